This design comes from an exercise in tuning for a short achievable clock period and few clock cycles on the open sky130 flow, not from production work.
Where RTL was checked, it was by simulation tests only, not by an equivalence proof against the original.
Order is by start time. A run may have started before the one above it ended, and the first run may already hold edits.
Some runs may be left out. An edit can pass the tests and still lose a function that they never use.
No functional check of the RTL was part of runs 2 to 4.
Power and IR drop assume default switching activity.

### design/flow/config.mk
export PLATFORM = sky130hd
export DESIGN_NAME = tlv_engine
export DESIGN_NICKNAME = tlv_engine
export VERILOG_FILES = /design/flow/design.v
export SDC_FILE = /design/flow/constraint.sdc
export NUM_CORES = 4
export LEC_CHECK = 0
export CAP_MARGIN = 20
export CORE_MARGIN = 2
export CORE_UTILIZATION = 40
export SLEW_MARGIN = 20
### design/flow/constraint.sdc
create_clock -name core_clock -period 12.0 [get_ports {clk}]
set_input_delay 2.4000 -clock core_clock [delete_from_list [all_inputs] [get_ports {clk}]]
set_output_delay 2.4000 -clock core_clock [all_outputs]
set_load 0.01 [all_outputs]
### design/flow/design.v
module tlv_engine (
    input             clk,
    input             rst,
    input             req_valid,
    output            req_ready,
    input             req_write,
    input      [1:0]  req_space,    
    input      [15:0] req_addr,
    input      [63:0] req_wdata,
    output reg        rsp_valid,
    output reg [63:0] rsp_rdata
);
    localparam BUF_CAP = 32;
    localparam IW      = 6;            
    localparam K_NONE = 4'd0, K_BOOL = 4'd1, K_INT = 4'd2,
               K_F32  = 4'd3, K_F64  = 4'd4, K_QUAL = 4'd5;
    localparam E_OK        = 8'h00, E_TYPE     = 8'h10, E_UNEG      = 8'h20,
               E_UBIG      = 8'h21, E_ACC      = 8'h23, E_RLEN      = 8'h24,
               E_RTS       = 8'h25, E_ACCW     = 8'h26, E_TAG       = 8'h30,
               E_TRUNC     = 8'h31, E_MALF     = 8'h32, E_INCOMPL   = 8'h33,
               E_EXTRA     = 8'h34, E_DISC     = 8'h35, E_BADLEN    = 8'h36,
               E_ILLEGAL   = 8'h50, E_CAP      = 8'h51;
    localparam OP_LENENC = 8'h01, OP_LENDEC = 8'h02, OP_TLVENC = 8'h03,
               OP_TLVDEC = 8'h04, OP_WRAP   = 8'h05,
               OP_BOOLENC = 8'h10, OP_BOOLDEC = 8'h11, OP_SINTENC = 8'h12,
               OP_SINTDEC = 8'h13, OP_UINTENC = 8'h14, OP_UINTDEC = 8'h15,
               OP_FLTENC  = 8'h16, OP_FLTDEC  = 8'h17,
               OP_QUALENC = 8'h20, OP_QUALDEC = 8'h21, OP_TSENC = 8'h22,
               OP_TSDEC   = 8'h23,
               OP_CLROUT  = 8'h30, OP_CLRST  = 8'h31, OP_MOVOI = 8'h32;
    localparam [7:0] SINGLE_DISC = 8'h08, DOUBLE_DISC = 8'h11;
    localparam S_IDLE = 4'd0,  S_EXEC = 4'd1,  S_HLEN = 4'd2,  S_HLB  = 4'd3,
               S_HCHK = 4'd4,  S_VAL  = 4'd5,  S_VFIN = 4'd6,  S_EMIT = 4'd7,
               S_COPY = 4'd8,  S_DONE = 4'd9;
    reg [3:0]    opa_kind, opb_kind;
    reg [63:0]   opa_val,  opb_val;
    reg [IW-1:0] in_len, out_len;
    reg [7:0]    inbuf  [0:BUF_CAP-1];
    reg [7:0]    outbuf [0:BUF_CAP-1];
    reg [7:0]    st_code, st_lastop;
    reg          st_sticky;
    reg [3:0]    state;
    reg [7:0]    c_op, c_tag, c_mod;
    reg [7:0]    c_rsv;
    reg [IW-1:0] p;           
    reg [IW-1:0] q;           
    reg [31:0]   hl;          
    reg [2:0]    hcnt;        
    reg [IW-1:0] vcnt;        
    reg [71:0]   vb;          
    reg [7:0]    v0;          
    reg [87:0]   eb;          
    reg [3:0]    en;          
    reg [IW-1:0] wp;          
    reg          c_src_out;   
    reg          c_dst_in;    
    reg          c_down;      
    reg [IW-1:0] si, di, ccnt;
    reg [IW-1:0] nlen;        
    assign req_ready = (state == S_IDLE);
    wire c_raw  = c_mod[0];
    wire c_prec = c_mod[1];
    reg c_legal;
    always @* begin
        c_legal = 1'b0;
        if (c_rsv == 8'd0) begin
            case (c_op)
                OP_LENENC, OP_LENDEC, OP_CLROUT, OP_CLRST, OP_MOVOI:
                    c_legal = (c_tag == 8'd0) && (c_mod == 8'd0);
                OP_TLVENC, OP_TLVDEC, OP_WRAP:
                    c_legal = (c_mod == 8'd0);
                OP_BOOLENC, OP_BOOLDEC, OP_SINTENC, OP_SINTDEC,
                OP_UINTENC, OP_UINTDEC, OP_QUALENC, OP_QUALDEC,
                OP_TSENC, OP_TSDEC:
                    c_legal = (c_mod[7:1] == 7'd0) && (!c_mod[0] || c_tag == 8'd0);
                OP_FLTENC, OP_FLTDEC:
                    c_legal = (c_mod[7:2] == 6'd0) && (!c_mod[0] || c_tag == 8'd0);
                default: c_legal = 1'b0;
            endcase
        end
    end
    wire is_valdec = (c_op == OP_BOOLDEC) || (c_op == OP_SINTDEC) ||
                     (c_op == OP_UINTDEC) || (c_op == OP_FLTDEC)  ||
                     (c_op == OP_QUALDEC) || (c_op == OP_TSDEC);
    wire signed [63:0] opa_s = opa_val;
    wire [7:0] q_acc     = opb_val[15:8];
    wire       q_acc_ok  = (q_acc <= 8'd24) || (q_acc == 8'd31);
    wire [7:0] q_byte    = {opb_val[0], opb_val[1], opb_val[2], q_acc[4:0]};
    wire        ts_sign = opa_val[63];
    wire [10:0] ts_exp  = opa_val[62:52];
    wire [51:0] ts_frac = opa_val[51:0];
    wire        ts_bad  = (ts_exp == 11'h7FF) ||
                          (ts_sign && (ts_exp != 11'd0 || ts_frac != 52'd0)) ||
                          (ts_exp >= 11'd1055);
    reg  [56:0]  ts_x;         
    reg          ts_sticky;    
    reg  [116:0] ts_sh;
    reg  [10:0]  ts_rs;
    reg  [31:0]  ts_sec;
    reg  [24:0]  ts_r;
    reg  [32:0]  ts_sec_c;
    always @* begin
        ts_x      = 57'd0;
        ts_sticky = 1'b0;
        ts_sh     = 117'd0;
        ts_rs     = 11'd0;
        if (ts_exp == 11'd0) begin
            ts_x      = 57'd0;
            ts_sticky = (ts_frac != 52'd0);
        end else if (ts_exp >= 11'd1050) begin
            ts_x = {4'd0, 1'b1, ts_frac} << (ts_exp - 11'd1050);
        end else begin
            ts_rs = 11'd1050 - ts_exp;
            if (ts_rs > 11'd63) begin
                ts_x      = 57'd0;
                ts_sticky = 1'b1;
            end else begin
                ts_sh     = {1'b1, ts_frac, 64'd0} >> ts_rs;
                ts_x      = {4'd0, ts_sh[116:64]};
                ts_sticky = (ts_sh[63:0] != 64'd0);
            end
        end
        ts_r     = {1'b0, ts_x[24:1]} +
                   {24'd0, ts_x[0] & (ts_sticky | ts_x[1])};
        ts_sec_c = {1'b0, ts_x[56:25]} + {32'd0, ts_r[24]};
        ts_sec   = ts_sec_c[31:0];
    end
    wire [23:0] ts_r24 = ts_r[24] ? 24'd0 : ts_r[23:0];
    reg [71:0] enc_v;
    reg [3:0]  enc_n;
    reg [7:0]  enc_err;
    always @* begin
        enc_v   = 72'd0;
        enc_n   = 4'd0;
        enc_err = E_OK;
        case (c_op)
            OP_BOOLENC: begin
                if (opa_kind == K_NONE) begin
                    enc_n = 4'd0;
                end else if (opa_kind == K_BOOL) begin
                    enc_n = 4'd1;
                    enc_v = (opa_val != 64'd0) ? 72'h0F : 72'h00;
                end else begin
                    enc_err = E_TYPE;
                end
            end
            OP_SINTENC: begin
                if (opa_kind != K_INT) begin
                    enc_err = E_TYPE;
                end else if (opa_s >= -64'sd128 && opa_s <= 64'sd127) begin
                    enc_n = 4'd1;
                    enc_v = {64'd0, opa_val[7:0]};
                end else if (opa_s >= -64'sd32768 && opa_s <= 64'sd32767) begin
                    enc_n = 4'd2;
                    enc_v = {56'd0, opa_val[15:0]};
                end else if (opa_s >= -64'sd2147483648 && opa_s <= 64'sd2147483647) begin
                    enc_n = 4'd4;
                    enc_v = {40'd0, opa_val[31:0]};
                end else begin
                    enc_n = 4'd8;
                    enc_v = {8'd0, opa_val};
                end
            end
            OP_UINTENC: begin
                if (opa_kind != K_INT) begin
                    enc_err = E_TYPE;
                end else if (opa_val[63]) begin
                    enc_err = E_UNEG;
                end else if (opa_val[62:32] != 31'd0) begin
                    enc_err = E_UBIG;
                end else if (opa_val[31:8] == 24'd0) begin
                    enc_n = 4'd1;
                    enc_v = {64'd0, opa_val[7:0]};
                end else if (opa_val[31:16] == 16'd0) begin
                    enc_n = 4'd2;
                    enc_v = {56'd0, opa_val[15:0]};
                end else begin
                    enc_n = 4'd4;
                    enc_v = {40'd0, opa_val[31:0]};
                end
            end
            OP_FLTENC: begin
                if (!c_prec) begin
                    if (opa_kind != K_F32) begin
                        enc_err = E_TYPE;
                    end else begin
                        enc_n = 4'd5;
                        enc_v = {32'd0, SINGLE_DISC, opa_val[31:0]};
                    end
                end else begin
                    if (opa_kind != K_F64) begin
                        enc_err = E_TYPE;
                    end else begin
                        enc_n = 4'd9;
                        enc_v = {DOUBLE_DISC, opa_val};
                    end
                end
            end
            OP_QUALENC: begin
                if (opb_kind != K_QUAL) begin
                    enc_err = E_TYPE;
                end else if (!q_acc_ok) begin
                    enc_err = E_ACC;
                end else begin
                    enc_n = 4'd1;
                    enc_v = {64'd0, q_byte};
                end
            end
            OP_TSENC: begin
                if (opa_kind != K_F64) begin
                    enc_err = E_TYPE;
                end else if (opb_kind != K_QUAL) begin
                    enc_err = E_TYPE;
                end else if (ts_bad || ts_sec_c[32]) begin
                    enc_err = E_RTS;
                end else if (!q_acc_ok) begin
                    enc_err = E_ACC;
                end else begin
                    enc_n = 4'd8;
                    enc_v = {8'd0, ts_sec, ts_r24, q_byte};
                end
            end
            default: ;
        endcase
    end
    wire [71:0] enc_vl = enc_v << (8 * (9 - enc_n));
    reg [39:0] ber_v;       
    reg [3:0]  ber_n;
    always @* begin
        if (opa_val[31:7] == 25'd0) begin
            ber_n = 4'd1;
            ber_v = {32'd0, opa_val[7:0]};
        end else if (opa_val[31:8] == 24'd0) begin
            ber_n = 4'd2;
            ber_v = {24'd0, 8'h81, opa_val[7:0]};
        end else if (opa_val[31:16] == 16'd0) begin
            ber_n = 4'd3;
            ber_v = {16'd0, 8'h82, opa_val[15:0]};
        end else begin
            ber_n = 4'd5;
            ber_v = {8'h84, opa_val[31:0]};
        end
    end
    wire [IW-1:0] vlen = in_len - q;
    wire [55:0] td_n = vb[63:8];
    reg  [5:0]  td_k;
    integer     ti;
    always @* begin
        td_k = 6'd0;
        for (ti = 0; ti < 56; ti = ti + 1)
            if (td_n[ti]) td_k = ti[5:0];
    end
    wire [55:0] td_norm = td_n << (6'd55 - td_k);
    wire        td_up   = td_norm[2] & (td_norm[3] | td_norm[1] | td_norm[0]);
    wire [53:0] td_m    = {1'b0, td_norm[55:3]} + {53'd0, td_up};
    wire [10:0] td_e    = 11'd999 + {5'd0, td_k} + {10'd0, td_m[53]};
    wire [51:0] td_f    = td_m[53] ? td_m[52:1] : td_m[51:0];
    wire [63:0] td_bits = (td_n == 56'd0) ? 64'd0 : {1'b0, td_e, td_f};
    wire [4:0]  w_acc    = vb[4:0];
    wire        w_acc_ok = !(w_acc >= 5'd25 && w_acc <= 5'd30);
    wire [63:0] w_qual   = {48'd0, 3'd0, w_acc, 5'd0, vb[5], vb[6], vb[7]};
    reg [7:0]  dec_err;
    reg [3:0]  dec_kind;
    reg [63:0] dec_val;
    always @* begin
        dec_err  = E_OK;
        dec_kind = K_NONE;
        dec_val  = 64'd0;
        case (c_op)
            OP_BOOLDEC: begin
                if (vlen == 0) begin
                    dec_kind = K_NONE;
                end else if (vlen != 1) begin
                    dec_err = E_BADLEN;
                end else begin
                    dec_kind = K_BOOL;
                    dec_val  = (v0 != 8'd0) ? 64'd1 : 64'd0;
                end
            end
            OP_SINTDEC: begin
                dec_kind = K_INT;
                case (vlen)
                    1: dec_val = {{56{vb[7]}},  vb[7:0]};
                    2: dec_val = {{48{vb[15]}}, vb[15:0]};
                    4: dec_val = {{32{vb[31]}}, vb[31:0]};
                    8: dec_val = vb[63:0];
                    default: dec_err = E_BADLEN;
                endcase
            end
            OP_UINTDEC: begin
                dec_kind = K_INT;
                case (vlen)
                    1: dec_val = {56'd0, vb[7:0]};
                    2: dec_val = {48'd0, vb[15:0]};
                    4: dec_val = {32'd0, vb[31:0]};
                    default: dec_err = E_BADLEN;
                endcase
            end
            OP_FLTDEC: begin
                if (vlen == 0) begin
                    dec_err = E_BADLEN;
                end else if (v0 != (c_prec ? DOUBLE_DISC : SINGLE_DISC)) begin
                    dec_err = E_DISC;
                end else if (vlen != (c_prec ? 9 : 5)) begin
                    dec_err = E_BADLEN;
                end else if (c_prec) begin
                    dec_kind = K_F64;
                    dec_val  = vb[63:0];
                end else begin
                    dec_kind = K_F32;
                    dec_val  = {32'd0, vb[31:0]};
                end
            end
            OP_QUALDEC: begin
                if (vlen != 1) begin
                    dec_err = E_BADLEN;
                end else if (!w_acc_ok) begin
                    dec_err = E_ACCW;
                end else begin
                    dec_kind = K_QUAL;
                    dec_val  = w_qual;
                end
            end
            OP_TSDEC: begin
                if (vlen != 8) begin
                    dec_err = E_BADLEN;
                end else if (!w_acc_ok) begin
                    dec_err = E_ACCW;
                end else begin
                    dec_kind = K_F64;
                    dec_val  = td_bits;
                end
            end
            default: ;
        endcase
    end
    wire [7:0] in_p   = inbuf[p[4:0]];
    wire [7:0] src_b  = c_src_out ? outbuf[si[4:0]] : inbuf[si[4:0]];
    reg [63:0] host_rd;
    always @* begin
        host_rd = 64'd0;
        case (req_space)
            2'd0: case (req_addr)
                16'd1: host_rd = {32'd0, st_sticky, 15'd0, st_lastop, st_code};
                16'd2: host_rd = {60'd0, opa_kind};
                16'd3: host_rd = opa_val;
                16'd4: host_rd = {60'd0, opb_kind};
                16'd5: host_rd = opb_val;
                16'd6: host_rd = {{(64-IW){1'b0}}, in_len};
                16'd7: host_rd = {{(64-IW){1'b0}}, out_len};
                16'd8: host_rd = BUF_CAP;
                default: host_rd = 64'd0;
            endcase
            2'd1: if (req_addr < BUF_CAP) host_rd = {56'd0, inbuf[req_addr[4:0]]};
            2'd2: if (req_addr < BUF_CAP) host_rd = {56'd0, outbuf[req_addr[4:0]]};
            default: host_rd = 64'd0;
        endcase
    end
    wire acc_rd = req_valid && req_ready && !req_write;
    wire acc_wr = req_valid && req_ready &&  req_write;
    always @(posedge clk) begin
        if (rst) begin
            rsp_valid <= 1'b0;
            rsp_rdata <= 64'd0;
        end else begin
            rsp_valid <= acc_rd;
            if (acc_rd) rsp_rdata <= host_rd;
        end
    end
    wire          in_we_host = acc_wr && (req_space == 2'd1) && (req_addr < BUF_CAP);
    wire          in_we_copy = (state == S_COPY) && (ccnt != 0) && c_dst_in;
    wire          out_we_emit = (state == S_EMIT) && (en != 0);
    wire          out_we_copy = (state == S_COPY) && (ccnt != 0) && !c_dst_in;
    always @(posedge clk) begin
        if (in_we_host)
            inbuf[req_addr[4:0]] <= req_wdata[7:0];
        else if (in_we_copy)
            inbuf[di[4:0]] <= src_b;
    end
    always @(posedge clk) begin
        if (out_we_emit)
            outbuf[wp[4:0]] <= eb[87:80];
        else if (out_we_copy)
            outbuf[di[4:0]] <= src_b;
    end
    always @(posedge clk) begin
        if (rst) begin
            state     <= S_IDLE;
            opa_kind  <= K_NONE;
            opa_val   <= 64'd0;
            opb_kind  <= K_NONE;
            opb_val   <= 64'd0;
            in_len    <= 0;
            out_len   <= 0;
            st_code   <= E_OK;
            st_lastop <= 8'd0;
            st_sticky <= 1'b0;
            c_op      <= 8'd0;
            c_tag     <= 8'd0;
            c_mod     <= 8'd0;
            c_rsv     <= 8'd0;
            p         <= 0;
            q         <= 0;
            hl        <= 32'd0;
            hcnt      <= 3'd0;
            vcnt      <= 0;
            vb        <= 72'd0;
            v0        <= 8'd0;
            eb        <= 88'd0;
            en        <= 4'd0;
            wp        <= 0;
            c_src_out <= 1'b0;
            c_dst_in  <= 1'b0;
            c_down    <= 1'b0;
            si        <= 0;
            di        <= 0;
            ccnt      <= 0;
            nlen      <= 0;
        end else begin
            case (state)
            S_IDLE: begin
                if (acc_wr && req_space == 2'd0) begin
                    case (req_addr)
                        16'd0: begin
                            c_op      <= req_wdata[7:0];
                            c_tag     <= req_wdata[15:8];
                            c_mod     <= req_wdata[23:16];
                            c_rsv     <= req_wdata[31:24];
                            st_lastop <= req_wdata[7:0];
                            state     <= S_EXEC;
                        end
                        16'd2: opa_kind <= req_wdata[3:0];
                        16'd3: opa_val  <= req_wdata;
                        16'd4: opb_kind <= req_wdata[3:0];
                        16'd5: opb_val  <= req_wdata;
                        16'd6: if (req_wdata[31:0] <= BUF_CAP) in_len <= req_wdata[IW-1:0];
                        default: ;
                    endcase
                end
            end
            S_EXEC: begin
                vb   <= 72'd0;
                v0   <= 8'd0;
                nlen <= out_len;
                if (!c_legal) begin
                    st_code   <= E_ILLEGAL;
                    st_sticky <= 1'b1;
                    state     <= S_IDLE;
                end else begin
                    case (c_op)
                    OP_LENENC: begin
                        if (opa_kind != K_INT) begin
                            st_code <= E_TYPE; st_sticky <= 1'b1; state <= S_IDLE;
                        end else if (opa_val[63:32] != 32'd0) begin
                            st_code <= E_RLEN; st_sticky <= 1'b1; state <= S_IDLE;
                        end else if ({1'b0, out_len} + {3'd0, ber_n} > BUF_CAP) begin
                            st_code <= E_CAP; st_sticky <= 1'b1; state <= S_IDLE;
                        end else begin
                            eb    <= {ber_v, 48'd0} << (8 * (5 - ber_n));
                            en    <= ber_n;
                            wp    <= out_len;
                            nlen  <= out_len + ber_n;
                            state <= S_EMIT;
                        end
                    end
                    OP_TLVENC: begin
                        if ({1'b0, out_len} + {1'b0, in_len} + 2 > BUF_CAP) begin
                            st_code <= E_CAP; st_sticky <= 1'b1; state <= S_IDLE;
                        end else begin
                            eb        <= {c_tag, {(8-IW){1'b0}}, in_len, 72'd0};
                            en        <= 4'd2;
                            wp        <= out_len;
                            c_src_out <= 1'b0;
                            c_dst_in  <= 1'b0;
                            c_down    <= 1'b0;
                            si        <= 0;
                            di        <= out_len + 2;
                            ccnt      <= in_len;
                            nlen      <= out_len + in_len + 2;
                            state     <= S_EMIT;
                        end
                    end
                    OP_WRAP: begin
                        if ({1'b0, out_len} + 2 > BUF_CAP) begin
                            st_code <= E_CAP; st_sticky <= 1'b1; state <= S_IDLE;
                        end else begin
                            eb        <= {c_tag, {(8-IW){1'b0}}, out_len, 72'd0};
                            en        <= 4'd2;
                            wp        <= 0;
                            c_src_out <= 1'b1;
                            c_dst_in  <= 1'b0;
                            c_down    <= 1'b1;
                            si        <= out_len - 1;
                            di        <= out_len + 1;
                            ccnt      <= out_len;
                            nlen      <= out_len + 2;
                            state     <= S_COPY;
                        end
                    end
                    OP_MOVOI: begin
                        c_src_out <= 1'b1;
                        c_dst_in  <= 1'b1;
                        c_down    <= 1'b0;
                        si        <= 0;
                        di        <= 0;
                        ccnt      <= out_len;
                        state     <= S_COPY;
                    end
                    OP_CLROUT: begin
                        out_len <= 0;
                        st_code <= E_OK;
                        state   <= S_IDLE;
                    end
                    OP_CLRST: begin
                        st_sticky <= 1'b0;
                        st_code   <= E_OK;
                        state     <= S_IDLE;
                    end
                    OP_LENDEC: begin
                        p     <= 0;
                        state <= S_HLEN;
                    end
                    OP_TLVDEC, OP_BOOLDEC, OP_SINTDEC, OP_UINTDEC,
                    OP_FLTDEC, OP_QUALDEC, OP_TSDEC: begin
                        if (is_valdec && c_raw) begin
                            q     <= 0;
                            p     <= 0;
                            vcnt  <= (in_len > 9) ? 9 : in_len;
                            state <= S_VAL;
                        end else if (in_len == 0) begin
                            st_code <= E_TRUNC; st_sticky <= 1'b1; state <= S_IDLE;
                        end else if (inbuf[0] != c_tag) begin
                            st_code <= E_TAG; st_sticky <= 1'b1; state <= S_IDLE;
                        end else begin
                            p     <= 1;
                            state <= S_HLEN;
                        end
                    end
                    default: begin
                        if (enc_err != E_OK) begin
                            st_code <= enc_err; st_sticky <= 1'b1; state <= S_IDLE;
                        end else if ({1'b0, out_len} + {3'd0, enc_n} + (c_raw ? 0 : 2) > BUF_CAP) begin
                            st_code <= E_CAP; st_sticky <= 1'b1; state <= S_IDLE;
                        end else begin
                            if (c_raw) begin
                                eb <= {enc_vl, 16'd0};
                                en <= enc_n;
                            end else begin
                                eb <= {c_tag, 4'd0, enc_n, enc_vl};
                                en <= enc_n + 2;
                            end
                            wp    <= out_len;
                            nlen  <= out_len + enc_n + (c_raw ? 0 : 2);
                            state <= S_EMIT;
                        end
                    end
                    endcase
                end
            end
            S_HLEN: begin
                if ({1'b0, in_len} < {1'b0, p} + 1) begin
                    st_code <= E_TRUNC; st_sticky <= 1'b1; state <= S_IDLE;
                end else if (!in_p[7]) begin
                    hl    <= {24'd0, in_p};
                    q     <= p + 1;
                    state <= S_HCHK;
                end else if (!(in_p[6:0] == 7'd1 || in_p[6:0] == 7'd2 || in_p[6:0] == 7'd4)) begin
                    st_code <= E_MALF; st_sticky <= 1'b1; state <= S_IDLE;
                end else if ({1'b0, in_len} < {1'b0, p} + 1 + in_p[2:0]) begin
                    st_code <= E_TRUNC; st_sticky <= 1'b1; state <= S_IDLE;
                end else begin
                    hl    <= 32'd0;
                    hcnt  <= in_p[2:0];
                    p     <= p + 1;
                    state <= S_HLB;
                end
            end
            S_HLB: begin
                hl   <= {hl[23:0], in_p};
                p    <= p + 1;
                hcnt <= hcnt - 1;
                if (hcnt == 3'd1) begin
                    q     <= p + 1;
                    state <= S_HCHK;
                end
            end
            S_HCHK: begin
                if (c_op == OP_LENDEC) begin
                    if (q < in_len) begin
                        st_code <= E_EXTRA; st_sticky <= 1'b1; state <= S_IDLE;
                    end else begin
                        opa_kind <= K_INT;
                        opa_val  <= {32'd0, hl};
                        st_code  <= E_OK;
                        state    <= S_IDLE;
                    end
                end else if ({26'd0, vlen} < hl) begin
                    st_code <= E_INCOMPL; st_sticky <= 1'b1; state <= S_IDLE;
                end else if ({26'd0, vlen} > hl) begin
                    st_code <= E_EXTRA; st_sticky <= 1'b1; state <= S_IDLE;
                end else if (c_op == OP_TLVDEC) begin
                    c_src_out <= 1'b0;
                    c_dst_in  <= 1'b0;
                    c_down    <= 1'b0;
                    si        <= q;
                    di        <= 0;
                    ccnt      <= vlen;
                    nlen      <= vlen;
                    state     <= S_COPY;
                end else begin
                    p     <= q;
                    vcnt  <= (vlen > 9) ? 9 : vlen;
                    state <= S_VAL;
                end
            end
            S_VAL: begin
                if (vcnt == 0) begin
                    state <= S_VFIN;
                end else begin
                    vb   <= {vb[63:0], in_p};
                    if (p == q) v0 <= in_p;
                    p    <= p + 1;
                    vcnt <= vcnt - 1;
                end
            end
            S_VFIN: begin
                if (dec_err != E_OK) begin
                    st_code <= dec_err; st_sticky <= 1'b1;
                end else begin
                    st_code <= E_OK;
                    if (c_op == OP_QUALDEC) begin
                        opb_kind <= K_QUAL;
                        opb_val  <= w_qual;
                    end else begin
                        opa_kind <= dec_kind;
                        opa_val  <= dec_val;
                        if (c_op == OP_TSDEC) begin
                            opb_kind <= K_QUAL;
                            opb_val  <= w_qual;
                        end
                    end
                end
                state <= S_IDLE;
            end
            S_EMIT: begin
                if (en == 0) begin
                    if (c_op == OP_TLVENC) state <= S_COPY;
                    else                   state <= S_DONE;
                end else begin
                    eb <= {eb[79:0], 8'd0};
                    en <= en - 1;
                    wp <= wp + 1;
                end
            end
            S_COPY: begin
                if (ccnt == 0) begin
                    if (c_op == OP_WRAP) state <= S_EMIT;
                    else                 state <= S_DONE;
                end else begin
                    ccnt <= ccnt - 1;
                    if (c_down) begin
                        si <= si - 1;
                        di <= di - 1;
                    end else begin
                        si <= si + 1;
                        di <= di + 1;
                    end
                end
            end
            S_DONE: begin
                st_code <= E_OK;
                if (c_op == OP_MOVOI) begin
                    in_len  <= out_len;
                    out_len <= 0;
                end else begin
                    out_len <= nlen;
                end
                if (c_op == OP_TLVDEC) begin
                    opa_kind <= K_INT;
                    opa_val  <= {{(64-IW){1'b0}}, nlen};
                end
                state <= S_IDLE;
            end
            default: state <= S_IDLE;
            endcase
        end
    end
endmodule
### design/flow/run.sh
#!/bin/bash
# synth_recipe.tcl (not shown) runs the flow's synth.tcl, then flattens the netlist and writes it again
# the make line also repeats each setting of config.mk as NAME=value (left out here)
make -C /OpenROAD-flow-scripts/flow DESIGN_CONFIG=/design/flow/config.mk WORK_HOME=/design/flow/orfs CLKGATE_MAP_FILE= SYNTH_SCRIPT=/design/flow/synth_recipe.tcl finish
==> results of run 1 <==
[cells in the final DEF (no fill, tap or decap), types with 113 or more instances in the layout]
cell type / count
nand2_1: 849
nor2_1: 839
a21oi_1: 710
edfxtp_1: 512
mux4_2: 504
dfxtp_1: 504
o21ai_0: 395
nand3_1: 348
buf_4: 346
nor3_1: 306
mux2i_1: 254
a211oi_1: 160
clkdlybuf4s50_1: 146
a22oi_1: 132
nor4_1: 118
mux2_2: 118
clkbuf_16: 117
inv_1: 113
[metal layers]
| layer | global-route usage | part of all wire | up-vias |
|---|---|---|---|
| li1 | - | - | 33900 |
| met1 | 0.525 | 0.38 | 40700 |
| met2 | 0.577 | 0.42 | 6398 |
| met3 | 0.110 | 0.12 | 1434 |
| met4 | 0.247 | 0.077 | 36 |
| met5 | 0 | 0.00063 | - |
[sequential cells by signal, indices dropped and copies added, names as in the netlist, 8 cells and up, named ones only]
register   count
opa_val       64
outbuf       256
opb_val       64
eb            88
c_op           8
rsp_rdata     64
c_tag          8
c_rsv          8
vb            64
v0             8
inbuf        256
hl            32
c_mod          8
[tightest hold or removal path, delay by kind of cell, from the launching register on]
kind / cells / cell delay, ps
compound gates: 1 / 50
simple gates: 1 / 50
flops: 1 / 310
[worst max path at each step]
stage             to  slack (ps)  cells after the start
2_1_floorplan  eb[4]        1840                     50
3_3_place_gp   eb[4]        1040                     34
3_5_place_dp   eb[4]        1000                     34
4_1_cts        eb[4]         910                     34
5_1_grt        eb[4]         110                     34
6_report       eb[4]         630                     34
[final cells by class]
cell class	count	area, um2
inverter	125	469
clock buffer	152	3210
sequential	1025	25700
timing repair buffer	514	4390
antenna	14	35.0
clock inverter	60	729
tap	2656	3320
multi-input combinational	6821	50800
fill	19300	111000
[power groups by stage]
stage | registers (mW) | clock network [mW] | logic [mW]
final | 3.91 | 3.72 | 3.30
after global routing | 3.92 | 3.89 | 3.41
after CTS | 3.90 | 3.74 | 3.19
after detailed placement | 3.98 | 0 | 3.18
after global placement | 3.98 | 0 | 3.17
after floorplan | 3.85 | 0 | 2.12
[logic make-up after synthesis]
family                   after synthesis
AO/OA/AOI/OAI                       2584
XOR/XNOR                             151
adder cells (fa/ha/maj)               95
buffers and inverters                933
flip-flops                          1025
multiplexers                         881
AND/OR/NAND/NOR                     3110
[per-stage QoR]
| stage | util | hold WS (ps) |
|---|---|---|
| after floorplan | - | 419 |
| after global placement | 0.423 | 437 |
| after detailed placement | 0.423 | 445 |
| after CTS | 0.443 | 451 |
| after global routing | 0.444 | 466 |
| final | 0.444 | 453 |
==> flow_metrics.env, run 1 <==
export IMPL_power_switching_mw=3.92
export IMPL_hpwl_um=310000
export IMPL_syn_inst=8779
export IMPL_period_needed_ps=11370
export IMPL_hold_path_endpoint="opb_val[63]"
export IMPL_clkPwrFrac=0.340
export IMPL_critical_path_buf_inv_count=4
export IMPL_start_util=0.402
export IMPL_clk_latency_ps=860
export IMPL_status="no timing/DRC/antenna violations"
export IMPL_post_cts_repair_setup_buffers=0
export IMPL_gp_congestion=1.08
export IMPL_ys_top_cells_by_count="nor2_1, nand2_1, a21oi_1"
export IMPL_clock_fmax_mhz=87.9
export IMPL_r2r_setup_slack_ps=630
export IMPL_cp_top_family="simple AND/OR/NAND/NOR gates"
export IMPL_grt_max_degree=155
export IMPL_cts_sinks=1025
export IMPL_finalWorstSetupSlack_ps=627
export IMPL_synth_area_leaders="edfxtp_1, mux4_2, dfxtp_1, a21oi_1, nor2_1"
export IMPL_fin_setup_tns_ps=0
export IMPL_synth_ff_type="dfxtp_1"
export IMPL_finClkSkew_ps=126
export IMPL_crit_type="reg2reg"
export IMPL_final_hold_violation_count=0
export IMPL_rr_startpoint="opa_val[52]"
export IMPL_num_rows=164
export IMPL_grt_usage=0.399
export IMPL_fp_dieArea_mm2=0.204
export IMPL_finalPower_mw=10.9
export IMPL_intPower_mw=7.02
export IMPL_synthAdderAreaFrac=0.0156
export IMPL_maxSlewViolCount=0
export IMPL_fin_area_mm2=0.0886
export IMPL_cts_tree="done"
export IMPL_max_stage_delay_ps=750
export IMPL_synth_area_mm2=0.0802
export IMPL_synth_avg_cell_area_um2=9.14
export IMPL_cp_start_kind="flip-flop"
export IMPL_worst_path_most_repeated_cell="ha_1"
export IMPL_syn_num_nets=8960
export IMPL_synth_most_common_cell="nor2_1"
export IMPL_vias_per_cell=7.25
export IMPL_core_mm2=0.200
export IMPL_wl_um=422000
export IMPL_tightest_slew_ps=1370
export IMPL_antenna_found_initial=33
export IMPL_ant_nets=0
export IMPL_power_frac_comb=0.302
export IMPL_cts_inserted_buffers=115
export IMPL_crit_start="opa_val[52]"
export IMPL_leakagePower_nw=27.8
export IMPL_ctsResizeCount=0
export IMPL_drv_cap=0
export IMPL_globalRouteOverflowTotal=0
export IMPL_synth_top_cell_area_share=0.192
export IMPL_path_max_fanout=43
export IMPL_num_vias=82400
export IMPL_grt_pass1_vias=76500
export IMPL_grt_first_pass_wirelength_um=590000
export IMPL_async_flop_share=0
export IMPL_chipWidth_um=452
export IMPL_synthToLayoutAreaGrowth_pct=10.4
export IMPL_holdBufCountCts=0
export IMPL_synth_mux_area_frac=0.190
export IMPL_synth_comb_area_leader="compound AO/OA/AOI/OAI gates"
export IMPL_p_per_area_mw_per_mm2=123
export IMPL_synth_edf_count=512
export IMPL_wire_per_inst_um=37.1
export IMPL_slowest_stage="nor4_2"
export IMPL_ir_worst_vdd_uv=125
export IMPL_drtIter0Drc=13500
export IMPL_yosys_register_bits=1025
export IMPL_p_sw_frac=0.358
export IMPL_p_seq_frac=0.358
export IMPL_reg2regPathDepth=34
export IMPL_synthDistinctLibCells=137
export IMPL_dp_cells=11100
export IMPL_critPathCaptureType="flip-flop"
export IMPL_slew_headroom=0.0805
export IMPL_io_buffer_count=151
export IMPL_synth_compound_area_share=0.220
export IMPL_place_ws_ps=997
export IMPL_clkTransAtPathRegs_ps=60
export IMPL_fin_nets=8783
export IMPL_synth_xor_area_frac=0.0174
export IMPL_placed_area_mm2=0.0845
export IMPL_min_path_cells=2
export IMPL_fin_crit_sh=0.948
export IMPL_die_h_um=452
export IMPL_htreeDepth=3
export IMPL_timing_rr_end="eb[4]"
export IMPL_cp_required_ps=12700
export IMPL_num_io_pins=152
export IMPL_cts_root_buffer="clkbuf_16"
export IMPL_cp_arrival_ps=12080
export IMPL_setup_violations=0
export IMPL_ys_warn_count=1
export IMPL_final_instance_count_excl_fill=11400
export IMPL_rsz0062_at_grt="false"
export IMPL_synth_top_area_cell="edfxtp_1"
export IMPL_layout_drive_gt1_share=0.162
export IMPL_synth_simple_area_share=0.185
export IMPL_drtPass1Iterations=9
export IMPL_holdCritStartpoint="opb_val[63]"
export IMPL_cts_path_max_buffers=3
export IMPL_yosysSeqAreaShare=0.320
export IMPL_drc=0
export IMPL_hold_path_class="reg2reg"
Testbench counts, summed over its fixed seeds: cycles 63,404.
==> inputs of run 2 (changes only) <==
==> design/flow/design.v (replaced) <==
module tlv_engine (
    input             clk,
    input             rst,
    input             req_valid,
    output            req_ready,
    input             req_write,
    input      [1:0]  req_space,    
    input      [15:0] req_addr,
    input      [63:0] req_wdata,
    output reg        rsp_valid,
    output reg [63:0] rsp_rdata
);
    localparam BUF_CAP = 32;
    localparam IW      = 6;
    localparam K_NONE = 4'd0, K_BOOL = 4'd1, K_INT = 4'd2,
               K_F32  = 4'd3, K_F64  = 4'd4, K_QUAL = 4'd5;
    localparam E_OK        = 8'h00, E_TYPE     = 8'h10, E_UNEG      = 8'h20,
               E_UBIG      = 8'h21, E_ACC      = 8'h23, E_RLEN      = 8'h24,
               E_RTS       = 8'h25, E_ACCW     = 8'h26, E_TAG       = 8'h30,
               E_TRUNC     = 8'h31, E_MALF     = 8'h32, E_INCOMPL   = 8'h33,
               E_EXTRA     = 8'h34, E_DISC     = 8'h35, E_BADLEN    = 8'h36,
               E_ILLEGAL   = 8'h50, E_CAP      = 8'h51;
    localparam OP_LENENC = 8'h01, OP_LENDEC = 8'h02, OP_TLVENC = 8'h03,
               OP_TLVDEC = 8'h04, OP_WRAP   = 8'h05,
               OP_BOOLENC = 8'h10, OP_BOOLDEC = 8'h11, OP_SINTENC = 8'h12,
               OP_SINTDEC = 8'h13, OP_UINTENC = 8'h14, OP_UINTDEC = 8'h15,
               OP_FLTENC  = 8'h16, OP_FLTDEC  = 8'h17,
               OP_QUALENC = 8'h20, OP_QUALDEC = 8'h21, OP_TSENC = 8'h22,
               OP_TSDEC   = 8'h23,
               OP_CLROUT  = 8'h30, OP_CLRST  = 8'h31, OP_MOVOI = 8'h32;
    localparam [7:0] SINGLE_DISC = 8'h08, DOUBLE_DISC = 8'h11;
    integer i, j;
    reg [3:0]    opa_kind, opb_kind;
    reg [63:0]   opa_val,  opb_val;
    reg [IW-1:0] in_len, out_len;
    reg [7:0]    inbuf  [0:BUF_CAP-1];
    reg [7:0]    outbuf [0:BUF_CAP-1];
    reg [7:0]    st_code, st_lastop;
    reg          st_sticky;
    reg          busy;
    reg [31:0]   cmd_r;
    assign req_ready = !busy;
    wire acc_rd  = req_valid && !busy && !req_write;
    wire acc_wr  = req_valid && !busy &&  req_write;
    wire reg_wr  = acc_wr && (req_space == 2'd0);
    wire a_hi0   = (req_addr[15:4] == 12'd0);
    wire cmd_in  = reg_wr && a_hi0 && (req_addr[3:0] == 4'd0);
    wire [31:0] cw   = busy ? cmd_r : req_wdata[31:0];
    wire [7:0]  c_op  = cw[7:0];
    wire [7:0]  c_tag = cw[15:8];
    wire [7:0]  c_mod = cw[23:16];
    wire [7:0]  c_rsv = cw[31:24];
    wire        c_raw  = c_mod[0];
    wire        c_prec = c_mod[1];
    wire tm0   = (c_tag == 8'd0);
    wire mod0  = (c_mod == 8'd0);
    wire rsv0  = (c_rsv == 8'd0);
    wire vlegal = (c_mod[7:1] == 7'd0) && (!c_mod[0] || tm0);
    wire flegal = (c_mod[7:2] == 6'd0) && (!c_mod[0] || tm0);
    wire o_lenenc  = rsv0 && (c_op == OP_LENENC)  && tm0 && mod0;
    wire o_lendec  = rsv0 && (c_op == OP_LENDEC)  && tm0 && mod0;
    wire o_tlvenc  = rsv0 && (c_op == OP_TLVENC)  && mod0;
    wire o_tlvdec  = rsv0 && (c_op == OP_TLVDEC)  && mod0;
    wire o_wrap    = rsv0 && (c_op == OP_WRAP)    && mod0;
    wire o_boolenc = rsv0 && (c_op == OP_BOOLENC) && vlegal;
    wire o_booldec = rsv0 && (c_op == OP_BOOLDEC) && vlegal;
    wire o_sintenc = rsv0 && (c_op == OP_SINTENC) && vlegal;
    wire o_sintdec = rsv0 && (c_op == OP_SINTDEC) && vlegal;
    wire o_uintenc = rsv0 && (c_op == OP_UINTENC) && vlegal;
    wire o_uintdec = rsv0 && (c_op == OP_UINTDEC) && vlegal;
    wire o_fltenc  = rsv0 && (c_op == OP_FLTENC)  && flegal;
    wire o_fltdec  = rsv0 && (c_op == OP_FLTDEC)  && flegal;
    wire o_qualenc = rsv0 && (c_op == OP_QUALENC) && vlegal;
    wire o_qualdec = rsv0 && (c_op == OP_QUALDEC) && vlegal;
    wire o_tsenc   = rsv0 && (c_op == OP_TSENC)   && vlegal;
    wire o_tsdec   = rsv0 && (c_op == OP_TSDEC)   && vlegal;
    wire o_clrout  = rsv0 && (c_op == OP_CLROUT)  && tm0 && mod0;
    wire o_clrst   = rsv0 && (c_op == OP_CLRST)   && tm0 && mod0;
    wire o_movoi   = rsv0 && (c_op == OP_MOVOI)   && tm0 && mod0;
    wire o_venc = o_boolenc | o_sintenc | o_uintenc | o_fltenc | o_qualenc | o_tsenc;
    wire o_vdec = o_booldec | o_sintdec | o_uintdec | o_fltdec | o_qualdec | o_tsdec;
    wire legal  = o_lenenc | o_lendec | o_tlvenc | o_tlvdec | o_wrap | o_venc | o_vdec |
                  o_clrout | o_clrst | o_movoi;
    wire signed [63:0] opa_s = opa_val;
    wire [7:0] q_acc    = opb_val[15:8];
    wire       q_acc_ok = (q_acc <= 8'd24) || (q_acc == 8'd31);
    wire [7:0] q_byte   = {opb_val[0], opb_val[1], opb_val[2], q_acc[4:0]};
    wire       a_int    = (opa_kind == K_INT);
    wire       b_qual   = (opb_kind == K_QUAL);
    wire [7:0]  be_err = (opa_kind == K_NONE || opa_kind == K_BOOL) ? E_OK : E_TYPE;
    wire [3:0]  be_n   = (opa_kind == K_BOOL) ? 4'd1 : 4'd0;
    wire [71:0] be_v   = {((opa_val != 64'd0) ? 8'h0F : 8'h00), 64'd0};
    wire s_fit1 = (opa_val[63:7]  == {57{opa_val[63]}});
    wire s_fit2 = (opa_val[63:15] == {49{opa_val[63]}});
    wire s_fit4 = (opa_val[63:31] == {33{opa_val[63]}});
    wire [7:0]  se_err = a_int ? E_OK : E_TYPE;
    wire [3:0]  se_n   = s_fit1 ? 4'd1 : s_fit2 ? 4'd2 : s_fit4 ? 4'd4 : 4'd8;
    wire [71:0] se_v   = s_fit1 ? {opa_val[7:0], 64'd0} :
                         s_fit2 ? {opa_val[15:0], 56'd0} :
                         s_fit4 ? {opa_val[31:0], 40'd0} : {opa_val, 8'd0};
    wire u_fit1 = (opa_val[31:8]  == 24'd0);
    wire u_fit2 = (opa_val[31:16] == 16'd0);
    wire [7:0]  ue_err = !a_int ? E_TYPE : opa_val[63] ? E_UNEG :
                         (opa_val[62:32] != 31'd0) ? E_UBIG : E_OK;
    wire [3:0]  ue_n   = u_fit1 ? 4'd1 : u_fit2 ? 4'd2 : 4'd4;
    wire [71:0] ue_v   = u_fit1 ? {opa_val[7:0], 64'd0} :
                         u_fit2 ? {opa_val[15:0], 56'd0} : {opa_val[31:0], 40'd0};
    wire [7:0]  fe_err = c_prec ? ((opa_kind == K_F64) ? E_OK : E_TYPE)
                                : ((opa_kind == K_F32) ? E_OK : E_TYPE);
    wire [3:0]  fe_n   = c_prec ? 4'd9 : 4'd5;
    wire [71:0] fe_v   = c_prec ? {DOUBLE_DISC, opa_val} : {SINGLE_DISC, opa_val[31:0], 32'd0};
    wire [7:0]  qe_err = !b_qual ? E_TYPE : !q_acc_ok ? E_ACC : E_OK;
    wire [71:0] qe_v   = {q_byte, 64'd0};
    reg  [31:0] ts_sec_r;
    reg  [23:0] ts_frac_r;
    reg         ts_bad_r;
    reg         ts_ok;        
    wire [7:0]  te_err = (opa_kind != K_F64) ? E_TYPE : !b_qual ? E_TYPE :
                         ts_bad_r ? E_RTS : !q_acc_ok ? E_ACC : E_OK;
    wire [71:0] te_v   = {ts_sec_r, ts_frac_r, q_byte, 8'd0};
    wire l_fit0 = (opa_val[31:7] == 25'd0);
    wire [7:0]  le_err = !a_int ? E_TYPE : (opa_val[63:32] != 32'd0) ? E_RLEN : E_OK;
    wire [3:0]  le_n   = l_fit0 ? 4'd1 : u_fit1 ? 4'd2 : u_fit2 ? 4'd3 : 4'd5;
    wire [71:0] le_v   = l_fit0 ? {opa_val[7:0], 64'd0} :
                         u_fit1 ? {8'h81, opa_val[7:0], 56'd0} :
                         u_fit2 ? {8'h82, opa_val[15:0], 48'd0} :
                                  {8'h84, opa_val[31:0], 32'd0};
    reg [7:0]  ve_err;
    reg [3:0]  ve_n;
    reg [71:0] ve_v;
    always @* begin
        ve_err = E_OK; ve_n = 4'd0; ve_v = 72'd0;
        if (o_boolenc) begin ve_err = be_err; ve_n = be_n; ve_v = be_v; end
        if (o_sintenc) begin ve_err = se_err; ve_n = se_n; ve_v = se_v; end
        if (o_uintenc) begin ve_err = ue_err; ve_n = ue_n; ve_v = ue_v; end
        if (o_fltenc)  begin ve_err = fe_err; ve_n = fe_n; ve_v = fe_v; end
        if (o_qualenc) begin ve_err = qe_err; ve_n = 4'd1; ve_v = qe_v; end
        if (o_tsenc)   begin ve_err = te_err; ve_n = 4'd8; ve_v = te_v; end
        if (o_lenenc)  begin ve_err = le_err; ve_n = le_n; ve_v = le_v; end
    end
    wire ve_framed = !o_lenenc && !c_raw;
    wire [6:0] ve_end = {1'b0, out_len} + {3'd0, ve_n} + (ve_framed ? 7'd2 : 7'd0);
    wire ve_cap = (ve_end > BUF_CAP);
    reg [7:0] av [0:BUF_CAP-1];
    always @* begin
        for (i = 0; i < BUF_CAP; i = i + 1) av[i] = 8'd0;
        if (o_tlvenc) begin
            av[0] = c_tag;
            av[1] = {2'd0, in_len};
            for (i = 2; i < BUF_CAP; i = i + 1) av[i] = inbuf[i-2];
        end else if (ve_framed) begin
            av[0] = c_tag;
            av[1] = {4'd0, ve_n};
            for (i = 0; i < 9; i = i + 1) av[i+2] = ve_v[71-8*i -: 8];
        end else begin
            for (i = 0; i < 9; i = i + 1) av[i] = ve_v[71-8*i -: 8];
        end
    end
    wire tlvenc_cap = ({1'b0, out_len} + {1'b0, in_len} + 7'd2 > BUF_CAP);
    wire wrap_cap   = ({1'b0, out_len} + 7'd2 > BUF_CAP);
    wire [7:0] in0 = inbuf[0];
    wire [7:0] in1 = inbuf[1];
    reg [7:0]    h_err;       
    reg [2:0]    h_qs;        
    reg [31:0]   h_l;
    reg [IW-1:0] h_vlen;
    always @* begin
        h_err  = E_OK;
        h_qs   = 3'd2;
        h_l    = {24'd0, in1};
        if (in_len < 2) begin
            h_err = E_TRUNC;
        end else if (in1[7]) begin
            if (!(in1[6:0] == 7'd1 || in1[6:0] == 7'd2 || in1[6:0] == 7'd4))
                h_err = E_MALF;
            else if ({1'b0, in_len} < 7'd2 + {4'd0, in1[2:0]})
                h_err = E_TRUNC;
            h_qs = 3'd2 + in1[2:0];
            case (in1[2:0])
                3'd1:    h_l = {24'd0, inbuf[2]};
                3'd2:    h_l = {16'd0, inbuf[2], inbuf[3]};
                default: h_l = {inbuf[2], inbuf[3], inbuf[4], inbuf[5]};
            endcase
        end
        h_vlen = in_len - {3'd0, h_qs};
        if (h_err == E_OK) begin
            if ({26'd0, h_vlen} < h_l)      h_err = E_INCOMPL;
            else if ({26'd0, h_vlen} > h_l) h_err = E_EXTRA;
        end
    end
    wire h_empty  = (in_len == 0);
    wire h_tagbad = (in0 != c_tag);
    wire [7:0] uf_err = h_empty ? E_TRUNC : h_tagbad ? E_TAG : h_err;
    wire [IW-1:0] d_vlen = c_raw ? in_len : h_vlen;
    function [71:0] win;
        input [2:0] qs;
        integer k;
        begin
            for (k = 0; k < 9; k = k + 1)
                win[71-8*k -: 8] = inbuf[qs + k];
        end
    endfunction
    wire [71:0] w_q0 = win(3'd0);
    wire [71:0] w_q2 = win(3'd2);
    wire [71:0] w_q3 = win(3'd3);
    wire [71:0] w_q4 = win(3'd4);
    wire [71:0] w_q6 = win(3'd6);
    wire [71:0] w_hq = (h_qs == 3'd2) ? w_q2 : (h_qs == 3'd3) ? w_q3 :
                       (h_qs == 3'd4) ? w_q4 : w_q6;
    wire [71:0] vw = c_raw ? w_q0 : w_hq;      
    wire [7:0]  v0 = vw[71:64];
    wire [7:0]  qb1      = v0;
    wire [7:0]  qb8      = vw[15:8];
    wire        qb1_ok   = !(qb1[4:0] >= 5'd25 && qb1[4:0] <= 5'd30);
    wire        qb8_ok   = !(qb8[4:0] >= 5'd25 && qb8[4:0] <= 5'd30);
    wire [63:0] qual1    = {51'd0, qb1[4:0], 5'd0, qb1[5], qb1[6], qb1[7]};
    wire [63:0] qual8    = {51'd0, qb8[4:0], 5'd0, qb8[5], qb8[6], qb8[7]};
    function [63:0] tdec;
        input [55:0] n;
        reg [5:0]  k;
        reg [55:0] nrm;
        reg        up;
        reg [53:0] m;
        reg [10:0] e;
        integer t;
        begin
            k = 6'd0;
            for (t = 0; t < 56; t = t + 1)
                if (n[t]) k = t[5:0];
            nrm = n << (6'd55 - k);
            up  = nrm[2] & (nrm[3] | nrm[1] | nrm[0]);
            m   = {1'b0, nrm[55:3]} + {53'd0, up};
            e   = 11'd999 + {5'd0, k} + {10'd0, m[53]};
            tdec = (n == 56'd0) ? 64'd0 : {1'b0, e, m[53] ? m[52:1] : m[51:0]};
        end
    endfunction
    reg [63:0] td_r0, td_r2, td_r3, td_r4, td_r6;
    reg        td_ok;        
    wire [63:0] td_hq = (h_qs == 3'd2) ? td_r2 : (h_qs == 3'd3) ? td_r3 :
                        (h_qs == 3'd4) ? td_r4 : td_r6;
    wire [63:0] td_v  = c_raw ? td_r0 : td_hq;
    reg [7:0]  vd_err;
    reg [3:0]  vd_kind;
    reg [63:0] vd_val;
    always @* begin
        vd_err  = E_OK;
        vd_kind = K_NONE;
        vd_val  = 64'd0;
        if (o_booldec) begin
            if (d_vlen == 0) begin
                vd_kind = K_NONE;
            end else if (d_vlen != 1) begin
                vd_err = E_BADLEN;
            end else begin
                vd_kind = K_BOOL;
                vd_val  = (v0 != 8'd0) ? 64'd1 : 64'd0;
            end
        end
        if (o_sintdec) begin
            vd_kind = K_INT;
            case (d_vlen)
                1: vd_val = {{56{vw[71]}}, vw[71:64]};
                2: vd_val = {{48{vw[71]}}, vw[71:56]};
                4: vd_val = {{32{vw[71]}}, vw[71:40]};
                8: vd_val = vw[71:8];
                default: vd_err = E_BADLEN;
            endcase
        end
        if (o_uintdec) begin
            vd_kind = K_INT;
            case (d_vlen)
                1: vd_val = {56'd0, vw[71:64]};
                2: vd_val = {48'd0, vw[71:56]};
                4: vd_val = {32'd0, vw[71:40]};
                default: vd_err = E_BADLEN;
            endcase
        end
        if (o_fltdec) begin
            if (d_vlen == 0) begin
                vd_err = E_BADLEN;
            end else if (v0 != (c_prec ? DOUBLE_DISC : SINGLE_DISC)) begin
                vd_err = E_DISC;
            end else if (d_vlen != (c_prec ? 9 : 5)) begin
                vd_err = E_BADLEN;
            end else if (c_prec) begin
                vd_kind = K_F64;
                vd_val  = vw[63:0];
            end else begin
                vd_kind = K_F32;
                vd_val  = {32'd0, vw[63:32]};
            end
        end
        if (o_qualdec) begin
            if (d_vlen != 1)  vd_err = E_BADLEN;
            else if (!qb1_ok) vd_err = E_ACCW;
        end
        if (o_tsdec) begin
            vd_kind = K_F64;
            vd_val  = td_v;
            if (d_vlen != 8)  vd_err = E_BADLEN;
            else if (!qb8_ok) vd_err = E_ACCW;
        end
    end
    wire [7:0] vdec_err = (!c_raw && uf_err != E_OK) ? uf_err : vd_err;
    reg [7:0]  ld_err;
    reg [31:0] ld_l;
    always @* begin
        ld_err = E_OK;
        ld_l   = {24'd0, in0};
        if (in_len == 0) begin
            ld_err = E_TRUNC;
        end else if (in0[7]) begin
            case (in0[2:0])
                3'd1:    ld_l = {24'd0, inbuf[1]};
                3'd2:    ld_l = {16'd0, inbuf[1], inbuf[2]};
                default: ld_l = {inbuf[1], inbuf[2], inbuf[3], inbuf[4]};
            endcase
            if (!(in0[6:0] == 7'd1 || in0[6:0] == 7'd2 || in0[6:0] == 7'd4))
                ld_err = E_MALF;
            else if ({1'b0, in_len} < 7'd1 + {4'd0, in0[2:0]})
                ld_err = E_TRUNC;
            else if ({1'b0, in_len} > 7'd1 + {4'd0, in0[2:0]})
                ld_err = E_EXTRA;
        end else if (in_len > 1) begin
            ld_err = E_EXTRA;
        end
    end
    reg [7:0] c_code;
    always @* begin
        c_code = E_OK;
        if (!legal)
            c_code = E_ILLEGAL;
        else if (o_lenenc | o_venc)
            c_code = (ve_err != E_OK) ? ve_err : ve_cap ? E_CAP : E_OK;
        else if (o_tlvenc)
            c_code = tlvenc_cap ? E_CAP : E_OK;
        else if (o_wrap)
            c_code = wrap_cap ? E_CAP : E_OK;
        else if (o_tlvdec)
            c_code = uf_err;
        else if (o_vdec)
            c_code = vdec_err;
        else if (o_lendec)
            c_code = ld_err;
    end
    wire c_ok = (c_code == E_OK);
    wire c_defer = !busy && ((c_op == OP_TSENC && !ts_ok) || (c_op == OP_TSDEC && !td_ok));
    wire c_go    = busy || (cmd_in && !c_defer);
    reg [63:0] host_rd;
    always @* begin
        host_rd = 64'd0;
        case (req_space)
            2'd0: case (req_addr)
                16'd1: host_rd = {32'd0, st_sticky, 15'd0, st_lastop, st_code};
                16'd2: host_rd = {60'd0, opa_kind};
                16'd3: host_rd = opa_val;
                16'd4: host_rd = {60'd0, opb_kind};
                16'd5: host_rd = opb_val;
                16'd6: host_rd = {{(64-IW){1'b0}}, in_len};
                16'd7: host_rd = {{(64-IW){1'b0}}, out_len};
                16'd8: host_rd = BUF_CAP;
                default: host_rd = 64'd0;
            endcase
            2'd1: if (req_addr < BUF_CAP) host_rd = {56'd0, inbuf[req_addr[4:0]]};
            2'd2: if (req_addr < BUF_CAP) host_rd = {56'd0, outbuf[req_addr[4:0]]};
            default: host_rd = 64'd0;
        endcase
    end
    always @(posedge clk) begin
        if (rst) begin
            rsp_valid <= 1'b0;
        end else begin
            rsp_valid <= acc_rd;
        end
        rsp_rdata <= host_rd;
    end
    reg  [56:0]  ts_x;
    reg          ts_sticky;
    reg  [116:0] ts_sh;
    reg  [10:0]  ts_rs;
    reg  [24:0]  ts_r;
    reg  [32:0]  ts_sec_c;
    wire         ts_sign = opa_val[63];
    wire [10:0]  ts_exp  = opa_val[62:52];
    wire [51:0]  ts_frac = opa_val[51:0];
    wire         ts_bad  = (ts_exp == 11'h7FF) ||
                           (ts_sign && (ts_exp != 11'd0 || ts_frac != 52'd0)) ||
                           (ts_exp >= 11'd1055);
    always @* begin
        ts_x      = 57'd0;
        ts_sticky = 1'b0;
        ts_sh     = 117'd0;
        ts_rs     = 11'd0;
        if (ts_exp == 11'd0) begin
            ts_x      = 57'd0;
            ts_sticky = (ts_frac != 52'd0);
        end else if (ts_exp >= 11'd1050) begin
            ts_x = {4'd0, 1'b1, ts_frac} << (ts_exp - 11'd1050);
        end else begin
            ts_rs = 11'd1050 - ts_exp;
            if (ts_rs > 11'd63) begin
                ts_x      = 57'd0;
                ts_sticky = 1'b1;
            end else begin
                ts_sh     = {1'b1, ts_frac, 64'd0} >> ts_rs;
                ts_x      = {4'd0, ts_sh[116:64]};
                ts_sticky = (ts_sh[63:0] != 64'd0);
            end
        end
        ts_r     = {1'b0, ts_x[24:1]} +
                   {24'd0, ts_x[0] & (ts_sticky | ts_x[1])};
        ts_sec_c = {1'b0, ts_x[56:25]} + {32'd0, ts_r[24]};
    end
    wire in_we_host = acc_wr && (req_space == 2'd1) && (req_addr < BUF_CAP);
    wire do_movoi   = c_go && o_movoi;
    wire do_app     = c_go && (o_tlvenc || o_lenenc || o_venc);    
    wire do_wrap    = c_go && o_wrap && !wrap_cap;
    wire do_tlvdec  = c_go && o_tlvdec && (uf_err == E_OK);
    wire opa_we_host = reg_wr && a_hi0 && (req_addr[3:0] == 4'd3);
    always @(posedge clk) begin
        ts_sec_r  <= ts_sec_c[31:0];
        ts_frac_r <= ts_r[24] ? 24'd0 : ts_r[23:0];
        ts_bad_r  <= ts_bad || ts_sec_c[32];
        td_r0 <= tdec(w_q0[71:16]);
        td_r2 <= tdec(w_q2[71:16]);
        td_r3 <= tdec(w_q3[71:16]);
        td_r4 <= tdec(w_q4[71:16]);
        td_r6 <= tdec(w_q6[71:16]);
        for (i = 0; i < BUF_CAP; i = i + 1) begin
            if (in_we_host && req_addr[4:0] == i)
                inbuf[i] <= req_wdata[7:0];
            else if (do_movoi && i < out_len)
                inbuf[i] <= outbuf[i];
            if (do_app && i >= out_len)
                outbuf[i] <= av[i - out_len];
            else if (do_wrap)
                outbuf[i] <= (i == 0) ? c_tag : (i == 1) ? {2'd0, out_len} : outbuf[(i + 30) % 32];
            else if (do_tlvdec)
                outbuf[i] <= (h_qs == 3'd2) ? inbuf[(i + 2) % 32] :
                             (h_qs == 3'd3) ? inbuf[(i + 3) % 32] :
                             (h_qs == 3'd4) ? inbuf[(i + 4) % 32] : inbuf[(i + 6) % 32];
        end
        if (rst) begin
            busy      <= 1'b0;
            cmd_r     <= 32'd0;
            opa_kind  <= K_NONE;
            opa_val   <= 64'd0;
            opb_kind  <= K_NONE;
            opb_val   <= 64'd0;
            in_len    <= 0;
            out_len   <= 0;
            st_code   <= E_OK;
            st_lastop <= 8'd0;
            st_sticky <= 1'b0;
            ts_ok     <= 1'b0;
            td_ok     <= 1'b0;
        end else begin
            ts_ok <= 1'b1;
            td_ok <= !(in_we_host || do_movoi);
            busy  <= cmd_in && c_defer;
            if (cmd_in) begin
                cmd_r     <= req_wdata[31:0];
                st_lastop <= req_wdata[7:0];
            end
            if (reg_wr && a_hi0) begin
                case (req_addr[3:0])
                    4'd2: opa_kind <= req_wdata[3:0];
                    4'd3: opa_val  <= req_wdata;
                    4'd4: opb_kind <= req_wdata[3:0];
                    4'd5: opb_val  <= req_wdata;
                    4'd6: if (req_wdata[31:0] <= BUF_CAP) in_len <= req_wdata[IW-1:0];
                    default: ;
                endcase
            end
            if (opa_we_host) ts_ok <= 1'b0;
            if (c_go) begin
                st_code <= c_code;
                if (!c_ok) begin
                    st_sticky <= 1'b1;
                end else begin
                    if (o_clrst) st_sticky <= 1'b0;
                    if (o_clrout) out_len <= 0;
                    if (o_movoi) begin
                        in_len  <= out_len;
                        out_len <= 0;
                    end
                    if (o_lenenc || o_venc || o_tlvenc || o_wrap)
                        out_len <= ve_end[IW-1:0];
                    if (o_tlvenc) out_len <= out_len + in_len + 6'd2;
                    if (o_wrap)   out_len <= out_len + 6'd2;
                    if (o_tlvdec) begin
                        out_len  <= h_vlen;
                        opa_kind <= K_INT;
                        opa_val  <= {58'd0, h_vlen};
                        ts_ok    <= 1'b0;
                    end
                    if (o_lendec) begin
                        opa_kind <= K_INT;
                        opa_val  <= {32'd0, ld_l};
                        ts_ok    <= 1'b0;
                    end
                    if (o_vdec && !o_qualdec) begin
                        opa_kind <= vd_kind;
                        opa_val  <= vd_val;
                        ts_ok    <= 1'b0;
                    end
                    if (o_qualdec) begin
                        opb_kind <= K_QUAL;
                        opb_val  <= qual1;
                    end
                    if (o_tsdec) begin
                        opb_kind <= K_QUAL;
                        opb_val  <= qual8;
                    end
                end
            end
        end
    end
endmodule
==> run 2 against run 1 <==
Net effect:
- the flow now stops in global routing
- synthesized cell count grew to 2.6 times the previous value
- synthesized area grew 97%
==> flow_metrics.env, run 2 <==
export IMPL_chipWidth_um=632
export IMPL_synth_ff_type="dfxtp_1"
export IMPL_synth_compound_area_share=0.408
export IMPL_gp_congestion=1.37
export IMPL_globalRouteOverflowTotal=11200
export IMPL_io_buffer_count=151
export IMPL_lastStage="global routing"
export IMPL_ys_warn_count=4
export IMPL_cts_inserted_buffers=142
export IMPL_synth_comb_area_leader="compound AO/OA/AOI/OAI gates"
export IMPL_ctsResizeCount=0
export IMPL_num_rows=230
export IMPL_htreeDepth=4
export IMPL_yosys_register_bits=1139
export IMPL_cts_root_buffer="clkbuf_16"
export IMPL_hpwl_um=1250000
export IMPL_grt_max_degree=162
export IMPL_syn_num_nets=23100
export IMPL_synth_top_area_cell="edfxtp_1"
export IMPL_synth_xor_area_frac=0.0178
export IMPL_post_cts_repair_setup_buffers=0
export IMPL_die_h_um=632
export IMPL_synth_edf_count=512
export IMPL_cts_path_max_buffers=4
export IMPL_placed_area_mm2=0.170
export IMPL_synth_mux_area_frac=0.0853
export IMPL_place_ws_ps=1340
export IMPL_start_util=0.402
export IMPL_synthDistinctLibCells=124
export IMPL_cts_sinks=1139
export IMPL_async_flop_share=0
export IMPL_synth_most_common_cell="nand2_1"
export IMPL_synth_top_cell_area_share=0.0974
export IMPL_status="did not finish"
export IMPL_yosysSeqAreaShare=0.177
export IMPL_grt_pass1_vias=268000
export IMPL_ys_top_cells_by_count="nand2_1, clkbuf_1, o22ai_1"
export IMPL_synth_avg_cell_area_um2=6.89
export IMPL_syn_inst=22900
export IMPL_firstError="[ERROR GRT-0116] Global routing finished with congestion. Check the congestion regions in the DRC Viewer."
export IMPL_synth_area_mm2=0.158
export IMPL_synth_simple_area_share=0.227
export IMPL_synthAdderAreaFrac=0.00733
export IMPL_num_io_pins=152
export IMPL_synth_area_leaders="edfxtp_1, o22ai_1, dfxtp_1, nand2_1, clkbuf_1"
export IMPL_grt_first_pass_wirelength_um=2670000
export IMPL_grt_usage=0.945
export IMPL_holdBufCountCts=0
export IMPL_dp_cells=26900
==> run 2: changes by cell type after synthesis, moves of 344 or more <==
cell,delta
a221oi_1,+507
nand2_1,+1869
a21oi_1,+481
clkbuf_1,+1908
nand3_1,+626
nor2_1,+1020
o22ai_1,+2339
a211oi_1,+344
mux4_2,-372
o211ai_1,+734
mux2i_1,+385
o21ai_0,+716
==> run 2: logic make-up after synthesis <==
family,count (synthesis)
XOR/XNOR,320
flip-flops,1139
adder cells (fa/ha/maj),90
buffers and inverters,3168
multiplexers,1134
AND/OR/NAND/NOR,7785
AO/OA/AOI/OAI,9266
==> run 2: routing by layer <==
layer,GRT usage,overflow
met3,0.903,1975
met2,1.01,4419
met4,0.925,2484
met5,0.799,255
met1,0.937,2053
==> run 2: worst min-delay path by stage <==
| stage | cells past startpoint | slack (ps) | end |
|---|---|---|---|
| 2_1_floorplan | 2 | 430 | opb_val[31] |
| 3_3_place_gp | 2 | 440 | cmd_r[19] |
| 3_5_place_dp | 2 | 450 | cmd_r[21] |
| 4_1_cts | 2 | 450 | cmd_r[21] |
==> run 2: power groups by stage <==
stage                     Clock (mW)  Sequential, mW  Combinational (mW)
after floorplan                    0            4.10               0.183
after global placement             0            4.10               0.500
after detailed placement           0            4.10               0.499
after CTS                       4.50            4.02               0.501
==> inputs of run 3 (changes only) <==
==> design/flow/design.v (replaced) <==
module tlv_engine (
    input             clk,
    input             rst,
    input             req_valid,
    output            req_ready,
    input             req_write,
    input      [1:0]  req_space,    
    input      [15:0] req_addr,
    input      [63:0] req_wdata,
    output reg        rsp_valid,
    output reg [63:0] rsp_rdata
);
    localparam BUF_CAP = 32;
    localparam IW      = 6;
    localparam K_NONE = 4'd0, K_BOOL = 4'd1, K_INT = 4'd2,
               K_F32  = 4'd3, K_F64  = 4'd4, K_QUAL = 4'd5;
    localparam E_OK        = 8'h00, E_TYPE     = 8'h10, E_UNEG      = 8'h20,
               E_UBIG      = 8'h21, E_ACC      = 8'h23, E_RLEN      = 8'h24,
               E_RTS       = 8'h25, E_ACCW     = 8'h26, E_TAG       = 8'h30,
               E_TRUNC     = 8'h31, E_MALF     = 8'h32, E_INCOMPL   = 8'h33,
               E_EXTRA     = 8'h34, E_DISC     = 8'h35, E_BADLEN    = 8'h36,
               E_ILLEGAL   = 8'h50, E_CAP      = 8'h51;
    localparam OP_LENENC = 8'h01, OP_LENDEC = 8'h02, OP_TLVENC = 8'h03,
               OP_TLVDEC = 8'h04, OP_WRAP   = 8'h05,
               OP_BOOLENC = 8'h10, OP_BOOLDEC = 8'h11, OP_SINTENC = 8'h12,
               OP_SINTDEC = 8'h13, OP_UINTENC = 8'h14, OP_UINTDEC = 8'h15,
               OP_FLTENC  = 8'h16, OP_FLTDEC  = 8'h17,
               OP_QUALENC = 8'h20, OP_QUALDEC = 8'h21, OP_TSENC = 8'h22,
               OP_TSDEC   = 8'h23,
               OP_CLROUT  = 8'h30, OP_CLRST  = 8'h31, OP_MOVOI = 8'h32;
    localparam [7:0] SINGLE_DISC = 8'h08, DOUBLE_DISC = 8'h11;
    localparam X_BOOL = 0, X_SINT = 1, X_UINT = 2, X_F32 = 3, X_F64 = 4,
               X_QUAL = 5, X_TS = 6, X_LEN = 7, NX = 8;
    localparam D_BOOL = 0, D_SINT = 1, D_UINT = 2, D_F32 = 3, D_F64 = 4,
               D_QUAL = 5, D_TS = 6, ND = 7;
    integer i, k, x;
    reg [3:0]    opa_kind, opb_kind;
    reg [63:0]   opa_val,  opb_val;
    reg [IW-1:0] in_len, out_len;
    reg [7:0]    inbuf  [0:BUF_CAP-1];
    reg [7:0]    outbuf [0:BUF_CAP-1];
    reg [7:0]    st_code, st_lastop;
    reg          st_sticky;
    reg          x_pend;
    reg          busy;             
    reg          ts_ok1, ts_ok;    
    reg          td_ok2, td_ok1, td_ok;    
    reg          td_raw;           
    assign req_ready = !busy;
    wire acc_rd  = req_valid && !busy && !req_write;
    wire acc_wr  = req_valid && !busy &&  req_write;
    wire reg_wr  = acc_wr && (req_space == 2'd0);
    wire a_hi0   = (req_addr[15:4] == 12'd0);
    wire cmd_in  = reg_wr && a_hi0 && (req_addr[3:0] == 4'd0);
    wire [7:0] w_op  = req_wdata[7:0];
    wire [7:0] w_tag = req_wdata[15:8];
    wire [7:0] w_mod = req_wdata[23:16];
    wire [7:0] w_rsv = req_wdata[31:24];
    wire       w_raw  = w_mod[0];
    wire       w_prec = w_mod[1];
    wire tm0    = (w_tag == 8'd0);
    wire mod0   = (w_mod == 8'd0);
    wire rsv0   = (w_rsv == 8'd0);
    wire vleg   = (w_mod[7:1] == 7'd0) && (!w_mod[0] || tm0);
    wire fleg   = (w_mod[7:2] == 6'd0) && (!w_mod[0] || tm0);
    wire i_lenenc  = rsv0 && (w_op == OP_LENENC)  && tm0 && mod0;
    wire i_lendec  = rsv0 && (w_op == OP_LENDEC)  && tm0 && mod0;
    wire i_tlvenc  = rsv0 && (w_op == OP_TLVENC)  && mod0;
    wire i_tlvdec  = rsv0 && (w_op == OP_TLVDEC)  && mod0;
    wire i_wrap    = rsv0 && (w_op == OP_WRAP)    && mod0;
    wire i_boolenc = rsv0 && (w_op == OP_BOOLENC) && vleg;
    wire i_booldec = rsv0 && (w_op == OP_BOOLDEC) && vleg;
    wire i_sintenc = rsv0 && (w_op == OP_SINTENC) && vleg;
    wire i_sintdec = rsv0 && (w_op == OP_SINTDEC) && vleg;
    wire i_uintenc = rsv0 && (w_op == OP_UINTENC) && vleg;
    wire i_uintdec = rsv0 && (w_op == OP_UINTDEC) && vleg;
    wire i_fltenc  = rsv0 && (w_op == OP_FLTENC)  && fleg;
    wire i_fltdec  = rsv0 && (w_op == OP_FLTDEC)  && fleg;
    wire i_qualenc = rsv0 && (w_op == OP_QUALENC) && vleg;
    wire i_qualdec = rsv0 && (w_op == OP_QUALDEC) && vleg;
    wire i_tsenc   = rsv0 && (w_op == OP_TSENC)   && vleg;
    wire i_tsdec   = rsv0 && (w_op == OP_TSDEC)   && vleg;
    wire i_clrout  = rsv0 && (w_op == OP_CLROUT)  && tm0 && mod0;
    wire i_clrst   = rsv0 && (w_op == OP_CLRST)   && tm0 && mod0;
    wire i_movoi   = rsv0 && (w_op == OP_MOVOI)   && tm0 && mod0;
    wire i_legal = i_lenenc | i_lendec | i_tlvenc | i_tlvdec | i_wrap |
                 i_boolenc | i_booldec | i_sintenc | i_sintdec | i_uintenc | i_uintdec |
                 i_fltenc | i_fltdec | i_qualenc | i_qualdec | i_tsenc | i_tsdec |
                 i_clrout | i_clrst | i_movoi;
    reg [NX-1:0] i_se_r, i_se_f;
    reg [ND-1:0] i_sd_r, i_sd_f;
    always @* begin
        i_se_r = {NX{1'b0}};
        i_se_f = {NX{1'b0}};
        i_se_r[X_BOOL] = i_boolenc &  w_raw;   i_se_f[X_BOOL] = i_boolenc & !w_raw;
        i_se_r[X_SINT] = i_sintenc &  w_raw;   i_se_f[X_SINT] = i_sintenc & !w_raw;
        i_se_r[X_UINT] = i_uintenc &  w_raw;   i_se_f[X_UINT] = i_uintenc & !w_raw;
        i_se_r[X_F32]  = i_fltenc & !w_prec &  w_raw;
        i_se_f[X_F32]  = i_fltenc & !w_prec & !w_raw;
        i_se_r[X_F64]  = i_fltenc &  w_prec &  w_raw;
        i_se_f[X_F64]  = i_fltenc &  w_prec & !w_raw;
        i_se_r[X_QUAL] = i_qualenc &  w_raw;   i_se_f[X_QUAL] = i_qualenc & !w_raw;
        i_se_r[X_TS]   = i_tsenc &  w_raw;     i_se_f[X_TS]   = i_tsenc & !w_raw;
        i_se_r[X_LEN]  = i_lenenc;
        i_sd_r[D_BOOL] = i_booldec & w_raw;            i_sd_f[D_BOOL] = i_booldec & !w_raw;
        i_sd_r[D_SINT] = i_sintdec & w_raw;            i_sd_f[D_SINT] = i_sintdec & !w_raw;
        i_sd_r[D_UINT] = i_uintdec & w_raw;            i_sd_f[D_UINT] = i_uintdec & !w_raw;
        i_sd_r[D_F32]  = i_fltdec & !w_prec & w_raw;   i_sd_f[D_F32]  = i_fltdec & !w_prec & !w_raw;
        i_sd_r[D_F64]  = i_fltdec &  w_prec & w_raw;   i_sd_f[D_F64]  = i_fltdec &  w_prec & !w_raw;
        i_sd_r[D_QUAL] = i_qualdec & w_raw;            i_sd_f[D_QUAL] = i_qualdec & !w_raw;
        i_sd_r[D_TS]   = i_tsdec & w_raw;              i_sd_f[D_TS]   = i_tsdec & !w_raw;
    end
    reg o_lendec, o_tlvenc, o_tlvdec, o_wrap, o_clrout, o_clrst, o_movoi, legal;
    reg o_lenenc, o_boolenc, o_sintenc, o_uintenc, o_fltenc, o_qualenc, o_tsenc, o_tsdec;
    reg [NX-1:0] se_r, se_f;
    reg [ND-1:0] sd_r, sd_f;
    reg [7:0]    c_tag;
    reg          c_raw;
    reg [7:0]    c_op;
    reg          o_opaenc;         
    wire can_ex = !(o_tsenc && !ts_ok) && !(o_tsdec && !(td_ok && td_raw == c_raw)) &&
                  !(o_opaenc && !e_ok);
    wire ex     = x_pend && can_ex;
    reg [BUF_CAP-1:0] oh;      
    reg [BUF_CAP-1:0] ge;      
    reg [BUF_CAP-1:0] ge2;     
    always @* begin
        for (i = 0; i < BUF_CAP; i = i + 1) begin
            oh[i]  = (out_len == i);
            ge[i]  = (i >= out_len);
            ge2[i] = (i >= out_len + 2);
        end
    end
    wire [7:0] q_acc    = opb_val[15:8];
    wire       q_acc_ok = (q_acc <= 8'd24) || (q_acc == 8'd31);
    wire [7:0] q_byte   = {opb_val[0], opb_val[1], opb_val[2], q_acc[4:0]};
    wire       a_int    = (opa_kind == K_INT);
    wire       b_qual   = (opb_kind == K_QUAL);
    reg  s_fit1, s_fit2, s_fit4, u_fit1, u_fit2, l_fit0, a_nz, a_hi31, a_hi32;
    reg  e_ok;
    reg  [31:0] ts_sec_r;
    reg  [23:0] ts_frac_r;
    reg         ts_bad_r;
    reg [71:0] ev  [0:NX-1];
    reg [3:0]  en  [0:NX-1];
    reg [7:0]  ee  [0:NX-1];
    always @* begin
        ev[X_BOOL] = {(a_nz ? 8'h0F : 8'h00), 64'd0};
        en[X_BOOL] = (opa_kind == K_BOOL) ? 4'd1 : 4'd0;
        ee[X_BOOL] = (opa_kind == K_NONE || opa_kind == K_BOOL) ? E_OK : E_TYPE;
        ev[X_SINT] = s_fit1 ? {opa_val[7:0], 64'd0} :
                     s_fit2 ? {opa_val[15:0], 56'd0} :
                     s_fit4 ? {opa_val[31:0], 40'd0} : {opa_val, 8'd0};
        en[X_SINT] = s_fit1 ? 4'd1 : s_fit2 ? 4'd2 : s_fit4 ? 4'd4 : 4'd8;
        ee[X_SINT] = a_int ? E_OK : E_TYPE;
        ev[X_UINT] = u_fit1 ? {opa_val[7:0], 64'd0} :
                     u_fit2 ? {opa_val[15:0], 56'd0} : {opa_val[31:0], 40'd0};
        en[X_UINT] = u_fit1 ? 4'd1 : u_fit2 ? 4'd2 : 4'd4;
        ee[X_UINT] = !a_int ? E_TYPE : opa_val[63] ? E_UNEG :
                     a_hi31 ? E_UBIG : E_OK;
        ev[X_F32]  = {SINGLE_DISC, opa_val[31:0], 32'd0};
        en[X_F32]  = 4'd5;
        ee[X_F32]  = (opa_kind == K_F32) ? E_OK : E_TYPE;
        ev[X_F64]  = {DOUBLE_DISC, opa_val};
        en[X_F64]  = 4'd9;
        ee[X_F64]  = (opa_kind == K_F64) ? E_OK : E_TYPE;
        ev[X_QUAL] = {q_byte, 64'd0};
        en[X_QUAL] = 4'd1;
        ee[X_QUAL] = !b_qual ? E_TYPE : !q_acc_ok ? E_ACC : E_OK;
        ev[X_TS]   = {ts_sec_r, ts_frac_r, q_byte, 8'd0};
        en[X_TS]   = 4'd8;
        ee[X_TS]   = (opa_kind != K_F64) ? E_TYPE : !b_qual ? E_TYPE :
                     ts_bad_r ? E_RTS : !q_acc_ok ? E_ACC : E_OK;
        ev[X_LEN]  = l_fit0 ? {opa_val[7:0], 64'd0} :
                     u_fit1 ? {8'h81, opa_val[7:0], 56'd0} :
                     u_fit2 ? {8'h82, opa_val[15:0], 48'd0} :
                              {8'h84, opa_val[31:0], 32'd0};
        en[X_LEN]  = l_fit0 ? 4'd1 : u_fit1 ? 4'd2 : u_fit2 ? 4'd3 : 4'd5;
        ee[X_LEN]  = !a_int ? E_TYPE : a_hi32 ? E_RLEN : E_OK;
    end
    reg [7:0]    ec_r [0:NX-1];
    reg [7:0]    ec_f [0:NX-1];
    reg [NX-1:0] eok_r, eok_f;
    reg [IW-1:0] el_r [0:NX-1];
    reg [IW-1:0] el_f [0:NX-1];
    reg [6:0]    t7;
    always @* begin
        for (x = 0; x < NX; x = x + 1) begin
            t7 = {1'b0, out_len} + {3'd0, en[x]};
            el_r[x]  = t7[IW-1:0];
            ec_r[x]  = (ee[x] != E_OK) ? ee[x] : (t7 > BUF_CAP) ? E_CAP : E_OK;
            eok_r[x] = (ee[x] == E_OK) && (t7 <= BUF_CAP);
            t7 = {1'b0, out_len} + {3'd0, en[x]} + 7'd2;
            el_f[x]  = t7[IW-1:0];
            ec_f[x]  = (ee[x] != E_OK) ? ee[x] : (t7 > BUF_CAP) ? E_CAP : E_OK;
            eok_f[x] = (ee[x] == E_OK) && (t7 <= BUF_CAP);
        end
    end
    wire [6:0] tlv_end    = {1'b0, out_len} + {1'b0, in_len} + 7'd2;
    wire       tlvenc_ok  = (tlv_end <= BUF_CAP);
    wire [6:0] wrap_end   = {1'b0, out_len} + 7'd2;
    wire       wrap_ok    = (wrap_end <= BUF_CAP);
    wire any_se_f = (|se_f) | o_tlvenc;
    reg [7:0] ab [0:10];
    always @* begin
        for (k = 0; k < 11; k = k + 1) begin
            ab[k] = 8'd0;
            for (x = 0; x < NX; x = x + 1) begin
                if (k < 9)
                    ab[k] = ab[k] | ({8{se_r[x]}} & ev[x][71-8*k -: 8]);
                if (k >= 2)
                    ab[k] = ab[k] | ({8{se_f[x]}} & ev[x][71-8*(k-2) -: 8]);
            end
        end
        ab[0] = ab[0] | ({8{any_se_f}} & c_tag);
        for (x = 0; x < NX; x = x + 1)
            ab[1] = ab[1] | ({8{se_f[x]}} & {4'd0, en[x]});
        ab[1] = ab[1] | ({8{o_tlvenc}} & {2'd0, in_len});
    end
    reg [7:0] ish [0:5][0:BUF_CAP-1];
    wire [4:0] tsh = out_len[4:0] + 5'd2;
    always @* begin
        for (i = 0; i < BUF_CAP; i = i + 1)
            ish[0][i] = inbuf[i];
        for (k = 0; k < 5; k = k + 1)
            for (i = 0; i < BUF_CAP; i = i + 1)
                ish[k+1][i] = tsh[k] ? ((i >= (1 << k)) ? ish[k][i - (1 << k)] : 8'd0) : ish[k][i];
    end
    reg [7:0] app [0:BUF_CAP-1];
    always @* begin
        for (i = 0; i < BUF_CAP; i = i + 1) begin
            app[i] = {8{o_tlvenc & ge2[i]}} & ish[5][i];
            for (k = 0; k < 11; k = k + 1)
                if (i - k >= 0)
                    app[i] = app[i] | ({8{oh[i-k]}} & ab[k]);
        end
    end
    wire [7:0] in0 = inbuf[0];
    wire [7:0] in1 = inbuf[1];
    wire [7:0] in2 = inbuf[2], in3 = inbuf[3], in4 = inbuf[4], in5 = inbuf[5];
    wire       f_s   = !in1[7];
    wire       f_1   = in1 == 8'h81;
    wire       f_2   = in1 == 8'h82;
    wire       f_4   = in1 == 8'h84;
    wire       f_mal = in1[7] && !f_1 && !f_2 && !f_4;
    wire [8:0] t_s   = 9'd2 + {1'b0, in1};              
    wire [8:0] t_1   = 9'd3 + {1'b0, in2};
    wire [8:0] t_2   = 9'd4 + {1'b0, in3};
    wire [8:0] t_4   = 9'd6 + {1'b0, in5};
    wire       b_2   = (in2 != 8'd0);                       
    wire       b_4   = ({in2, in3, in4} != 24'd0);
    wire [8:0] il    = {3'd0, in_len};
    wire lt_s = il < t_s,         gt_s = il > t_s;
    wire lt_1 = il < t_1,         gt_1 = il > t_1;
    wire lt_2 = b_2 || il < t_2,  gt_2 = !b_2 && il > t_2;
    wire lt_4 = b_4 || il < t_4,  gt_4 = !b_4 && il > t_4;
    wire tr_1 = in_len < 3, tr_2 = in_len < 4, tr_4 = in_len < 6;
    reg [7:0] h_err;
    always @* begin
        if (in_len < 2)                   h_err = E_TRUNC;
        else if (f_mal)                   h_err = E_MALF;
        else if (f_s)                     h_err = lt_s ? E_INCOMPL : gt_s ? E_EXTRA : E_OK;
        else if (f_1)                     h_err = tr_1 ? E_TRUNC : lt_1 ? E_INCOMPL : gt_1 ? E_EXTRA : E_OK;
        else if (f_2)                     h_err = tr_2 ? E_TRUNC : lt_2 ? E_INCOMPL : gt_2 ? E_EXTRA : E_OK;
        else                              h_err = tr_4 ? E_TRUNC : lt_4 ? E_INCOMPL : gt_4 ? E_EXTRA : E_OK;
    end
    wire [2:0]    h_qs   = f_s ? 3'd2 : (in1[2:0] + 3'd2);   
    wire [IW-1:0] h_vlen = f_s ? in_len - 6'd2 : f_1 ? in_len - 6'd3 :
                           f_2 ? in_len - 6'd4 : in_len - 6'd6;
    wire       h_empty = (in_len == 0);
    wire [7:0] h_code  = h_empty ? E_TRUNC : h_err;    
    wire       h_ok    = (h_code == E_OK);
    wire       tag_eq  = (in0 == c_tag);
    wire       tagfail = !h_empty && !tag_eq;
    function [71:0] win;
        input [2:0] qs;
        integer m;
        begin
            for (m = 0; m < 9; m = m + 1)
                win[71-8*m -: 8] = inbuf[qs + m];
        end
    endfunction
    wire [71:0] w_q0 = win(3'd0);
    wire [71:0] w_hq = (h_qs == 3'd2) ? win(3'd2) : (h_qs == 3'd3) ? win(3'd3) :
                       (h_qs == 3'd4) ? win(3'd4) : win(3'd6);
    wire [55:0] td_n = td_raw ? w_q0[71:16] : w_hq[71:16];
    reg  [5:0]  td_k;
    integer t;
    always @* begin
        td_k = 6'd0;
        for (t = 0; t < 56; t = t + 1)
            if (td_n[t]) td_k = t[5:0];
    end
    reg  [55:0] td_n_r, td_nrm_r;
    reg  [5:0]  td_k_r, td_k2_r;
    reg         td_nz_r, td_nz2_r;
    wire        td_up = td_nrm_r[2] & (td_nrm_r[3] | td_nrm_r[1] | td_nrm_r[0]);
    wire [53:0] td_m  = {1'b0, td_nrm_r[55:3]} + {53'd0, td_up};
    wire [10:0] td_e  = 11'd999 + {5'd0, td_k2_r} + {10'd0, td_m[53]};
    wire [63:0] td_v  = td_nz2_r ? {1'b0, td_e, td_m[53] ? td_m[52:1] : td_m[51:0]} : 64'd0;
    reg [63:0] td_r;
    reg [7:0]    dc  [0:1][0:ND-1];    
    reg [ND-1:0] dok [0:1];            
    reg [3:0]    dk  [0:ND-1];         
    reg [63:0]   dv  [0:1][0:ND-1];    
    reg [63:0]   dq8 [0:1];            
    reg [71:0]   vw;
    reg [IW-1:0] vl;
    reg [7:0]    v0, qb8;
    integer f;
    always @* begin
        dk[D_BOOL] = K_BOOL; dk[D_SINT] = K_INT; dk[D_UINT] = K_INT; dk[D_F32] = K_F32;
        dk[D_F64]  = K_F64;  dk[D_QUAL] = K_QUAL; dk[D_TS] = K_F64;
        for (f = 0; f < 2; f = f + 1) begin
            vw  = f ? w_hq : w_q0;
            vl  = f ? h_vlen : in_len;
            v0  = vw[71:64];
            qb8 = vw[15:8];
            dc[f][D_BOOL] = (vl == 0 || vl == 1) ? E_OK : E_BADLEN;
            dv[f][D_BOOL] = (vl == 1 && v0 != 8'd0) ? 64'd1 : 64'd0;
            dc[f][D_SINT] = (vl == 1 || vl == 2 || vl == 4 || vl == 8) ? E_OK : E_BADLEN;
            dv[f][D_SINT] = (vl == 1) ? {{56{vw[71]}}, vw[71:64]} :
                            (vl == 2) ? {{48{vw[71]}}, vw[71:56]} :
                            (vl == 4) ? {{32{vw[71]}}, vw[71:40]} : vw[71:8];
            dc[f][D_UINT] = (vl == 1 || vl == 2 || vl == 4) ? E_OK : E_BADLEN;
            dv[f][D_UINT] = (vl == 1) ? {56'd0, vw[71:64]} :
                            (vl == 2) ? {48'd0, vw[71:56]} : {32'd0, vw[71:40]};
            dc[f][D_F32]  = (vl == 0) ? E_BADLEN : (v0 != SINGLE_DISC) ? E_DISC :
                            (vl != 5) ? E_BADLEN : E_OK;
            dv[f][D_F32]  = {32'd0, vw[63:32]};
            dc[f][D_F64]  = (vl == 0) ? E_BADLEN : (v0 != DOUBLE_DISC) ? E_DISC :
                            (vl != 9) ? E_BADLEN : E_OK;
            dv[f][D_F64]  = vw[63:0];
            dc[f][D_QUAL] = (vl != 1) ? E_BADLEN :
                            (v0[4:0] >= 5'd25 && v0[4:0] <= 5'd30) ? E_ACCW : E_OK;
            dv[f][D_QUAL] = {51'd0, v0[4:0], 5'd0, v0[5], v0[6], v0[7]};
            dc[f][D_TS]   = (vl != 8) ? E_BADLEN :
                            (qb8[4:0] >= 5'd25 && qb8[4:0] <= 5'd30) ? E_ACCW : E_OK;
            dv[f][D_TS]   = td_r;
            dq8[f]        = {51'd0, qb8[4:0], 5'd0, qb8[5], qb8[6], qb8[7]};
            if (f == 1)
                for (x = 0; x < ND; x = x + 1)
                    if (!h_ok) dc[f][x] = h_code;
            for (x = 0; x < ND; x = x + 1)
                dok[f][x] = (dc[f][x] == E_OK);
        end
    end
    reg [7:0]  ld_err;
    reg [31:0] ld_l;
    always @* begin
        ld_err = E_OK;
        ld_l   = {24'd0, in0};
        if (in_len == 0) begin
            ld_err = E_TRUNC;
        end else if (in0[7]) begin
            if (!(in0[6:0] == 7'd1 || in0[6:0] == 7'd2 || in0[6:0] == 7'd4))
                ld_err = E_MALF;
            else if ({1'b0, in_len} < 7'd1 + {4'd0, in0[2:0]})
                ld_err = E_TRUNC;
            else if ({1'b0, in_len} > 7'd1 + {4'd0, in0[2:0]})
                ld_err = E_EXTRA;
        end else if (in_len > 1) begin
            ld_err = E_EXTRA;
        end
        if (in0[7]) begin
            case (in0[2:0])
                3'd1:    ld_l = {24'd0, inbuf[1]};
                3'd2:    ld_l = {16'd0, inbuf[1], inbuf[2]};
                default: ld_l = {inbuf[1], inbuf[2], inbuf[3], inbuf[4]};
            endcase
        end
    end
    wire ld_ok = (ld_err == E_OK);
    wire any_sd_f = (|sd_f) | o_tlvdec;
    reg [7:0] c_code;
    reg       c_ok;
    always @* begin
        c_code = legal ? E_OK : E_ILLEGAL;
        c_ok   = o_clrout | o_clrst | o_movoi;
        for (x = 0; x < NX; x = x + 1) begin
            c_code = c_code | ({8{se_r[x]}} & ec_r[x]) | ({8{se_f[x]}} & ec_f[x]);
            c_ok   = c_ok | (se_r[x] & eok_r[x]) | (se_f[x] & eok_f[x]);
        end
        for (x = 0; x < ND; x = x + 1) begin
            c_code = c_code | ({8{sd_r[x]}} & dc[0][x]);
            c_ok   = c_ok | (sd_r[x] & dok[0][x]) | (sd_f[x] & dok[1][x] & tag_eq);
        end
        if (tagfail) begin
            c_code = c_code | ({8{any_sd_f}} & E_TAG);
        end else begin
            for (x = 0; x < ND; x = x + 1)
                c_code = c_code | ({8{sd_f[x]}} & dc[1][x]);
            c_code = c_code | ({8{o_tlvdec}} & h_code);
        end
        c_code = c_code | ({8{o_tlvenc & !tlvenc_ok}} & E_CAP)
                        | ({8{o_wrap & !wrap_ok}} & E_CAP)
                        | ({8{o_lendec}} & ld_err);
        c_ok   = c_ok | (o_tlvenc & tlvenc_ok) | (o_wrap & wrap_ok) |
                 (o_tlvdec & h_ok & tag_eq) | (o_lendec & ld_ok);
    end
    wire        ts_sign = opa_val[63];
    wire [10:0] ts_exp  = opa_val[62:52];
    wire [51:0] ts_frac = opa_val[51:0];
    wire [56:0] ts_m4   = {1'b1, ts_frac, 4'd0};           
    wire [10:0] ts_s    = 11'd1054 - ts_exp;               
    wire        ts_far  = (ts_exp < 11'd987);              
    wire [6:0]  ts_s7   = ts_s[6:0];
    wire [56:0] ts_x    = (ts_exp == 11'd0 || ts_far || ts_s7 > 7'd56) ? 57'd0 : (ts_m4 >> ts_s7);
    reg  [56:0] ts_mask;
    always @* begin
        for (i = 0; i < 57; i = i + 1)
            ts_mask[i] = (i < ts_s7);
    end
    wire ts_sticky = (ts_exp == 11'd0) ? (ts_frac != 52'd0) :
                     ts_far ? 1'b1 : ((ts_m4 & ts_mask) != 57'd0);
    wire ts_bad = (ts_exp == 11'h7FF) ||
                  (ts_sign && (ts_exp != 11'd0 || ts_frac != 52'd0)) ||
                  (ts_exp >= 11'd1055);
    reg  [56:0] ts_x_r;
    reg         ts_sticky_r, ts_bad1_r;
    wire [24:0] ts_r     = {1'b0, ts_x_r[24:1]} +
                           {24'd0, ts_x_r[0] & (ts_sticky_r | ts_x_r[1])};
    wire [32:0] ts_sec_c = {1'b0, ts_x_r[56:25]} + {32'd0, ts_r[24]};
    wire in_we_host = acc_wr && (req_space == 2'd1) && (req_addr < BUF_CAP);
    wire opa_we     = reg_wr && a_hi0 && (req_addr[3:0] == 4'd3);
    wire do_movoi   = ex && o_movoi;
    wire do_app     = ex && (o_tlvenc || o_lenenc || o_boolenc || o_sintenc ||
                             o_uintenc || o_fltenc || o_qualenc || o_tsenc);
    wire do_wrap    = ex && o_wrap && wrap_ok;
    wire do_tlvdec  = ex && o_tlvdec && h_ok && tag_eq;
    reg        na_we, nb_we;
    reg [3:0]  na_kind;
    reg [63:0] na_val, nb_val;
    reg        na_inval;     
    always @* begin
        na_we = 1'b0; na_kind = 4'd0; na_val = 64'd0;
        nb_we = 1'b0; nb_val = 64'd0;
        for (x = 0; x < ND; x = x + 1) begin
            if (x != D_QUAL) begin
                na_we   = na_we | (sd_r[x] & dok[0][x]) | (sd_f[x] & dok[1][x] & tag_eq);
                na_kind = na_kind | ({4{sd_r[x] & dok[0][x]}} & dk[x])
                                  | ({4{sd_f[x] & dok[1][x]}} & dk[x]);
                na_val  = na_val | ({64{sd_r[x]}} & dv[0][x]) | ({64{sd_f[x]}} & dv[1][x]);
            end
        end
        if ((sd_r[D_BOOL] && in_len == 0) || (sd_f[D_BOOL] && h_vlen == 0))
            na_kind = K_NONE;
        na_we   = na_we | (o_tlvdec & h_ok & tag_eq) | (o_lendec & ld_ok);
        na_kind = na_kind | ({4{o_tlvdec | o_lendec}} & K_INT);
        na_val  = na_val | ({64{o_tlvdec}} & {58'd0, h_vlen}) | ({64{o_lendec}} & {32'd0, ld_l});
        nb_we   = (sd_r[D_QUAL] & dok[0][D_QUAL]) | (sd_f[D_QUAL] & dok[1][D_QUAL] & tag_eq) |
                  (sd_f[D_TS] & dok[1][D_TS] & tag_eq) | (sd_r[D_TS] & dok[0][D_TS]);
        nb_val  = ({64{sd_r[D_QUAL]}} & dv[0][D_QUAL]) | ({64{sd_f[D_QUAL]}} & dv[1][D_QUAL]) |
                  ({64{sd_f[D_TS]}} & dq8[1]) | ({64{sd_r[D_TS]}} & dq8[0]);
        na_inval = na_we;
    end
    reg          nl_we;
    reg [IW-1:0] nl;
    always @* begin
        nl_we = 1'b0;
        nl    = {IW{1'b0}};
        for (x = 0; x < NX; x = x + 1) begin
            nl_we = nl_we | (se_r[x] & eok_r[x]) | (se_f[x] & eok_f[x]);
            nl    = nl | ({IW{se_r[x]}} & el_r[x]) | ({IW{se_f[x]}} & el_f[x]);
        end
        nl_we = nl_we | (o_tlvenc & tlvenc_ok) | (o_wrap & wrap_ok) |
                (o_tlvdec & h_ok & tag_eq) | o_clrout | o_movoi;
        nl    = nl | ({IW{o_tlvenc}} & tlv_end[IW-1:0]) | ({IW{o_wrap}} & wrap_end[IW-1:0]) |
                ({IW{o_tlvdec}} & h_vlen);
    end
    reg [7:0]    n_code;
    reg          n_sticky;
    reg [3:0]    n_akind, n_bkind;
    reg [63:0]   n_aval, n_bval;
    reg [IW-1:0] n_inlen, n_outlen;
    reg [7:0]    n_in  [0:BUF_CAP-1];
    reg [7:0]    n_out [0:BUF_CAP-1];
    always @* begin
        n_code   = ex ? c_code : st_code;
        n_sticky = (ex && !c_ok) ? 1'b1 : (ex && o_clrst) ? 1'b0 : st_sticky;
        n_akind  = (ex && na_we) ? na_kind : opa_kind;
        n_aval   = (ex && na_we) ? na_val  : opa_val;
        n_bkind  = (ex && nb_we) ? K_QUAL  : opb_kind;
        n_bval   = (ex && nb_we) ? nb_val  : opb_val;
        n_inlen  = do_movoi ? out_len : in_len;
        n_outlen = (ex && nl_we) ? nl : out_len;
        for (i = 0; i < BUF_CAP; i = i + 1) begin
            n_in[i] = (do_movoi && i < out_len) ? outbuf[i] : inbuf[i];
            if (do_app && ge[i])
                n_out[i] = app[i];
            else if (do_wrap)
                n_out[i] = (i == 0) ? c_tag : (i == 1) ? {2'd0, out_len} : outbuf[(i + 30) % 32];
            else if (do_tlvdec)
                n_out[i] = (h_qs == 3'd2) ? inbuf[(i + 2) % 32] :
                           (h_qs == 3'd3) ? inbuf[(i + 3) % 32] :
                           (h_qs == 3'd4) ? inbuf[(i + 4) % 32] : inbuf[(i + 6) % 32];
            else
                n_out[i] = outbuf[i];
        end
    end
    reg [63:0] host_rd;
    always @* begin
        host_rd = 64'd0;
        case (req_space)
            2'd0: case (req_addr)
                16'd1: host_rd = {32'd0, n_sticky, 15'd0, x_pend ? c_op : st_lastop, n_code};
                16'd2: host_rd = {60'd0, n_akind};
                16'd3: host_rd = n_aval;
                16'd4: host_rd = {60'd0, n_bkind};
                16'd5: host_rd = n_bval;
                16'd6: host_rd = {{(64-IW){1'b0}}, n_inlen};
                16'd7: host_rd = {{(64-IW){1'b0}}, n_outlen};
                16'd8: host_rd = BUF_CAP;
                default: host_rd = 64'd0;
            endcase
            2'd1: if (req_addr < BUF_CAP) host_rd = {56'd0, n_in[req_addr[4:0]]};
            2'd2: if (req_addr < BUF_CAP) host_rd = {56'd0, n_out[req_addr[4:0]]};
            default: host_rd = 64'd0;
        endcase
    end
    wire hold     = busy;                
    wire pend_n   = cmd_in || hold;
    wire tsenc_n  = hold ? o_tsenc  : i_tsenc;
    wire tsdec_n  = hold ? o_tsdec  : i_tsdec;
    wire raw_n    = hold ? c_raw    : w_raw;
    wire i_opaenc = i_lenenc | i_boolenc | i_sintenc | i_uintenc;
    wire opaenc_n = hold ? o_opaenc : i_opaenc;
    wire opa_chg  = opa_we || (x_pend && (o_tlvdec || o_lendec || (|sd_r) || (|sd_f)));
    wire e_ok_n   = !opa_chg;
    wire [4:0] td_rel = req_addr[4:0] - (td_raw ? 5'd0 : {2'd0, h_qs});
    wire td_dep   = (req_addr[4:0] == 5'd1) || (td_rel <= 5'd6);
    wire tdraw_n  = pend_n && tsdec_n && raw_n;
    wire td_chg   = (in_we_host && td_dep) || do_movoi || (tdraw_n != td_raw);
    wire ts_ok_n  = ts_ok1 && !opa_chg;
    wire td_ok_n  = td_ok1 && !td_chg;
    wire busy_n   = pend_n && ((tsenc_n && !ts_ok_n) || (tsdec_n && !td_ok_n) ||
                               (opaenc_n && !e_ok_n));
    always @(posedge clk) begin
        ts_x_r      <= ts_x;
        ts_sticky_r <= ts_sticky;
        ts_bad1_r   <= ts_bad;
        ts_sec_r    <= ts_sec_c[31:0];
        ts_frac_r   <= ts_r[24] ? 24'd0 : ts_r[23:0];
        ts_bad_r    <= ts_bad1_r || ts_sec_c[32];
        td_n_r      <= td_n;
        td_k_r      <= td_k;
        td_nz_r     <= (td_n != 56'd0);
        td_nrm_r    <= td_n_r << (6'd55 - td_k_r);
        td_k2_r     <= td_k_r;
        td_nz2_r    <= td_nz_r;
        s_fit1      <= (opa_val[63:7]  == {57{opa_val[63]}});
        s_fit2      <= (opa_val[63:15] == {49{opa_val[63]}});
        s_fit4      <= (opa_val[63:31] == {33{opa_val[63]}});
        u_fit1      <= (opa_val[31:8]  == 24'd0);
        u_fit2      <= (opa_val[31:16] == 16'd0);
        l_fit0      <= (opa_val[31:7]  == 25'd0);
        a_nz        <= (opa_val != 64'd0);
        a_hi31      <= (opa_val[62:32] != 31'd0);
        a_hi32      <= (opa_val[63:32] != 32'd0);
        td_r        <= td_v;
        for (i = 0; i < BUF_CAP; i = i + 1) begin
            if (in_we_host && req_addr[4:0] == i)
                inbuf[i] <= req_wdata[7:0];
            else
                inbuf[i] <= n_in[i];
            outbuf[i] <= n_out[i];
        end
        if (!hold) begin
            c_op      <= w_op;
            o_opaenc  <= i_opaenc;
            o_lenenc  <= i_lenenc;  o_lendec  <= i_lendec;  o_tlvenc <= i_tlvenc;
            o_tlvdec  <= i_tlvdec;  o_wrap    <= i_wrap;    o_clrout <= i_clrout;
            o_clrst   <= i_clrst;   o_movoi   <= i_movoi;   legal    <= i_legal;
            o_boolenc <= i_boolenc; o_sintenc <= i_sintenc; o_uintenc <= i_uintenc;
            o_fltenc  <= i_fltenc;  o_qualenc <= i_qualenc; o_tsenc  <= i_tsenc;
            o_tsdec   <= i_tsdec;
            se_r <= i_se_r; se_f <= i_se_f; sd_r <= i_sd_r; sd_f <= i_sd_f;
            c_tag <= w_tag;
            c_raw <= w_raw;
        end
        if (rst) begin
            x_pend    <= 1'b0;
            busy      <= 1'b0;
            opa_kind  <= K_NONE;
            opa_val   <= 64'd0;
            opb_kind  <= K_NONE;
            opb_val   <= 64'd0;
            in_len    <= 0;
            out_len   <= 0;
            st_code   <= E_OK;
            st_lastop <= 8'd0;
            st_sticky <= 1'b0;
            ts_ok1    <= 1'b0;
            ts_ok     <= 1'b0;
            td_ok2    <= 1'b0;
            td_ok1    <= 1'b0;
            td_ok     <= 1'b0;
            e_ok      <= 1'b0;
            td_raw    <= 1'b0;
        end else begin
            x_pend    <= pend_n;
            busy      <= busy_n;
            ts_ok1    <= !opa_chg;
            ts_ok     <= ts_ok_n;
            td_ok2    <= !td_chg;
            td_ok1    <= td_ok2 && !td_chg;
            e_ok      <= e_ok_n;
            td_ok     <= td_ok_n;
            td_raw    <= tdraw_n;
            st_code   <= n_code;
            st_sticky <= n_sticky;
            opa_kind  <= n_akind;
            opa_val   <= n_aval;
            opb_kind  <= n_bkind;
            opb_val   <= n_bval;
            in_len    <= n_inlen;
            out_len   <= n_outlen;
            if (ex) st_lastop <= c_op;
            if (reg_wr && a_hi0) begin
                case (req_addr[3:0])
                    4'd2: opa_kind <= req_wdata[3:0];
                    4'd3: opa_val  <= req_wdata;
                    4'd4: opb_kind <= req_wdata[3:0];
                    4'd5: opb_val  <= req_wdata;
                    4'd6: if (req_wdata[31:0] <= BUF_CAP) in_len <= req_wdata[IW-1:0];
                    default: ;
                endcase
            end
        end
    end
    always @(posedge clk) begin
        if (rst) rsp_valid <= 1'b0;
        else     rsp_valid <= acc_rd;
        rsp_rdata <= host_rd;
    end
endmodule
--- a/design/flow/config.mk
+++ b/design/flow/config.mk
@@ -9,3 +9,4 @@
 export CORE_MARGIN = 2
 export CORE_UTILIZATION = 40
+export SETUP_SLACK_MARGIN = 5
 export SLEW_MARGIN = 20
==> run 3 against run 2 <==
Net effect:
- the run again fails in global routing
- synthesized cell count decreased by 34%
- synthesized area is 31% lower
==> flow_metrics.env, run 3 <==
export IMPL_grt_first_pass_wirelength_um=1740000
export IMPL_htreeDepth=4
export IMPL_ys_top_cells_by_count="nand2_1, nor2_1, clkbuf_1"
export IMPL_dp_cells=18300
export IMPL_status="did not finish"
export IMPL_synth_most_common_cell="nand2_1"
export IMPL_holdBufCountCts=0
export IMPL_io_buffer_count=151
export IMPL_gp_congestion=1.34
export IMPL_synth_edf_count=58
export IMPL_firstError="[ERROR GRT-0116] Global routing finished with congestion. Check the congestion regions in the DRC Viewer."
export IMPL_syn_num_nets=15400
export IMPL_synth_avg_cell_area_um2=7.20
export IMPL_synth_top_area_cell="dfxtp_1"
export IMPL_grt_pass1_vias=169000
export IMPL_grt_usage=0.887
export IMPL_ys_warn_count=20
export IMPL_num_io_pins=152
export IMPL_cts_inserted_buffers=148
export IMPL_grt_max_degree=100
export IMPL_synth_area_leaders="dfxtp_1, nand2_1, mux2i_1, mux4_2, nor2_1"
export IMPL_synth_ff_type="dfxtp_1"
export IMPL_yosys_register_bits=1126
export IMPL_synth_area_mm2=0.110
export IMPL_lastStage="global routing"
export IMPL_hpwl_um=846000
export IMPL_chipWidth_um=527
export IMPL_cts_path_max_buffers=4
export IMPL_synth_top_cell_area_share=0.195
export IMPL_cts_root_buffer="clkbuf_16"
export IMPL_synthDistinctLibCells=117
export IMPL_syn_inst=15200
export IMPL_start_util=0.401
export IMPL_cts_sinks=1126
export IMPL_async_flop_share=0
export IMPL_num_rows=192
export IMPL_die_h_um=527
export IMPL_yosysSeqAreaShare=0.211
export IMPL_globalRouteOverflowTotal=1636
==> run 3: cell families after synthesis <==
| group | share of synthesized area |
|---|---|
| XOR/XNOR | 0.0159 |
| adder cells (fa/ha/maj) | 0.0133 |
| AND/OR/NAND/NOR | 0.238 |
| flip-flops | 0.211 |
| multiplexers | 0.131 |
| buffers and inverters | 0.0690 |
| AO/OA/AOI/OAI | 0.322 |
==> run 3: through the flow <==
| stage | power [mW] | hold slack, ps | util | setup WS, ps | cell area, um2 |
|---|---|---|---|---|---|
| global placement | 4.07 | 315 | 0.433 | 3230 | 118000 |
| floorplan | 3.92 | 310 | - | 6160 | 110000 |
| detailed placement | 4.07 | 319 | 0.434 | 4290 | 118000 |
| CTS | 8.86 | 332 | 0.453 | 5020 | 124000 |
==> run 3: worst min-delay path by stage <==
stage | to | slack [ps] | cells after the start
floorplan | td_nz2_r | 310 | 0
global placement | td_nz2_r | 320 | 0
detailed placement | td_nz2_r | 320 | 0
CTS | td_nz2_r | 330 | 0
==> run 3: routing by layer <==
metal  GRT usage  GRT overflow
met5       0.623            26
met4       0.880           586
met3       0.817           160
met2       0.959           759
met1       0.896           105
==> run 3: power groups by stage <==
stage	Clock, mW	Sequential, mW	Combinational, mW
3_5_place_dp	0	3.86	0.215
3_3_place_gp	0	3.86	0.215
4_1_cts	4.87	3.78	0.215
2_1_floorplan	0	3.85	0.0697
==> run 3: what timing repair did <==
action / 4_1_cts
gates resized for setup: 23
cloned: 0
endpoints found under the setup margin: 8
setup buffers: 1
pin swaps: 4
==> inputs of run 4 (changes only) <==
==> design/flow/flow/run.sh (new file) <==
#!/bin/bash
# Standard layout (standard.sh: standard synthesis and ORFS steps),
# with the setup repair aiming for 8 ns of slack at the design's period.
set -euo pipefail
bash standard.sh SETUP_SLACK_MARGIN=8 finish > flow_make.log 2>&1
==> design/flow/standard.sh (new file) <==
#!/bin/bash
# synth_recipe.tcl (not shown) runs the flow's synth.tcl, then flattens the netlist and writes it again
# the make line also repeats each setting of config.mk as NAME=value (left out here)
make -C /OpenROAD-flow-scripts/flow DESIGN_CONFIG=/design/flow/config.mk WORK_HOME=/design/flow/orfs CLKGATE_MAP_FILE= SYNTH_SCRIPT=/design/flow/synth_recipe.tcl "${@:-finish}"
--- a/design/flow/config.mk
+++ b/design/flow/config.mk
@@ -9,4 +9,3 @@
 export CORE_MARGIN = 2
 export CORE_UTILIZATION = 40
-export SETUP_SLACK_MARGIN = 5
 export SLEW_MARGIN = 20
removed: design/flow/run.sh
==> run 4 against run 3 <==
Net effect:
- the flow again stops in global routing
- synthesized cell count unchanged
- synthesized area unchanged
==> flow_metrics.env, run 4 <==
export IMPL_firstError="[ERROR GRT-0116] Global routing finished with congestion. Check the congestion regions in the DRC Viewer."
export IMPL_ys_warn_count=20
export IMPL_htreeDepth=4
export IMPL_synthDistinctLibCells=117
export IMPL_holdBufCountCts=0
export IMPL_syn_num_nets=15400
export IMPL_cts_sinks=1126
export IMPL_gp_congestion=1.34
export IMPL_grt_pass1_vias=176000
export IMPL_async_flop_share=0
export IMPL_ys_top_cells_by_count="nand2_1, nor2_1, clkbuf_1"
export IMPL_io_buffer_count=151
export IMPL_syn_inst=15200
export IMPL_yosysSeqAreaShare=0.211
export IMPL_synth_avg_cell_area_um2=7.20
export IMPL_synth_area_leaders="dfxtp_1, nand2_1, mux2i_1, mux4_2, nor2_1"
export IMPL_die_h_um=527
export IMPL_synth_most_common_cell="nand2_1"
export IMPL_yosys_register_bits=1126
export IMPL_synth_ff_type="dfxtp_1"
export IMPL_cts_inserted_buffers=146
export IMPL_globalRouteOverflowTotal=5174
export IMPL_grt_usage=0.907
export IMPL_chipWidth_um=527
export IMPL_cts_path_max_buffers=4
export IMPL_synth_area_mm2=0.110
export IMPL_synth_top_cell_area_share=0.195
export IMPL_start_util=0.401
export IMPL_status="did not finish"
export IMPL_grt_max_degree=113
export IMPL_synth_top_area_cell="dfxtp_1"
export IMPL_cts_root_buffer="clkbuf_16"
export IMPL_synth_edf_count=58
export IMPL_lastStage="global routing"
export IMPL_place_ws_ps=4190
export IMPL_placed_area_mm2=0.119
export IMPL_grt_first_pass_wirelength_um=1790000
export IMPL_hpwl_um=798000
export IMPL_num_io_pins=152
export IMPL_num_rows=192
==> run 4: power groups by stage <==
stage | combinational [mW] | clock (mW) | sequential (mW)
2_1_floorplan | 0.0783 | 0 | 3.85
3_5_place_dp | 0.197 | 0 | 3.86
3_3_place_gp | 0.197 | 0 | 3.86
4_1_cts | 0.207 | 4.69 | 3.77
==> run 4: stage by stage <==
stage          hold slack, ps  power, mW  instances
4_1_cts                   349       8.67      19000
3_5_place_dp              318       4.06      18300
3_3_place_gp              313       4.06      18200
2_1_floorplan             310       3.93      15200
==> run 4: worst min-delay path by stage <==
stage                     startpoint       end  slack (ps)  cells after the start
after CTS                    td_nz_r  td_nz2_r         350                      0
after detailed placement     td_nz_r  td_nz2_r         320                      0
after global placement       td_nz_r  td_nz2_r         310                      0
after floorplan              td_nz_r  td_nz2_r         310                      0
==> run 4: cells by family after synthesis <==
group	count (synthesis)	synth area share
AND/OR/NAND/NOR	5780	0.238
AO/OA/AOI/OAI	5034	0.322
buffers and inverters	1865	0.0690
flip-flops	1126	0.211
multiplexers	1105	0.131
XOR/XNOR	197	0.0159
adder cells (fa/ha/maj)	113	0.0133
==> run 4: layer usage <==
layer / track usage / overflow
met1: 0.920 / 529
met2: 0.980 / 2471
met3: 0.847 / 720
met4: 0.865 / 1374
met5: 0.686 / 80
==> run 4: what timing repair did <==
action | in CTS
gates cloned | 69
pin swaps | 244
resized for setup | 1616
setup endpoints to repair | 911
setup buffers | 387
==> inputs of run 5 (changes only) <==
==> design/flow/design.v: back to that of run 1 <==
==> design/flow/run.sh (new file) <==
#!/bin/bash
# synth_recipe.tcl (not shown) runs the flow's synth.tcl, then flattens the netlist and writes it again
# the make line also repeats each setting of config.mk as NAME=value (left out here)
make -C /OpenROAD-flow-scripts/flow DESIGN_CONFIG=/design/flow/config.mk WORK_HOME=/design/flow/orfs CLKGATE_MAP_FILE= SYNTH_SCRIPT=/design/flow/synth_recipe.tcl finish
--- a/design/flow/config.mk
+++ b/design/flow/config.mk
@@ -9,3 +9,4 @@
 export CORE_MARGIN = 2
 export CORE_UTILIZATION = 40
+export SETUP_SLACK_MARGIN = 5
 export SLEW_MARGIN = 20
removed: design/flow/flow/run.sh
removed: design/flow/standard.sh
==> run 5 against run 4 <==
Net effect:
- now clean on timing, DRC and antenna
- synthesized cell count down 42%
- synthesized area down 27%
==> flow_metrics.env, run 5 <==
export IMPL_status="no timing/DRC/antenna violations"
export IMPL_htreeDepth=3
export IMPL_vias_per_cell=7.23
export IMPL_ys_top_cells_by_count="nor2_1, nand2_1, a21oi_1"
export IMPL_p_per_area_mw_per_mm2=120
export IMPL_num_io_pins=152
export IMPL_dp_cells=11100
export IMPL_synth_avg_cell_area_um2=9.14
export IMPL_wl_um=439000
export IMPL_synthDistinctLibCells=137
export IMPL_worst_path_most_repeated_cell="buf_12"
export IMPL_fin_nets=9017
export IMPL_final_cell_mix="nand2_1, nor2_1, a21oi_1, edfxtp_1, mux4_2"
export IMPL_synth_top_area_cell="edfxtp_1"
export IMPL_wire_per_inst_um=37.9
export IMPL_grt_first_pass_wirelength_um=609000
export IMPL_fp_dieArea_mm2=0.204
export IMPL_setup_violations=0
export IMPL_gp_congestion=1.03
export IMPL_critPathCaptureType="flip-flop"
export IMPL_core_mm2=0.200
export IMPL_rr_startpoint="opa_val[53]"
export IMPL_holdCritStartpoint="opb_val[30]"
export IMPL_slew_headroom=0.145
export IMPL_finClkSkew_ps=69.5
export IMPL_synth_comb_area_leader="compound AO/OA/AOI/OAI gates"
export IMPL_num_rows=164
export IMPL_layout_drive_gt1_share=0.223
export IMPL_drv_cap=0
export IMPL_yosys_register_bits=1025
export IMPL_drc=0
export IMPL_min_path_cells=2
export IMPL_clk_latency_ps=830
export IMPL_globalRouteOverflowTotal=0
export IMPL_antenna_found_initial=20
export IMPL_period_needed_ps=8090
export IMPL_chipWidth_um=452
export IMPL_synth_top_cell_area_share=0.192
export IMPL_cts_inserted_buffers=117
export IMPL_tightest_slew_ps=1280
export IMPL_ant_nets=0
export IMPL_leakagePower_nw=29.7
export IMPL_yosysSeqAreaShare=0.320
export IMPL_synth_ff_type="dfxtp_1"
export IMPL_ys_warn_count=1
export IMPL_ir_worst_vdd_uv=130
export IMPL_grt_max_degree=98
export IMPL_maxSlewViolCount=0
export IMPL_grt_pass1_vias=78000
export IMPL_die_h_um=452
export IMPL_cp_arrival_ps=8740
export IMPL_synth_area_mm2=0.0802
export IMPL_final_instance_count_excl_fill=11600
export IMPL_syn_num_nets=8960
export IMPL_fin_setup_tns_ps=0
export IMPL_cts_path_max_buffers=3
export IMPL_holdBufCountCts=0
export IMPL_synth_mux_area_frac=0.190
export IMPL_synth_most_common_cell="nor2_1"
export IMPL_placed_area_mm2=0.0844
export IMPL_num_vias=83900
export IMPL_cp_required_ps=12650
export IMPL_reg2regPathDepth=32
export IMPL_drtPass1Iterations=8
export IMPL_synth_area_leaders="edfxtp_1, mux4_2, dfxtp_1, a21oi_1, nor2_1"
export IMPL_synthAdderAreaFrac=0.0156
export IMPL_path_max_fanout=9
export IMPL_hpwl_um=316000
export IMPL_final_hold_violation_count=0
export IMPL_synth_simple_area_share=0.185
export IMPL_fin_area_mm2=0.0938
export IMPL_drtIter0Drc=13200
export IMPL_async_flop_share=0
export IMPL_max_stage_delay_ps=670
export IMPL_synth_xor_area_frac=0.0174
export IMPL_cts_sinks=1025
export IMPL_io_buffer_count=151
export IMPL_fin_crit_sh=0.674
export IMPL_crit_start="opa_val[53]"
export IMPL_clock_fmax_mhz=124
export IMPL_cp_start_kind="flip-flop"
export IMPL_layout_commonest_cell="nand2_1"
export IMPL_grt_usage=0.412
export IMPL_synth_edf_count=512
export IMPL_start_util=0.402
export IMPL_clkTransAtPathRegs_ps=60
export IMPL_cts_root_buffer="clkbuf_16"
export IMPL_crit_type="reg2reg"
export IMPL_synth_compound_area_share=0.220
export IMPL_synthToLayoutAreaGrowth_pct=16.9
export IMPL_cts_tree="done"
export IMPL_rsz0062_at_grt="true"
export IMPL_hold_path_class="reg2reg"
export IMPL_slowest_stage="nor4_1"
export IMPL_syn_inst=8779
## run 5: changes by cell type after synthesis, moves of 221 or more
cell and delta:
a22oi_1 -253, o21ai_0 -221, nand3_1 -242, dfxtp_1 -555, mux2i_1 -443, o22ai_1 -361
a221oi_1 -248, edfxtp_1 +454, clkbuf_1 -637, a21oi_1 -296, nand2_1 -1631, nor2_1 -521
mux4_2 +254
## run 5: power by group
part           leakage (nW)  switching (mW)  internal (mW)
sequential             8.59           0.180           3.73
clock                  1.92            1.67           2.11
combinational          19.2            2.22           1.31
## run 5: layout make-up
type                    instances  area (um2)
clock inverters                71         853
well taps                    2656        3320
repair inverters                2        25.0
fillers                     18800      106000
clock buffers                 146        3140
diodes                         11        27.5
flip-flops and latches       1025       25700
multi-input cells            6826       53100
repair buffers                739        7080
inverters                     125         532
## run 5: layer usage
layer  routed length (um)  vias up  global-route usage
li1                     -    34400                   -
met1               168000    41700               0.542
met2               185000     6412               0.604
met3                52100     1406               0.107
met4                33500       12               0.255
met5                   86        -                   0
## run 5: worst paths after layout
path,to,slack (ps)
hold / removal,opb_val[30],450
setup reg to reg,eb[58],3910
hold reg to reg,opb_val[30],450
setup / recovery,eb[58],3910
## run 5: through the flow
step	util	setup slack [ps]	hold WS [ps]	power, mW
detailed placement	0.423	1600	444	7.16
CTS	0.459	4020	451	11.1
finish	0.470	3910	449	11.2
global placement	0.422	1820	437	7.16
global route	0.470	3800	467	11.5
floorplan	-	3910	419	5.99
## run 5: cell families (layout without fill, tap and decap cells)
| kind of cell | count (synthesis) | count (layout) |
|---|---|---|
| other cells | 0 | 11 |
| fa+ha+maj | 95 | 95 |
| simple gates | 3110 | 3112 |
| flops | 1025 | 1025 |
| mux | 881 | 881 |
| xor+xnor | 151 | 152 |
| buf+inv | 933 | 1083 |
| compound gates | 2584 | 2586 |
## run 5: critical path: cells and delay by family (launching register included)
kind,cells,cell delay [ps]
xor+xnor,2,330
simple gates,10,2420
fa+ha+maj,3,650
mux,2,1140
flops,1,470
compound gates,7,1910
buf+inv,8,1000
## run 5: repair_timing
action / in CTS / in global routing
pin swaps: 107 / 102
setup buffers: 156 / 84
gates cloned: 17 / 9
resized for setup: 360 / 283
endpoints found under the setup margin: 193 / 184
Testbench counts for the RTL of run 5, summed over its fixed seeds: cycles 63,404.

## re-timing with driven ports
The results above use ideal ports. As a check the final layouts listed here were re-extracted and re-timed, cells and wires unchanged.
Step 1: set_driving_cell puts a clkbuf_16 on clk and a buf_2 on each other input, an assumption about the parent block.
Step 2 adds t to the input delays and takes it off the output delays; t is the mean of the earliest and latest rising clock arrival at the registers after step 1. Input paths then give back, and output paths get back, about the clock's delay inside the block.
Three values: ideal ports, drivers, drivers and shift; two values: the first two.
run	t, ns	setup slack, ns	worst register clock-pin slew, ns	worst data-port slew with drivers (ns)	pins driven straight from the clock port
run 1	0.895	0.627 / 0.627 / 0.627	0.07 / 0.07	0.17	1
run 5	0.879	3.914 / 3.914 / 3.914	0.08 / 0.08	0.17	1
After both steps every run listed still meets setup and hold.
